This is an optimization exercise on Yosys and OpenROAD, whose aim is small area, a short achievable clock period and few clock cycles, not a production implementation. At most, simulation tests tie the RTL to the original design; equivalence was not proved. Runs are listed by start time; runs that overlapped did not see each other's results, and the first one shown may already differ from the original design. Not every run is shown, and edits may drop behaviour that the tests do not exercise. For run 1, only the layout was checked, not whether the RTL still works. Power is estimated from default activity; no workload was simulated.

==> flow/run.sh <==
#!/bin/bash
# synth_recipe.tcl (not shown) runs the flow's synth.tcl, then flattens the netlist and writes it again
# the make line also repeats each setting of config.mk as NAME=value (left out here)
make -C /OpenROAD-flow-scripts/flow DESIGN_CONFIG=/design/flow/config.mk WORK_HOME=/design/flow/orfs CLKGATE_MAP_FILE= SYNTH_SCRIPT=/design/flow/synth_recipe.tcl finish
==> flow/config.mk <==
export PLATFORM = sky130hd
export DESIGN_NAME = chunk_unit
export DESIGN_NICKNAME = chunk_unit
export VERILOG_FILES = /design/flow/design.v
export SDC_FILE = /design/flow/constraint.sdc
export NUM_CORES = 4
export LEC_CHECK = 0
export CAP_MARGIN = 20
export CORE_MARGIN = 2
export CORE_UTILIZATION = 40
export SLEW_MARGIN = 20
==> flow/constraint.sdc <==
create_clock -name core_clock -period 12.0 [get_ports {clk}]
set_input_delay 2.4000 -clock core_clock [delete_from_list [all_inputs] [get_ports {clk}]]
set_output_delay 2.4000 -clock core_clock [all_outputs]
set_load 0.01 [all_outputs]
==> flow/design.v <==
module chunk_div (
    input  wire        clk,
    input  wire        rst,
    input  wire        start,
    input  wire [63:0] dividend,
    input  wire [63:0] divisor,
    output reg         done,
    output wire [63:0] quotient,
    output wire [63:0] remainder
);
    reg [63:0] dq;       
    reg [63:0] rem;
    reg [63:0] dvs;
    reg [6:0]  count;
    reg        busy;
    wire [64:0] trial = {rem, dq[63]} - {1'b0, dvs};
    assign quotient  = dq;
    assign remainder = rem;
    always @(posedge clk) begin
        if (rst) begin
            busy  <= 1'b0;
            done  <= 1'b0;
            count <= 7'd0;
        end else begin
            done <= 1'b0;
            if (start) begin
                dq    <= dividend;
                rem   <= 64'd0;
                dvs   <= divisor;
                count <= 7'd64;
                busy  <= 1'b1;
            end else if (busy) begin
                if (!trial[64]) begin
                    rem <= trial[63:0];
                    dq  <= {dq[62:0], 1'b1};
                end else begin
                    rem <= {rem[62:0], dq[63]};
                    dq  <= {dq[62:0], 1'b0};
                end
                count <= count - 7'd1;
                if (count == 7'd1) begin
                    busy <= 1'b0;
                    done <= 1'b1;
                end
            end
        end
    end
endmodule
module chunk_unit (
    input  wire        clk,
    input  wire        rst,
    input  wire        start,
    input  wire [1:0]  op,
    input  wire [2:0]  mode,
    input  wire [15:0] w,
    input  wire [15:0] h,
    input  wire [15:0] s,
    input  wire [63:0] a,
    input  wire [31:0] b,
    output wire        ready,
    output reg         done,
    output reg         fault,
    output reg  [4:0]  cause,
    output reg  [63:0] r0,
    output reg  [31:0] r1
);
    localparam OP_CAP    = 2'd0;
    localparam OP_BPF    = 2'd1;
    localparam OP_MAXBLK = 2'd2;
    localparam OP_DERIVE = 2'd3;
    localparam C_UNRECOGNIZED = 5'd12;
    localparam C_UNSUPPORTED  = 5'd13;
    localparam C_INCOMPATIBLE = 5'd14;
    localparam S_IDLE     = 5'd0;
    localparam S_CHECK    = 5'd1;
    localparam S_CAP_W    = 5'd2;
    localparam S_CAP_H    = 5'd3;
    localparam S_CAP_M    = 5'd4;
    localparam S_BPF_M1   = 5'd5;
    localparam S_BPF_M2   = 5'd6;
    localparam S_BPF_D    = 5'd7;
    localparam S_GCD      = 5'd8;
    localparam S_GCD_D    = 5'd9;
    localparam S_LOOP     = 5'd10;
    localparam S_LOOP_W   = 5'd11;
    localparam S_LOOP_H   = 5'd12;
    localparam S_LOOP_M   = 5'd13;
    localparam S_DER_D    = 5'd14;
    localparam S_DIVWAIT  = 5'd15;
    reg [4:0]  state, after_div;
    reg [1:0]  op_q;
    reg [2:0]  mode_q;
    reg [15:0] w_q, h_q, s_q;
    reg [63:0] a_q;
    reg [31:0] b_q;
    reg [15:0] cand;         
    reg [15:0] ga, gb;       
    reg [15:0] qw;           
    reg [33:0] pix;          
    reg         div_start;
    reg  [63:0] div_n, div_d;
    wire        div_done;
    wire [63:0] div_q, div_r;
    chunk_div u_div (
        .clk(clk), .rst(rst), .start(div_start),
        .dividend(div_n), .divisor(div_d),
        .done(div_done), .quotient(div_q), .remainder(div_r)
    );
    reg  [15:0] mul_a, mul_b;
    wire [31:0] mul_p = mul_a * mul_b;
    wire [1:0]  bpb = (mode_q == 3'd2) ? 2'd3 : 2'd1;
    assign ready = (state == S_IDLE);
    task finish_ok(input [63:0] v0, input [31:0] v1);
        begin
            done  <= 1'b1;
            fault <= 1'b0;
            cause <= 5'd0;
            r0    <= v0;
            r1    <= v1;
            state <= S_IDLE;
        end
    endtask
    task finish_fault(input [4:0] c);
        begin
            done  <= 1'b1;
            fault <= 1'b1;
            cause <= c;
            r0    <= 64'd0;
            r1    <= 32'd0;
            state <= S_IDLE;
        end
    endtask
    task divide(input [63:0] n, input [63:0] d, input [4:0] next);
        begin
            div_n     <= n;
            div_d     <= d;
            div_start <= 1'b1;
            after_div <= next;
            state     <= S_DIVWAIT;
        end
    endtask
    always @(posedge clk) begin
        if (rst) begin
            state     <= S_IDLE;
            after_div <= S_IDLE;
            done      <= 1'b0;
            fault     <= 1'b0;
            cause     <= 5'd0;
            r0        <= 64'd0;
            r1        <= 32'd0;
            div_start <= 1'b0;
        end else begin
            done      <= 1'b0;
            div_start <= 1'b0;
            case (state)
            S_IDLE: begin
                if (start) begin
                    op_q   <= op;
                    mode_q <= mode;
                    w_q    <= w;
                    h_q    <= h;
                    s_q    <= s;
                    a_q    <= a;
                    b_q    <= b;
                    state  <= S_CHECK;
                end
            end
            S_CHECK: begin
                case (op_q)
                OP_CAP, OP_BPF: begin
                    if (mode_q > 3'd4)
                        finish_fault(C_UNRECOGNIZED);
                    else if (mode_q != 3'd0 && mode_q != 3'd2)
                        finish_fault(C_UNSUPPORTED);
                    else if (s_q == 16'd0 || w_q == 16'd0 || h_q == 16'd0)
                        finish_fault(C_INCOMPATIBLE);
                    else if (op_q == OP_CAP)
                        divide({48'd0, w_q}, {48'd0, s_q}, S_CAP_W);
                    else begin
                        mul_a <= w_q;
                        mul_b <= h_q;
                        state <= S_BPF_M1;
                    end
                end
                OP_MAXBLK: begin
                    if (w_q == 16'd0 || h_q == 16'd0)
                        finish_fault(C_INCOMPATIBLE);
                    else begin
                        ga    <= w_q;
                        gb    <= h_q;
                        state <= S_GCD;
                    end
                end
                default: begin  
                    if (b_q == 32'd0)
                        finish_fault(C_INCOMPATIBLE);
                    else
                        divide(a_q, {32'd0, b_q}, S_DER_D);
                end
                endcase
            end
            S_DIVWAIT: begin
                if (div_done)
                    state <= after_div;
            end
            S_CAP_W: begin
                if (div_r != 64'd0)
                    finish_fault(C_INCOMPATIBLE);
                else begin
                    qw <= div_q[15:0];
                    divide({48'd0, h_q}, {48'd0, s_q}, S_CAP_H);
                end
            end
            S_CAP_H: begin
                if (div_r != 64'd0)
                    finish_fault(C_INCOMPATIBLE);
                else begin
                    mul_a <= qw;
                    mul_b <= div_q[15:0];
                    state <= S_CAP_M;
                end
            end
            S_CAP_M: begin
                finish_ok({32'd0, mul_p} * bpb, 32'd0);
            end
            S_BPF_M1: begin
                pix   <= {2'd0, mul_p} * bpb;
                mul_a <= s_q;
                mul_b <= s_q;
                state <= S_BPF_M2;
            end
            S_BPF_M2: begin
                divide({30'd0, pix}, {32'd0, mul_p}, S_BPF_D);
            end
            S_BPF_D: begin
                if (div_r != 64'd0 || div_q[2:0] != 3'd0)
                    finish_fault(C_INCOMPATIBLE);
                else
                    finish_ok({3'd0, div_q[63:3]}, 32'd0);
            end
            S_GCD: begin
                if (gb == 16'd0) begin
                    cand  <= ga;
                    state <= S_LOOP;
                end else
                    divide({48'd0, ga}, {48'd0, gb}, S_GCD_D);
            end
            S_GCD_D: begin
                ga    <= gb;
                gb    <= div_r[15:0];
                state <= S_GCD;
            end
            S_LOOP: begin
                if (cand == 16'd0)
                    finish_fault(C_INCOMPATIBLE);
                else
                    divide({48'd0, w_q}, {48'd0, cand}, S_LOOP_W);
            end
            S_LOOP_W: begin
                if (div_r != 64'd0) begin
                    cand  <= cand - 16'd1;
                    state <= S_LOOP;
                end else begin
                    qw <= div_q[15:0];
                    divide({48'd0, h_q}, {48'd0, cand}, S_LOOP_H);
                end
            end
            S_LOOP_H: begin
                if (div_r != 64'd0) begin
                    cand  <= cand - 16'd1;
                    state <= S_LOOP;
                end else begin
                    mul_a <= qw;
                    mul_b <= div_q[15:0];
                    state <= S_LOOP_M;
                end
            end
            S_LOOP_M: begin
                if ({32'd0, mul_p} > a_q)
                    finish_ok({48'd0, cand}, 32'd0);
                else begin
                    cand  <= cand - 16'd1;
                    state <= S_LOOP;
                end
            end
            S_DER_D: begin
                if (div_r != 64'd0)
                    finish_ok(div_q + 64'd1, b_q - div_r[31:0]);
                else
                    finish_ok(div_q, 32'd0);
            end
            default: state <= S_IDLE;
            endcase
        end
    end
endmodule
==> results.json, run 1 <==
{
  "p_seq_share_pct": 27.1,
  "cts_made_buffers": 77,
  "crit_family": "adder cells",
  "swShare_pct": 46.5,
  "io_buffers": 254,
  "yosysSeqAreaShare_pct": 43.4,
  "p_comb_share_pct": 55.0,
  "avgSynthCellArea_sq_um": 10.5,
  "leakage_nw": 18.9,
  "wl_per_cell_um": 25.3,
  "worstSetupPathDepth": 34,
  "drc": 0,
  "drt-total-wl_um": 144000,
  "dp_hpwl_um": 107000,
  "cp-endpoint": "r1[31]",
  "r2r-start": "mul_a[3]",
  "finalNonFillerCells": 5674,
  "grt_pass1_wl_um": 211000,
  "ff2ff_path_depth": 34,
  "synth_cells": 4034,
  "crit_path_frequent_cell": "fa_1",
  "powerDensity_nw_per_um2": 264,
  "post_cts_resize_count": 0,
  "die_h_um": 330,
  "die_x_um": 330,
  "layout-drive-gt1-share_pct": 7.22,
  "cp_max_fo": 27,
  "tns_ns": 0,
  "path_clk_slew_ns": 0.06,
  "antenna_left": 0,
  "post_cts.repair.setup_buffers": 0,
  "yosysTopAreaCell": "edfxtp_1",
  "place_congestion": 0.973,
  "min_period_ns": 9.98,
  "p_int_mw": 6.91,
  "clock_latency_ns": 0.68,
  "cts.path.max_buffers": 3,
  "vias": 32900,
  "cts_tree": "built",
  "slew_headroom_pct": 21.2,
  "yosysTopAreaCellShare_pct": 37.8,
  "synthArstFlopShare_pct": 0,
  "first_iter_violations": 3948,
  "placed_cells": 5533,
  "io_pins": 256,
  "h-tree-depth": 3,
  "critical_path_class": "reg2reg",
  "synth.distinct_cells": 89,
  "area_delta_synth_final_pct": 15.3,
  "tightestPinTransition_ns": 1.17,
  "cts_sinks": 654,
  "max_stage_delay_ns": 0.71,
  "drt_pass1_iterations": 9,
  "rsz0062_at_grt": "false",
  "critPathBufInv": 6,
  "core-area_sq_um": 105000,
  "hold_violations": 0,
  "die-area_sq_um": 109000,
  "cts_root_buffer": "clkbuf_16",
  "cts_hold_buf": 0,
  "synth.area.top_cells": "edfxtp_1, fa_1, ha_1",
  "grt_max_degree": 78,
  "synthFlopType": "edfxtp_1",
  "viasPerCell": 5.79,
  "cp-end-kind": "flip-flop",
  "critPathLaunch": "mul_a[3]",
  "grt_overflow": 0,
  "r2r-end": "r1[31]",
  "synth_seq_cells": 654,
  "cap_violations": 0,
  "clock.fmax_mhz": 100,
  "fp-row-count": 119,
  "start_util_pct": 40.4,
  "startpoint_type": "flip-flop",
  "slew_violations": 0,
  "r2r_slack_ns": 2.02,
  "nets": 4805,
  "synth_edf_count": 535,
  "grt_usage_pct": 26.2,
  "switching_power_mw": 6.00,
  "fin_crit_sh_pct": 83.1,
  "grt_pass1_vias": 32000,
  "syn_area_sq_um": 42500,
  "outcome": "finished clean",
  "crit_required_ns": 12.62,
  "synth_warnings": 2,
  "antenna_found_initial": 7,
  "clockPowerShare_pct": 17.9,
  "arrival_ns": 10.59,
  "hold_path_class": "reg2reg",
  "utilization_pct": 46.5,
  "vdd_drop_max_uv": 303,
  "cp_slowest_cell": "o31ai_1",
  "setup_viol": 0,
  "skew_ns": 0.0562
}
[area by class of cell]
| type | instances | area, sq um |
|---|---|---|
| Antenna cell | 1 | 2.50 |
| Clock buffer | 101 | 2130 |
| Clock inverter | 39 | 317 |
| Fill cell | 9889 | 56300 |
| Inverter | 383 | 1440 |
| Multi-Input combinational cell | 2799 | 22000 |
| Sequential cell | 654 | 18500 |
| Tap cell | 1391 | 1740 |
| Timing Repair Buffer | 306 | 2940 |
[cell usage in the layout (no fill, tap or decap), drive strengths merged, types with 11 or more instances in the layout]
cell,n
a221o,38
nand2,355
nor4,51
fa,197
or3,34
xnor2,122
edfxtp,535
buf,53
or2,15
o21a,24
clkbuf,101
o211ai,12
o21bai,18
nor2b,53
nand4,51
a211oi,50
nor2,257
and2,201
and3,29
xor2,70
dfxtp,119
a21oi,215
ha,235
a21boi,11
o21ai,113
a222oi,78
a31oi,45
nand2b,20
inv,387
o31ai,17
or4,12
mux2,91
a22oi,34
clkinv,30
nand3,57
a22o,43
a21o,75
clkdlybuf4s50,253
nor3,51
mux2i,16
[worst min-delay path by stage]
stage              start  slack, ns  cells after the start       endpoint
2_1_floorplan   div_d[0]       0.40                      0   u_div.dvs[0]
3_3_place_gp   div_d[31]       0.40                      0  u_div.dvs[31]
3_5_place_dp   div_d[20]       0.41                      0  u_div.dvs[20]
4_1_cts        div_d[24]       0.41                      0  u_div.dvs[24]
5_1_grt        div_d[31]       0.42                      0  u_div.dvs[31]
6_report       div_d[26]       0.41                      0  u_div.dvs[26]
[worst reg2reg max path: cells and delay by family (launching register included)]
family / cells / cell delay (ns)
compound gates: 12 / 2.73
simple gates: 7 / 1.85
buf+inv: 6 / 0.57
fa+ha+maj: 8 / 3.87
flops: 1 / 0.64
xor+xnor: 1 / 0.28
[metrics by stage]
| stage | area, sq um | total power [mW] | hold slack (ns) | setup slack (ns) |
|---|---|---|---|---|
| global route | 49000 | 13.7 | 0.418 | 1.26 |
| finish | 49000 | 12.9 | 0.408 | 2.02 |
| global placement | 46500 | 10.5 | 0.402 | 2.09 |
| floorplan | 42500 | 7.94 | 0.400 | 3.24 |
| detailed placement | 46500 | 10.5 | 0.405 | 2.11 |
| CTS | 49000 | 12.9 | 0.414 | 2.08 |
[routing by layer]
metal | global-route usage, % | wire [um] | vias to the layer above
li1 | - | - | 14900
met1 | 36.8 | 62200 | 16200
met2 | 40.1 | 63600 | 1447
met3 | 4.59 | 11500 | 277
met4 | 10.5 | 6180 | 10
met5 | 0 | 61 | -
[kinds of logic (layout without fill, tap and decap cells)]
| family | Yosys count | after routing | share of synthesized area (%) |
|---|---|---|---|
| AOI/OAI and AO/OA | 844 | 844 | 14.0 |
| xor gates and xnor gates | 192 | 192 | 3.96 |
| adders and majority gates | 432 | 432 | 16.2 |
| buffers and inverters | 581 | 829 | 5.24 |
| DFF | 654 | 654 | 43.4 |
| muxes | 107 | 107 | 2.79 |
| other | 1 | 2 | 0.00882 |
| and+or+nand+nor | 1223 | 1223 | 14.4 |
[Yosys cell counts (all sizes together), types with 12 or more instances]
cell type	number
nand2	355
a21o	75
mux2i	16
nor2b	53
a21oi	215
nor3	51
a222oi	78
nand2b	20
or3	34
a221o	38
nand4	51
nand3	57
or4	12
buf	22
o31ai	17
o21ai	113
o21a	24
and2	201
dfxtp	119
nor2	257
o211ai	12
inv	382
mux2	91
a22o	43
ha	235
nor4	51
a211oi	50
xnor2	122
fa	197
and3	29
xor2	70
or2	15
clkbuf	176
a22oi	34
edfxtp	535
o21bai	18
a31oi	45
[power by group through the flow]
stage	Combinational, mW	Clock (mW)	Sequential [mW]
final	7.10	2.31	3.50
after global routing	7.78	2.43	3.52
after detailed placement	6.95	0	3.53
after CTS	7.02	2.35	3.49
after floorplan	4.62	0	3.31
after global placement	6.95	0	3.53
[sequential cells by signal (all words and copies together) (netlist names), 32 cells and up]
register,flops
a_q,64
b_q,32
div_d,32
div_n,64
pix,34
r0,64
r1,32
u_div.dq,64
u_div.dvs,32
u_div.rem,64
==> run 2: changes to the inputs <==
==> flow/design.v (replaced) <==
module chunk_alu #(parameter W = 34) (
    input  wire [W-1:0] x,
    input  wire [W-1:0] y,
    input  wire         inv,
    input  wire         cin,
    output wire [W-1:0] res,
    output wire         cout
);
    assign {cout, res} = {1'b0, x} + {1'b0, y ^ {W{inv}}} + {{W{1'b0}}, cin};
endmodule
module chunk_unit (
    input  wire        clk,
    input  wire        rst,
    input  wire        start,
    input  wire [1:0]  op,
    input  wire [2:0]  mode,
    input  wire [15:0] w,
    input  wire [15:0] h,
    input  wire [15:0] s,
    input  wire [63:0] a,
    input  wire [31:0] b,
    output reg         ready,
    output reg         done,
    output reg         fault,
    output wire [4:0]  cause,
    output wire [63:0] r0,
    output wire [31:0] r1
);
    localparam S_IDLE = 5'd0;
    localparam C_D    = 5'd1,  C_K    = 5'd2,  C_M   = 5'd3,  FIN3  = 5'd4;
    localparam B_M    = 5'd5,  B_X3   = 5'd6,  B_D   = 5'd7,  B_K   = 5'd8;
    localparam M_M    = 5'd9,  M_P1   = 5'd10, M_D   = 5'd11, M_K   = 5'd12;
    localparam M_SQ   = 5'd13, M_GCD  = 5'd14, M_SHL = 5'd15, M_CMP = 5'd16;
    localparam M_DG   = 5'd17, M_SR   = 5'd18;
    localparam D_D    = 5'd19, D_F    = 5'd20;
    reg [4:0]  st;
    reg [6:0]  cnt;
    reg [2:0]  mode_r;
    reg [63:0] A;        
    reg [31:0] B;        
    reg [15:0] W, H, S;
    reg [31:0] ACC;      
    reg [18:0] ACC2;     
    reg [1:0]  cz;       
    assign r0    = A;
    assign r1    = B;
    assign cause = {3'b011, cz};
    wire bpb3   = (mode_r == 3'd2);
    wire acc_z  = (ACC == 32'd0);
    wire acc2_z = (ACC2 == 19'd0);
    reg  [33:0] X, Y;
    reg         inv, cin;
    wire [33:0] res;
    wire        cout;
    chunk_alu #(.W(34)) u_alu1 (.x(X), .y(Y), .inv(inv), .cin(cin), .res(res), .cout(cout));
    wire ge = cout;
    reg dbit;
    always @(*) begin
        case (st)
        C_D, M_DG: dbit = W[15];
        default:   dbit = A[63];
        endcase
    end
    always @(*) begin
        X = {1'b0, ACC, dbit};
        Y = {18'd0, S};
        inv = 1'b1;
        cin = 1'b1;
        case (st)
        D_D, M_D: Y = {2'd0, B};
        C_M, B_M, M_M: begin
            X = {1'b0, ACC, 1'b0};
            Y = H[15] ? {18'd0, W} : 34'd0;
            inv = 1'b0; cin = 1'b0;
        end
        FIN3, B_X3: begin
            X = {2'd0, ACC};
            Y = bpb3 ? {1'b0, ACC, 1'b0} : 34'd0;
            inv = 1'b0; cin = 1'b0;
        end
        M_P1: begin
            X = {2'd0, ACC};
            Y = 34'd0;
            cin = 1'b0;              
        end
        M_SQ: begin
            X = {ACC, A[31:30]};
            Y = {16'd0, S, 2'b01};
        end
        M_GCD: begin
            X = {18'd0, W};
            Y = {18'd0, H};
        end
        M_CMP: begin
            X = {18'd0, W};
            cin = 1'b0;              
        end
        M_SR: begin
            X = {2'd0, ACC};
            Y = {18'd0, W};
            inv = 1'b0; cin = 1'b0;
        end
        D_F: begin
            X = {2'd0, ACC};
            Y = {2'd0, B};
            cin = 1'b0;              
        end
        default: ;
        endcase
    end
    reg  [23:0] X2, Y2;
    wire [23:0] res2;
    wire        ge2;
    chunk_alu #(.W(24)) u_alu2 (.x(X2), .y(Y2), .inv(1'b1), .cin(1'b1), .res(res2), .cout(ge2));
    always @(*) begin
        X2 = {8'd0, ACC[15:0]};
        Y2 = {8'd0, S};
        case (st)
        C_D:      X2 = {7'd0, ACC2[15:0], H[15]};
        B_D: begin
            X2 = {5'd0, ACC2};
            Y2 = {6'd0, S, 2'b00};
        end
        D_D, M_D: begin
            X2 = ACC[23:0];
            Y2 = B[31:8];
        end
        M_GCD: begin
            X2 = {8'd0, H};
            Y2 = {8'd0, W};
        end
        M_SR:     X2 = ACC[23:0];
        default: ;
        endcase
    end
    wire top8z = (A[63:56] == 8'd0);
    wire skipA = (cnt[6:3] != 4'd0) &&
                 ((acc_z && top8z) || (!ge2 && ACC[31:24] == 8'd0));
    wire lastA = skipA ? (cnt == 7'd8) : (cnt == 7'd1);
    wire skipC = acc_z && acc2_z && (W[15:8] == 8'd0) && (H[15:8] == 8'd0) && (cnt[6:3] != 4'd0);
    wire lastC = skipC ? (cnt == 7'd8) : (cnt == 7'd1);
    wire skipB = acc_z && acc2_z && top8z && (cnt[6:3] != 4'd0);
    wire lastB = skipB ? (cnt == 7'd8) : (cnt == 7'd1);
    wire skipM = acc_z && (H[15:8] == 8'd0) && (cnt[6:3] != 4'd0);
    wire lastM = skipM ? (cnt == 7'd8) : (cnt == 7'd1);
    wire skipG = acc_z && (W[15:8] == 8'd0) && (cnt[6:3] != 4'd0);
    wire lastG = skipG ? (cnt == 7'd8) : (cnt == 7'd1);
    wire mode_bad = (mode_r != 3'd0) && (mode_r != 3'd2);
    task finish_ok;
        begin
            done  <= 1'b1;
            fault <= 1'b0;
            ready <= 1'b1;
            st    <= S_IDLE;
        end
    endtask
    task finish_fault(input [1:0] c);
        begin
            done  <= 1'b1;
            fault <= 1'b1;
            cz    <= c;
            ready <= 1'b1;
            st    <= S_IDLE;
        end
    endtask
    task div_a;
        begin
            if (skipA) begin
                A   <= {A[55:0], 8'd0};
                ACC <= {ACC[23:0], A[63:56]};
                cnt <= cnt - 7'd8;
            end else begin
                if (ge) begin
                    ACC <= res[31:0];
                    A   <= {A[62:0], 1'b1};
                end else begin
                    ACC <= X[31:0];
                    A   <= {A[62:0], 1'b0};
                end
                cnt <= cnt - 7'd1;
            end
        end
    endtask
    task mul_step;
        begin
            if (skipM) begin
                H   <= {H[7:0], H[15:8]};
                cnt <= cnt - 7'd8;
            end else begin
                ACC <= res[31:0];
                H   <= {H[14:0], H[15]};
                cnt <= cnt - 7'd1;
            end
        end
    endtask
    always @(posedge clk) begin
        if (rst) begin
            st    <= S_IDLE;
            ready <= 1'b1;
            done  <= 1'b0;
            fault <= 1'b0;
            cz    <= 2'd0;
        end else begin
            done <= 1'b0;
            case (st)
            S_IDLE: begin
                mode_r <= mode;
                A      <= a;
                B      <= b;
                W      <= w;
                H      <= h;
                S      <= s;
                ACC    <= 32'd0;
                ACC2   <= 19'd0;
                cnt    <= (op == 2'd3) ? 7'd64 : 7'd16;
                if (start) begin
                    ready <= 1'b0;
                    case (op)
                    2'd0:    st <= C_D;
                    2'd1:    st <= B_M;
                    2'd2:    st <= M_M;
                    default: st <= D_D;
                    endcase
                end
            end
            C_D: begin
                if (skipC) begin
                    W   <= {W[7:0], 8'd0};
                    H   <= {H[7:0], 8'd0};
                    cnt <= cnt - 7'd8;
                end else begin
                    if (ge) begin
                        ACC <= res[31:0];
                        W   <= {W[14:0], 1'b1};
                    end else begin
                        ACC <= X[31:0];
                        W   <= {W[14:0], 1'b0};
                    end
                    if (ge2) begin
                        ACC2 <= {3'd0, res2[15:0]};
                        H    <= {H[14:0], 1'b1};
                    end else begin
                        ACC2 <= {3'd0, X2[15:0]};
                        H    <= {H[14:0], 1'b0};
                    end
                    cnt <= cnt - 7'd1;
                end
                if (lastC) st <= C_K;
            end
            C_K: begin
                if (mode_r > 3'd4)
                    finish_fault(2'd0);
                else if (mode_bad)
                    finish_fault(2'd1);
                else if (S == 16'd0 || W == 16'd0 || H == 16'd0 || !acc_z || !acc2_z)
                    finish_fault(2'd2);
                else begin
                    cnt <= 7'd16;
                    st  <= C_M;
                end
            end
            C_M: begin
                mul_step;
                if (lastM) st <= FIN3;
            end
            FIN3: begin
                A <= {30'd0, res};
                finish_ok;
            end
            B_M: begin
                mul_step;
                if (lastM) st <= B_X3;
            end
            B_X3: begin
                A   <= {res, 30'd0};
                ACC <= 32'd0;
                cnt <= 7'd34;
                st  <= B_D;
            end
            B_D: begin
                if (skipB) begin
                    A   <= {A[55:0], 8'd0};
                    cnt <= cnt - 7'd8;
                end else begin
                    if (ge) ACC <= res[31:0];
                    else    ACC <= X[31:0];
                    if (ge2) ACC2 <= {res2[17:0], ge};
                    else     ACC2 <= {ACC2[17:0], ge};
                    A   <= {A[62:0], ge2};
                    cnt <= cnt - 7'd1;
                end
                if (lastB) st <= B_K;
            end
            B_K: begin
                if (mode_r > 3'd4)
                    finish_fault(2'd0);
                else if (mode_bad)
                    finish_fault(2'd1);
                else if (S == 16'd0 || W == 16'd0 || H == 16'd0 || !acc_z || !acc2_z)
                    finish_fault(2'd2);
                else
                    finish_ok;
            end
            M_M: begin
                B <= A[31:0];
                mul_step;
                if (lastM) st <= M_P1;
            end
            M_P1: begin
                if (W == 16'd0 || H == 16'd0 || A[63:32] != 32'd0)
                    finish_fault(2'd2);
                else if (B == 32'd0) begin
                    S   <= 16'hffff;
                    cnt <= 7'd0;
                    st  <= M_GCD;
                end else begin
                    A   <= {res[31:0], 32'd0};
                    ACC <= 32'd0;
                    cnt <= 7'd32;
                    st  <= M_D;
                end
            end
            M_D: begin
                div_a;
                if (lastA) st <= M_K;
            end
            M_K: begin
                if (A[31:0] == 32'd0) finish_fault(2'd2);
                else begin
                    ACC <= 32'd0;
                    S   <= 16'd0;
                    cnt <= 7'd16;
                    st  <= M_SQ;
                end
            end
            M_SQ: begin
                if (acc_z && S == 16'd0 && A[31:24] == 8'd0 && cnt[6:2] != 5'd0) begin
                    A   <= {A[55:0], 8'd0};
                    cnt <= cnt - 7'd4;
                    if (cnt == 7'd4) begin
                        cnt <= 7'd0;
                        st  <= M_GCD;
                    end
                end else begin
                    if (ge) begin
                        ACC <= res[31:0];
                        S   <= {S[14:0], 1'b1};
                    end else begin
                        ACC <= X[31:0];
                        S   <= {S[14:0], 1'b0};
                    end
                    A   <= {A[61:0], 2'b00};
                    cnt <= cnt - 7'd1;
                    if (cnt == 7'd1) begin
                        cnt <= 7'd0;
                        st  <= M_GCD;
                    end
                end
            end
            M_GCD: begin
                if (!W[0] && !H[0]) begin
                    W   <= {1'b0, W[15:1]};
                    H   <= {1'b0, H[15:1]};
                    cnt <= cnt + 7'd1;
                end else if (!W[0] || !H[0]) begin
                    if (!W[0]) W <= {1'b0, W[15:1]};
                    if (!H[0]) H <= {1'b0, H[15:1]};
                end else if (res[15:0] == 16'd0)
                    st <= M_SHL;
                else if (ge)
                    W <= {1'b0, res[15:1]};
                else
                    H <= {1'b0, res2[15:1]};
            end
            M_SHL: begin
                ACC <= 32'd0;
                if (cnt != 7'd0) begin
                    W   <= {W[14:0], 1'b0};
                    cnt <= cnt - 7'd1;
                end else
                    st <= M_CMP;
            end
            M_CMP: begin
                if (ge) begin            
                    cnt <= 7'd16;
                    st  <= M_DG;
                end else begin
                    A <= {48'd0, W};
                    finish_ok;
                end
            end
            M_DG: begin
                if (skipG) begin
                    W   <= {W[7:0], 8'd0};
                    cnt <= cnt - 7'd8;
                end else begin
                    if (ge) begin
                        ACC <= res[31:0];
                        W   <= {W[14:0], 1'b1};
                    end else begin
                        ACC <= X[31:0];
                        W   <= {W[14:0], 1'b0};
                    end
                    cnt <= cnt - 7'd1;
                end
                if (lastG) st <= M_SR;
            end
            M_SR: begin
                if (ge2) begin               
                    ACC <= {8'd0, res2};
                    W   <= W + 16'd1;
                end else if (acc_z) begin
                    A <= {48'd0, S};
                    finish_ok;
                end else begin               
                    ACC <= res[31:0];
                    S   <= S - 16'd1;
                end
            end
            D_D: begin
                div_a;
                if (lastA) st <= D_F;
            end
            D_F: begin
                if (B == 32'd0)
                    finish_fault(2'd2);
                else begin
                    if (!acc_z) begin
                        A <= A + 64'd1;
                        B <= ~res[31:0];
                    end else
                        B <= 32'd0;
                    finish_ok;
                end
            end
            default: st <= S_IDLE;
            endcase
        end
    end
endmodule
==> run 2 against run 1 <==
  * Area after synthesis decreased by 48%
  * Global-route usage increased by 16 points
  * Non-clock buffer count up 42
  * Critical endpoint is now A[45]
  * Critical path type unchanged
  * Highest routed layer unchanged
  * Final cell count down 36%
==> results.json, run 2 <==
{
  "outcome": "finished clean",
  "reg.largest.list": "A: 64 flops, ACC: 32 flops, B: 32 flops",
  "area_delta_synth_final_pct": 19.5,
  "drt-total-wl_um": 127000,
  "critPathLaunch": "st[3]",
  "antenna_found_initial": 9,
  "path_clk_slew_ns": 0.06,
  "yosysSeqAreaShare_pct": 28.9,
  "critical_path_class": "reg2reg",
  "cts_made_buffers": 29,
  "synth_edf_count": 205,
  "avgSynthCellArea_sq_um": 7.85,
  "fp-row-count": 85,
  "synth_warnings": 1,
  "synth.distinct_cells": 84,
  "slew_headroom_pct": 18.1,
  "cts_sinks": 215,
  "core-area_sq_um": 54100,
  "dp_hpwl_um": 92800,
  "cts.path.max_buffers": 3,
  "start_util_pct": 40.7,
  "synth_cells": 2806,
  "viasPerCell": 7.34,
  "setup_viol": 0,
  "crit_required_ns": 12.22,
  "io_pins": 256,
  "layout-drive-gt1-share_pct": 7.05,
  "wl_per_cell_um": 34.8,
  "die_h_um": 239,
  "cp-end-kind": "flip-flop",
  "antenna_left": 0,
  "worst_hold_startpoint": "ready",
  "grt_usage_pct": 42.6,
  "slew_violations": 0,
  "synth_seq_cells": 215,
  "min_period_ns": 8.11,
  "cts_tree": "built",
  "yosysTopAreaCell": "edfxtp_1",
  "fin_crit_sh_pct": 67.6,
  "synthMostInstantiatedCell": "nand2_1",
  "hold_path_class": "reg2reg",
  "clock_latency_ns": 0.62,
  "largest-register": "A",
  "register_area_sq_um": 6360,
  "post_cts_resize_count": 0,
  "vias": 26700,
  "yosysTopAreaCellShare_pct": 28.0,
  "drt_pass1_iterations": 13,
  "final_common_cell": "nand2_1",
  "h-tree-depth": 1,
  "largest_register_ffs": 64,
  "cap_violations": 0,
  "layout_common_cells": "nand2_1, clkdlybuf4s50_1, nor2_1",
  "cts_hold_buf": 0,
  "rsz0062_at_grt": "false",
  "antennaDiodeCount": 0,
  "final.fill_count": 5262,
  "clock.fmax_mhz": 123,
  "grt_pass1_vias": 24600,
  "arrival_ns": 8.33,
  "drc": 0,
  "tightestPinTransition_ns": 1.22,
  "cp_max_fo": 45,
  "cts_root_buffer": "clkbuf_16",
  "synth_common_cells": "nand2_1, nor2_1, clkbuf_1",
  "hold_violations": 0,
  "io_buffers": 252,
  "syn_area_sq_um": 22000,
  "die_x_um": 239,
  "synthArstFlopShare_pct": 0,
  "r2r-start": "st[3]",
  "nets": 3141,
  "grt_overflow": 0,
  "synth.area.top_cells": "edfxtp_1, nand2_1, a221oi_1",
  "post_cts.repair.setup_buffers": 0,
  "skew_ns": 0.0576,
  "synthFlopType": "edfxtp_1",
  "grt_max_degree": 68,
  "multi_input_area_sq_um": 14600,
  "startpoint_type": "flip-flop",
  "die-area_sq_um": 56900,
  "place_congestion": 1.03,
  "tns_ns": 0,
  "grt_pass1_wl_um": 178000,
  "first_iter_violations": 5344
}
## run 2: cell types whose count changed in the layout (fill, tap and decap cells not counted), sizes merged, moves of 88 or more
cell    delta
edfxtp   -330
fa       -194
and2     -176
a221oi   +118
ha       -162
inv      -316
dfxtp    -109
mux2      -88
## run 2: through the flow
| stage | std cells | util, % | area (sq um) | worst slack (ns) | hold WS (ns) |
|---|---|---|---|---|---|
| final | 3631 | 48.6 | 26300 | 3.89 | 0.490 |
| after global routing | 3631 | 48.6 | 26300 | 3.48 | 0.503 |
| after CTS | 3629 | 48.5 | 26300 | 3.70 | 0.488 |
| after detailed placement | 3576 | 46.7 | 25300 | 3.74 | 0.476 |
| after global placement | 3576 | 46.7 | 25300 | 3.84 | 0.472 |
| after floorplan | 2807 | - | 22000 | 5.06 | 0.491 |
## run 2: routing by layer
metal	vias to the layer above	routed length (um)	global-route usage, %	part of all wire, %
li1	11100	-	-	-
met4	10	8990	24.3	7.1
met5	-	53	0	0.042
met1	12700	47700	55.5	38
met3	529	18000	13.8	14
met2	2377	51700	61.8	41
## run 2: final cells by class
class                      count  share of cell area (%)
multi-input combinational   2247                    55.4
timing repair buffer         348                    12.4
tap                          696                    3.31
inverter                      72                    1.03
sequential                   215                    24.1
clock buffer                  35                    2.99
clock inverter                18                   0.732
## run 2: kinds of logic after synthesis
| family | synth area share, % |
|---|---|
| xor gates and xnor gates | 6.09 |
| DFF | 28.9 |
| AOI/OAI and AO/OA | 33.2 |
| buffers and inverters | 6.02 |
| muxes | 1.29 |
| other | 0.0341 |
| adders and majority gates | 4.42 |
| and+or+nand+nor | 20.1 |
## run 2: path summary, 6_finish.rpt
| kind | cells past startpoint | slack [ns] | endpoint |
|---|---|---|---|
| worst min-delay path | 2 | 0.49 | ready |
| worst max-delay path | 20 | 3.89 | A[45] |
| worst max register to register | 20 | 3.89 | A[45] |
| worst min register to register | 2 | 0.49 | ready |
## run 2: worst max-delay path, stage by stage (launching register included)
cell and delay (ns):
dfxtp_1 0.31, buf_4 0.30, nand2b_1 0.48, or3_1 0.19, buf_4 0.48, nand2_2 0.56
a222oi_1 0.44, nand2_1 0.11, a221oi_1 0.32, xnor2_1 0.12, ha_1 0.38, nor2b_1 0.18
o211ai_1 0.35, a2111oi_0 0.17, or3_1 0.51, o2111a_1 0.30, o21ai_1 0.67, nand2_1 0.19
a21oi_1 0.24, and4_2 0.84, buf_4 0.54
Testbench counts for the RTL of run 2, summed over its fixed seeds: cycles 47,471.
Power of run 2 is not shown: default switching activity piles up to over one toggle a cycle in this logic, so the estimate is an artifact.
==> run 3: changes to the inputs <==
--- a/flow/design.v
+++ b/flow/design.v
@@ -35,2 +35,3 @@
     localparam D_D    = 5'd19, D_F    = 5'd20;
+    localparam B_PRE  = 5'd21, M_PRE  = 5'd22, M_SI  = 5'd23;
     reg [4:0]  st;
@@ -71,4 +72,9 @@
         C_M, B_M, M_M: begin
-            X = {1'b0, ACC, 1'b0};
-            Y = H[15] ? {18'd0, W} : 34'd0;
+            X = {ACC, 2'b00};
+            case (H[15:14])
+            2'b00: Y = 34'd0;
+            2'b01: Y = {18'd0, W};
+            2'b10: Y = {17'd0, W, 1'b0};
+            default: Y = {15'd0, ACC2};
+            endcase
             inv = 1'b0; cin = 1'b0;
@@ -98,5 +104,9 @@
         M_SR: begin
-            X = {2'd0, ACC};
-            Y = {18'd0, W};
-            inv = 1'b0; cin = 1'b0;
+            X = {10'd0, ACC[23:0]};
+            if (!ACC[23])
+                Y = {17'd0, S, 1'b0};    
+            else begin
+                Y = {18'd0, W};          
+                inv = 1'b0;
+            end
         end
@@ -113,3 +123,4 @@
     wire        ge2;
-    chunk_alu #(.W(24)) u_alu2 (.x(X2), .y(Y2), .inv(1'b1), .cin(1'b1), .res(res2), .cout(ge2));
+    reg         sub2;
+    chunk_alu #(.W(24)) u_alu2 (.x(X2), .y(Y2), .inv(sub2), .cin(sub2), .res(res2), .cout(ge2));
     always @(*) begin
@@ -117,3 +128,9 @@
         Y2 = {8'd0, S};
+        sub2 = 1'b1;
         case (st)
+        C_K, B_PRE, M_PRE: begin       
+            X2 = {7'd0, W, 1'b0};
+            Y2 = {8'd0, W};
+            sub2 = 1'b0;
+        end
         C_D:      X2 = {7'd0, ACC2[15:0], H[15]};
@@ -131,3 +148,7 @@
         end
-        M_SR:     X2 = ACC[23:0];
+        M_SI:     X2 = ACC[23:0];
+        M_SR: begin
+            X2 = ACC[23:0];
+            sub2 = !ACC[23];             
+        end
         default: ;
@@ -143,4 +164,4 @@
     wire lastB = skipB ? (cnt == 7'd8) : (cnt == 7'd1);
-    wire skipM = acc_z && (H[15:8] == 8'd0) && (cnt[6:3] != 4'd0);
-    wire lastM = skipM ? (cnt == 7'd8) : (cnt == 7'd1);
+    wire skipM = acc_z && (H[15:12] == 4'd0) && (cnt[6:1] != 6'd0);
+    wire lastM = skipM ? (cnt == 7'd2) : (cnt == 7'd1);
     wire skipG = acc_z && (W[15:8] == 8'd0) && (cnt[6:3] != 4'd0);
@@ -186,7 +207,7 @@
             if (skipM) begin
-                H   <= {H[7:0], H[15:8]};
-                cnt <= cnt - 7'd8;
+                H   <= {H[11:0], H[15:12]};
+                cnt <= cnt - 7'd2;
             end else begin
                 ACC <= res[31:0];
-                H   <= {H[14:0], H[15]};
+                H   <= {H[13:0], H[15:14]};
                 cnt <= cnt - 7'd1;
@@ -214,3 +235,3 @@
                 ACC2   <= 19'd0;
-                cnt    <= (op == 2'd3) ? 7'd64 : 7'd16;
+                cnt    <= (op == 2'd3) ? 7'd64 : (op == 2'd0) ? 7'd16 : 7'd8;
                 if (start) begin
@@ -219,4 +240,4 @@
                     2'd0:    st <= C_D;
-                    2'd1:    st <= B_M;
-                    2'd2:    st <= M_M;
+                    2'd1:    st <= B_PRE;
+                    2'd2:    st <= M_PRE;
                     default: st <= D_D;
@@ -257,4 +278,5 @@
                 else begin
-                    cnt <= 7'd16;
-                    st  <= C_M;
+                    ACC2 <= res2[18:0];
+                    cnt  <= 7'd8;
+                    st   <= C_M;
                 end
@@ -269,2 +291,10 @@
             end
+            B_PRE, M_PRE: begin
+                ACC2 <= res2[18:0];
+                if (skipM) begin
+                    H   <= {H[11:0], H[15:12]};
+                    cnt <= cnt - 7'd2;
+                end
+                st <= (st == B_PRE) ? B_M : M_M;
+            end
             B_M: begin
@@ -274,5 +304,6 @@
             B_X3: begin
-                A   <= {res, 30'd0};
-                ACC <= 32'd0;
-                cnt <= 7'd34;
+                A    <= {res, 30'd0};
+                ACC  <= 32'd0;
+                ACC2 <= 19'd0;
+                cnt  <= 7'd34;
                 st  <= B_D;
@@ -316,5 +347,5 @@
                 end else begin
-                    A   <= {res[31:0], 32'd0};
+                    A   <= {res, 30'd0};
                     ACC <= 32'd0;
-                    cnt <= 7'd32;
+                    cnt <= 7'd34;
                     st  <= M_D;
@@ -383,2 +414,3 @@
             M_CMP: begin
+                A <= {48'd0, W};
                 if (ge) begin            
@@ -386,6 +418,4 @@
                     st  <= M_DG;
-                end else begin
-                    A <= {48'd0, W};
+                end else
                     finish_ok;
-                end
             end
@@ -405,13 +435,22 @@
                 end
-                if (lastG) st <= M_SR;
+                if (lastG) st <= M_SI;
+            end
+            M_SI: begin
+                ACC <= {8'd0, res2};     
+                st  <= M_SR;
             end
             M_SR: begin
-                if (ge2) begin               
-                    ACC <= {8'd0, res2};
-                    W   <= W + 16'd1;
-                end else if (acc_z) begin
-                    A <= {48'd0, S};
+                A <= {48'd0, S};
+                if (!ACC[23]) begin          
+                    if (!res[23]) begin
+                        ACC <= {8'd0, res[23:0]};
+                        W   <= W + 16'd2;
+                    end else begin
+                        ACC <= {8'd0, res2};
+                        W   <= W + 16'd1;
+                    end
+                end else if (res2 == 24'd0)  
                     finish_ok;
-                end else begin               
-                    ACC <= res[31:0];
+                else begin                   
+                    ACC <= {8'd0, res[23:0]};
                     S   <= S - 16'd1;
--- a/flow/config.mk
+++ b/flow/config.mk
@@ -10,2 +10,3 @@
 export CORE_UTILIZATION = 40
+export SETUP_SLACK_MARGIN = 5
 export SLEW_MARGIN = 20
==> run 3 against run 2 <==
  * Still clean
  * Critical path type unchanged
  * Setup slack better by 1.1 ns
  * Die area increased by 9.2%
  * Synthesized cell count grew 12%
  * Sequential share of layout area shrank 2.0 points
==> results.json, run 3 <==
{
  "outcome": "finished clean",
  "slew_violations": 0,
  "avgSynthCellArea_sq_um": 7.70,
  "worstPathCellList": "buf_6, xnor2_1, nor3_2, buf_4, a222oi_1, a21oi_1, xnor2_1, ha_1, a211oi_1, nor2_1, o31a_1, or4b_1, a41oi_1, xnor2_1, a2111oi_0, and4_1, nand3_1, nor2_1, nor3_4, buf_4",
  "vias": 29900,
  "drt-total-wl_um": 143000,
  "nets": 3491,
  "synth.area.top_cells": "edfxtp_1, a21oi_1, nor2_1",
  "synth_cells": 3129,
  "io_buffers": 252,
  "die_x_um": 249,
  "synth_warnings": 1,
  "synthArstFlopShare_pct": 0,
  "antenna_left": 0,
  "dp_hpwl_um": 106000,
  "worst_hold_slack_ns": 0.464,
  "grt_max_degree": 65,
  "layout-drive-gt1-share_pct": 8.23,
  "die_h_um": 249,
  "synth_common_cells": "nor2_1, nand2_1, a21oi_1",
  "synth_seq_cells": 215,
  "startpoint_type": "flip-flop",
  "cts_hold_buf": 0,
  "cap_violations": 0,
  "max_stage_delay_ns": 0.68,
  "slew_headroom_pct": 12.4,
  "start_util_pct": 40.7,
  "drt_pass1_iterations": 10,
  "area_delta_synth_final_pct": 19.5,
  "yosysSeqAreaShare_pct": 26.4,
  "antenna_found_initial": 5,
  "grt_pass1_vias": 27900,
  "globalRouteMet2Util_pct": 65.0,
  "holdPathStages": 2,
  "wl_per_cell_um": 35.4,
  "fp-row-count": 89,
  "hold_violations": 0,
  "h-tree-depth": 1,
  "grt.busiest_layer": "met2",
  "grt_overflow": 0,
  "clock.fmax_mhz": 143,
  "yosysTopAreaCell": "edfxtp_1",
  "synth.distinct_cells": 95,
  "reg.largest.list": "A: 64 flops, ACC: 32 flops, B: 32 flops",
  "crit_path_frequent_cell": "xnor2_1",
  "arrival_ns": 7.28,
  "setup_viol": 0,
  "cp_max_fo": 31,
  "cts_root_buffer": "clkbuf_16",
  "crit_required_ns": 12.31,
  "synth_edf_count": 205,
  "layout_common_cells": "nand2_1, nor2_1, a21oi_1",
  "cts.path.max_buffers": 3,
  "cts_sinks": 215,
  "tightestPinTransition_ns": 1.30,
  "tns_ns": 0,
  "io_pins": 256,
  "hold_path_class": "reg2reg",
  "die-area_sq_um": 62200,
  "critical_path_class": "reg2reg",
  "largest_register_ffs": 64,
  "min_period_ns": 6.97,
  "grt_pass1_wl_um": 203000,
  "use_met1_pct": 56.6,
  "clock_latency_ns": 0.62,
  "grt_usage_pct": 44.0,
  "cp_slowest_cell": "a222oi_1",
  "met3_usage_pct": 13.5,
  "first_iter_violations": 5839,
  "yosysTopAreaCellShare_pct": 25.6,
  "largest-register": "A",
  "core-area_sq_um": 59200,
  "final_common_cell": "nand2_1",
  "synthMostInstantiatedCell": "nor2_1",
  "cts_made_buffers": 29,
  "synthFlopType": "edfxtp_1",
  "path_clk_slew_ns": 0.06,
  "ff2ff_path_depth": 20,
  "fin_crit_sh_pct": 58.1,
  "viasPerCell": 7.39,
  "place_congestion": 1.06,
  "cts_tree": "built",
  "syn_area_sq_um": 24100,
  "drc": 0,
  "skew_ns": 0.0200,
  "rsz0062_at_grt": "true",
  "cp-end-kind": "flip-flop"
}
[run 3: logic make-up after synthesis]
| family | after synthesis | share of synthesized area, % |
|---|---|---|
| multiplexers | 45 | 1.92 |
| flip-flops | 215 | 26.4 |
| XOR/XNOR | 166 | 6.04 |
| adder cells (fa/ha/maj) | 83 | 4.40 |
| other | 2 | 0.0312 |
| buffers and inverters | 352 | 5.70 |
| AO/OA/AOI/OAI | 1196 | 34.9 |
| AND/OR/NAND/NOR | 1070 | 20.6 |
[run 3: metrics by stage]
stage	util, %	instance area, sq um	cells	setup WS (ns)
5_1_grt	48.6	28800	4052	4.83
6_report	48.6	28800	4053	5.03
2_1_floorplan	-	24100	3130	5.15
3_5_place_dp	46.4	27500	3988	4.47
4_1_cts	48.3	28600	4046	5.02
3_3_place_gp	46.4	27500	3988	4.22
[run 3: worst paths after layout]
path	start	to	slack, ns
hold / removal	cz[0]	cz[0]	0.46
setup reg to reg	st[3]	ACC[29]	5.03
hold reg to reg	cz[0]	cz[0]	0.46
setup / recovery	st[3]	ACC[29]	5.03
[run 3: worst max-delay path, delay by kind of cell, from the launching register on]
| kind | cells | cell delay (ns) |
|---|---|---|
| XOR/XNOR | 3 | 0.89 |
| buffers and inverters | 3 | 0.76 |
| AO/OA/AOI/OAI | 6 | 2.27 |
| adder cells (fa/ha/maj) | 1 | 0.44 |
| flip-flops | 1 | 0.41 |
| AND/OR/NAND/NOR | 7 | 1.83 |
[run 3: layer usage]
| metal | vias to the layer above | wire [um] | part of all wire (%) |
|---|---|---|---|
| met3 | 537 | 20900 | 15 |
| met2 | 2726 | 59700 | 42 |
| li1 | 12400 | - | - |
| met5 | - | 135 | 0.094 |
| met4 | 8 | 9920 | 6.9 |
| met1 | 14300 | 52700 | 37 |
[run 3: final cells by class]
class                      count  area, sq um
fill                        5815        30500
multi-input combinational   2563        16700
sequential                   215         6360
timing repair buffer         373         3460
tap                          773          967
clock buffer                  38          821
inverter                      74          285
clock inverter                16          215
antenna                        1         2.50
[run 3: what timing repair did]
item,CTS,global route
gates cloned,0,0
setup buffers,4,6
pin swaps,1,3
gates resized for setup,12,25
setup endpoints to repair,162,187
Testbench counts for the RTL of run 3, summed over its fixed seeds: cycles 40,823.
Power of run 3 is left out for the same reason.
==> run 4: changes to the inputs <==
==> flow/design.v (replaced) <==
module chunk_alu #(parameter W = 34) (
    input  wire [W-1:0] x,
    input  wire [W-1:0] y,
    input  wire         inv,
    input  wire         cin,
    output wire [W-1:0] res,
    output wire         cout
);
    assign {cout, res} = {1'b0, x} + {1'b0, y ^ {W{inv}}} + {{W{1'b0}}, cin};
endmodule
module chunk_unit (
    input  wire        clk,
    input  wire        rst,
    input  wire        start,
    input  wire [1:0]  op,
    input  wire [2:0]  mode,
    input  wire [15:0] w,
    input  wire [15:0] h,
    input  wire [15:0] s,
    input  wire [63:0] a,
    input  wire [31:0] b,
    output reg         ready,
    output reg         done,
    output reg         fault,
    output wire [4:0]  cause,
    output wire [63:0] r0,
    output wire [31:0] r1
);
    localparam S_IDLE = 5'd0;
    localparam C_D    = 5'd1,  C_K    = 5'd2,  C_M   = 5'd3,  FIN3  = 5'd4;
    localparam B_PRE  = 5'd5,  B_M    = 5'd6,  B_X3  = 5'd7,  B_D   = 5'd8;
    localparam B_K    = 5'd9;
    localparam M_PRE  = 5'd10, M_M    = 5'd11, M_P1  = 5'd12, M_D   = 5'd13;
    localparam M_SQ   = 5'd14, M_CMP  = 5'd15, M_DG  = 5'd16, M_SI  = 5'd17;
    localparam M_SR   = 5'd18;
    localparam D_D    = 5'd19, D_F    = 5'd20, D_I1  = 5'd21, D_I2  = 5'd22;
    localparam M_N    = 5'd23, M_C2   = 5'd24;
    reg [4:0]  st;
    reg [6:0]  cnt;
    reg [2:0]  mode_r;
    reg [63:0] A;        
    reg [31:0] B;        
    reg [15:0] W, H, S;
    reg [31:0] ACC;      
    reg [18:0] ACC2;     
    reg [1:0]  cz;       
    reg        g_run;    
    reg        g_shl;    
    reg [3:0]  kc;       
    reg        ic;       
    reg        found;    
    reg        g_gt_t;   
    assign r0    = A;
    assign r1    = B;
    assign cause = {3'b011, cz};
    wire bpb3   = (mode_r == 3'd2);
    wire acc_z  = (ACC == 32'd0);
    wire acc2_z = (ACC2 == 19'd0);
    localparam NC = 27;
    localparam K_XDIV = 0,  K_XW15 = 1,  K_XMUL = 2,  K_XACC = 3,  K_XW   = 4,
               K_YS   = 5,  K_YB   = 6,  K_YMUL = 7,  K_YACC3 = 8, K_SR   = 9,
               K_ADD  = 10, K_CIN  = 11,
               K_2K   = 12, K_2CD  = 13, K_2BD  = 14, K_2ACC = 15, K_2SQ  = 16,
               K_Y2S  = 17, K_Y2S4 = 18, K_Y2B  = 19, K_Y2W  = 20, K_Y2S01 = 21,
               K_2ADD = 22, K_XAL = 23, K_XAH = 24, K_YIC = 25, K_Y2S16 = 26;
    function [NC-1:0] ctl_of(input [4:0] s);
        reg [NC-1:0] c;
        begin
            c = {NC{1'b0}};
            case (s)
            C_D: begin
                c[K_XDIV] = 1; c[K_XW15] = 1; c[K_YS] = 1; c[K_CIN] = 1;
                c[K_2CD] = 1; c[K_Y2S] = 1;
            end
            M_DG: begin
                c[K_XDIV] = 1; c[K_XW15] = 1; c[K_YS] = 1; c[K_CIN] = 1;
                c[K_2ACC] = 1; c[K_Y2S16] = 1;
            end
            B_D: begin
                c[K_XDIV] = 1; c[K_YS] = 1; c[K_CIN] = 1;
                c[K_2BD] = 1; c[K_Y2S4] = 1;
            end
            M_D, D_D: begin
                c[K_XDIV] = 1; c[K_YB] = 1; c[K_CIN] = 1;
                c[K_2ACC] = 1; c[K_Y2B] = 1;
            end
            C_M, B_M, M_M: begin
                c[K_XMUL] = 1; c[K_YMUL] = 1; c[K_ADD] = 1;
            end
            FIN3, B_X3: begin
                c[K_XACC] = 1; c[K_YACC3] = 1; c[K_ADD] = 1;
            end
            M_P1:  c[K_XACC] = 1;                        
            M_SQ: begin
                c[K_2SQ] = 1; c[K_Y2S01] = 1;
            end
            M_CMP: begin
                c[K_XW] = 1; c[K_YS] = 1;                
            end
            M_SI: begin
                c[K_2ACC] = 1; c[K_Y2S] = 1;
            end
            M_SR: begin
                c[K_XACC] = 1; c[K_SR] = 1; c[K_CIN] = 1;
                c[K_2ACC] = 1; c[K_Y2S] = 1;
            end
            D_F: begin
                c[K_XACC] = 1; c[K_YB] = 1;              
            end
            D_I1: begin                                  
                c[K_XAL] = 1; c[K_CIN] = 1; c[K_ADD] = 1;
            end
            D_I2: begin                                  
                c[K_XAH] = 1; c[K_YIC] = 1; c[K_ADD] = 1;
            end
            C_K, B_PRE, M_PRE: begin                     
                c[K_2K] = 1; c[K_Y2W] = 1; c[K_2ADD] = 1;
            end
            default: ;
            endcase
            ctl_of = c;
        end
    endfunction
    reg [NC-1:0] k;
    wire [33:0] X, Y;
    wire        inv, cin;
    wire [33:0] res;
    wire        cout;
    chunk_alu #(.W(34)) u_alu1 (.x(X), .y(Y), .inv(inv), .cin(cin), .res(res), .cout(cout));
    wire ge = cout;
    wire dbit = k[K_XW15] ? W[15] : A[63];
    reg  [33:0] ymul;
    always @(*) begin
        case (H[15:14])
        2'b00:   ymul = 34'd0;
        2'b01:   ymul = {18'd0, W};
        2'b10:   ymul = {17'd0, W, 1'b0};
        default: ymul = {15'd0, ACC2};
        endcase
    end
    assign X = ({34{k[K_XDIV]}} & {1'b0, ACC, dbit})
             | ({34{k[K_XMUL]}} & {ACC, 2'b00})
             | ({34{k[K_XACC]}} & {2'd0, ACC})
             | ({34{k[K_XW]}}   & {18'd0, W})
             | ({34{k[K_XAL]}}  & A[33:0])
             | ({34{k[K_XAH]}}  & A[63:30]);
    assign Y = ({34{k[K_YS]}}   & {18'd0, S})
             | ({34{k[K_YB]}}   & {2'd0, B})
             | ({34{k[K_YMUL]}} & ymul)
             | ({34{k[K_YACC3] & bpb3}} & {1'b0, ACC, 1'b0})
             | ({34{k[K_SR] & !ACC[23]}} & {16'd0, S, 2'b00})   
             | ({34{k[K_SR] &  ACC[23]}} & {18'd0, W})          
             | ({34{k[K_YIC]}}  & {29'd0, ic, 4'd0});
    assign inv = !(k[K_ADD] || (k[K_SR] && ACC[23]));
    assign cin = k[K_CIN];
    wire [23:0] X2, Y2;
    wire [23:0] res2;
    wire        ge2;
    wire        sub2 = !(k[K_2ADD] || (k[K_SR] && ACC[23]));
    chunk_alu #(.W(24)) u_alu2 (.x(X2), .y(Y2), .inv(sub2), .cin(sub2), .res(res2), .cout(ge2));
    assign X2 = ({24{k[K_2K]}}   & {7'd0, W, 1'b0})
              | ({24{k[K_2CD]}}  & {7'd0, ACC2[15:0], H[15]})
              | ({24{k[K_2BD]}}  & {5'd0, ACC2})
              | ({24{k[K_2ACC]}} & ACC[23:0])
              | ({24{k[K_2SQ]}}  & {3'd0, ACC2, B[31:30]});
    assign Y2 = ({24{k[K_Y2S]}}  & {8'd0, S})
              | ({24{k[K_Y2S4]}} & {6'd0, S, 2'b00})
              | ({24{k[K_Y2B]}}  & B[31:8])
              | ({24{k[K_Y2W]}}  & {8'd0, W})
              | ({24{k[K_Y2S01]}} & {6'd0, S, 2'b01})
              | ({24{k[K_Y2S16]}} & {12'd0, S[15:4]});
    wire [16:0] gd  = {1'b0, W} - {1'b0, H};
    wire        gneg = gd[16];
    wire        geq  = (W == H);
    wire top8z = (A[63:56] == 8'd0);
    wire skipAz = acc_z && top8z;
    wire skipA = (cnt[6:3] != 4'd0) &&
                 (skipAz || (cnt != 7'd8 && !ge2 && ACC[31:24] == 8'd0));
    wire lastA = (cnt == 7'd1) || (cnt == 7'd8 && skipAz);
    wire skipC = acc_z && acc2_z && (W[15:12] == 4'd0) && (H[15:12] == 4'd0) && (cnt[6:2] != 5'd0);
    wire lastC = skipC ? (cnt == 7'd4) : (cnt == 7'd1);
    wire skipB = acc_z && acc2_z && top8z && (cnt[6:3] != 4'd0);
    wire lastB = skipB ? (cnt == 7'd8) : (cnt == 7'd1);
    wire skipM = acc_z && (H[15:12] == 4'd0) && (cnt[6:1] != 6'd0);
    wire lastM = skipM ? (cnt == 7'd2) : (cnt == 7'd1);
    wire skipGz = acc_z && (W[15:12] == 4'd0);
    wire skipG = (cnt[6:2] != 5'd0) &&
                 (skipGz || (cnt != 7'd4 && !ge2 && ACC[31:24] == 8'd0));
    wire lastG = (cnt == 7'd1) || (cnt == 7'd4 && skipGz);
    wire skipQ = acc2_z && (S == 16'd0) && (B[31:24] == 8'd0) && (cnt[6:2] != 5'd0);
    wire lastQ = skipQ ? (cnt == 7'd4) : (cnt == 7'd1);
    wire mode_bad = (mode_r != 3'd0) && (mode_r != 3'd2);
    task go(input [4:0] ns);
        begin
            st <= ns;
            k  <= ctl_of(ns);
        end
    endtask
    task finish_ok;
        begin
            done  <= 1'b1;
            fault <= 1'b0;
            ready <= 1'b1;
            go(S_IDLE);
        end
    endtask
    task finish_fault(input [1:0] c);
        begin
            done  <= 1'b1;
            fault <= 1'b1;
            cz    <= c;
            ready <= 1'b1;
            go(S_IDLE);
        end
    endtask
    task div_a;
        begin
            if (skipA) begin
                A   <= {A[55:0], 8'd0};
                ACC <= {ACC[23:0], A[63:56]};
                cnt <= cnt - 7'd8;
            end else begin
                if (ge) begin
                    ACC <= res[31:0];
                    A   <= {A[62:0], 1'b1};
                end else begin
                    ACC <= X[31:0];
                    A   <= {A[62:0], 1'b0};
                end
                cnt <= cnt - 7'd1;
            end
        end
    endtask
    task mul_step;
        begin
            if (skipM) begin
                H   <= {H[11:0], H[15:12]};
                cnt <= cnt - 7'd2;
            end else begin
                ACC <= res[31:0];
                H   <= {H[13:0], H[15:14]};
                cnt <= cnt - 7'd1;
            end
        end
    endtask
    always @(posedge clk) begin
        if (rst) begin
            go(S_IDLE);
            ready <= 1'b1;
            done  <= 1'b0;
            fault <= 1'b0;
            cz    <= 2'd0;
            g_run <= 1'b0;
            g_shl <= 1'b0;
        end else begin
            done <= 1'b0;
            if (g_run) begin
                if (!W[0] && !H[0]) begin
                    W  <= {1'b0, W[15:1]};
                    H  <= {1'b0, H[15:1]};
                    kc <= kc + 4'd1;
                end else if (!W[0] || !H[0]) begin
                    if (!W[0]) W <= {1'b0, W[15:1]};
                    if (!H[0]) H <= {1'b0, H[15:1]};
                end else if (geq) begin
                    g_run <= 1'b0;
                    g_shl <= 1'b1;
                end else if (!gneg)
                    W <= {1'b0, gd[15:1]};
                else begin
                    W <= H;
                    H <= W;
                end
            end
            if (g_shl && kc != 4'd0) begin
                W  <= {W[14:0], 1'b0};
                kc <= kc - 4'd1;
            end
            case (st)
            S_IDLE: begin
                mode_r <= mode;
                A      <= a;
                B      <= b;
                W      <= w;
                H      <= h;
                S      <= s;
                ACC    <= 32'd0;
                ACC2   <= 19'd0;
                g_shl  <= 1'b0;
                kc     <= 4'd0;
                cnt    <= (op == 2'd3) ? 7'd64 : (op == 2'd0) ? 7'd16 : 7'd8;
                if (start) begin
                    ready <= 1'b0;
                    case (op)
                    2'd0:    go(C_D);
                    2'd1:    go(B_PRE);
                    2'd2:    go(M_PRE);
                    default: go(D_D);
                    endcase
                end
            end
            C_D: begin
                if (skipC) begin
                    W   <= {W[11:0], 4'd0};
                    H   <= {H[11:0], 4'd0};
                    cnt <= cnt - 7'd4;
                end else begin
                    if (ge) begin
                        ACC <= res[31:0];
                        W   <= {W[14:0], 1'b1};
                    end else begin
                        ACC <= X[31:0];
                        W   <= {W[14:0], 1'b0};
                    end
                    if (ge2) begin
                        ACC2 <= {3'd0, res2[15:0]};
                        H    <= {H[14:0], 1'b1};
                    end else begin
                        ACC2 <= {3'd0, X2[15:0]};
                        H    <= {H[14:0], 1'b0};
                    end
                    cnt <= cnt - 7'd1;
                end
                if (lastC) go(C_K);
            end
            C_K: begin
                if (mode_r > 3'd4)
                    finish_fault(2'd0);
                else if (mode_bad)
                    finish_fault(2'd1);
                else if (S == 16'd0 || W == 16'd0 || H == 16'd0 || !acc_z || !acc2_z)
                    finish_fault(2'd2);
                else begin
                    ACC2 <= res2[18:0];
                    cnt  <= 7'd8;
                    go(C_M);
                end
            end
            C_M: begin
                mul_step;
                if (lastM) go(FIN3);
            end
            FIN3: begin
                A <= {30'd0, res};
                finish_ok;
            end
            B_PRE, M_PRE: begin
                ACC2 <= res2[18:0];
                if (skipM) begin
                    H   <= {H[11:0], H[15:12]};
                    cnt <= cnt - 7'd2;
                end
                go((st == B_PRE) ? B_M : M_M);
            end
            B_M: begin
                mul_step;
                if (lastM) go(B_X3);
            end
            B_X3: begin
                A    <= {res, 30'd0};
                ACC  <= 32'd0;
                ACC2 <= 19'd0;
                cnt  <= 7'd34;
                go(B_D);
            end
            B_D: begin
                if (skipB) begin
                    A   <= {A[55:0], 8'd0};
                    cnt <= cnt - 7'd8;
                end else begin
                    if (ge) ACC <= res[31:0];
                    else    ACC <= X[31:0];
                    if (ge2) ACC2 <= {res2[17:0], ge};
                    else     ACC2 <= {ACC2[17:0], ge};
                    A   <= {A[62:0], ge2};
                    cnt <= cnt - 7'd1;
                end
                if (lastB) go(B_K);
            end
            B_K: begin
                if (mode_r > 3'd4)
                    finish_fault(2'd0);
                else if (mode_bad)
                    finish_fault(2'd1);
                else if (S == 16'd0 || W == 16'd0 || H == 16'd0 || !acc_z || !acc2_z)
                    finish_fault(2'd2);
                else
                    finish_ok;
            end
            M_M: begin
                B <= A[31:0];
                S <= 16'd0;
                mul_step;
                if (lastM) go(M_P1);
            end
            M_P1: begin
                ACC2 <= 19'd0;
                if (W == 16'd0 || H == 16'd0 || A[63:32] != 32'd0)
                    finish_fault(2'd2);
                else begin
                    g_run <= 1'b1;
                    if (B == 32'd0) begin
                        S <= 16'hffff;
                        go(M_CMP);
                    end else begin
                        A   <= {res, 30'd0};
                        ACC <= 32'd0;
                        cnt <= 7'd34;
                        go(M_D);
                    end
                end
            end
            M_D: begin
                div_a;
                if (lastA) go(M_N);
            end
            M_N: begin
                B   <= A[31:0];      
                cnt <= 7'd16;
                go(M_SQ);
            end
            M_SQ: begin
                if (skipQ) begin
                    B   <= {B[23:0], 8'd0};
                    cnt <= cnt - 7'd4;
                end else begin
                    if (ge2) begin
                        ACC2 <= res2[18:0];
                        S    <= {S[14:0], 1'b1};
                    end else begin
                        ACC2 <= X2[18:0];
                        S    <= {S[14:0], 1'b0};
                    end
                    B   <= {B[29:0], 2'b00};
                    cnt <= cnt - 7'd1;
                end
                if (lastQ) go(M_CMP);
            end
            M_CMP: begin
                ACC    <= 32'd0;
                g_gt_t <= ge;
                if (g_shl && kc == 4'd0) go(M_C2);
            end
            M_C2: begin
                found <= 1'b0;
                if (S == 16'd0)
                    finish_fault(2'd2);
                else if (g_gt_t) begin
                    cnt <= 7'd16;
                    go(M_DG);
                end else begin               
                    S <= W;                  
                    W <= 16'd1;
                    go(M_SI);
                end
            end
            M_DG: begin
                if (skipG) begin
                    W   <= {W[11:0], 4'd0};
                    ACC <= {ACC[27:0], W[15:12]};
                    cnt <= cnt - 7'd4;
                end else begin
                    if (ge) begin
                        ACC <= res[31:0];
                        W   <= {W[14:0], 1'b1};
                    end else begin
                        ACC <= X[31:0];
                        W   <= {W[14:0], 1'b0};
                    end
                    cnt <= cnt - 7'd1;
                end
                if (lastG) go(M_SI);
            end
            M_SI: begin
                ACC <= {8'd0, res2};     
                go(M_SR);
            end
            M_SR: begin
                if (found)                   
                    finish_ok;
                else if (!ACC[23]) begin     
                    if (!res[23]) begin
                        ACC <= {8'd0, res[23:0]};
                        W   <= W + 16'd4;
                    end else begin
                        ACC <= {8'd0, res2};
                        W   <= W + 16'd1;
                    end
                end else begin               
                    A     <= {48'd0, S};
                    found <= (res2 == 24'd0);
                    ACC   <= {8'd0, res[23:0]};
                    S     <= S - 16'd1;
                end
            end
            D_D: begin
                div_a;
                if (lastA) go(D_F);
            end
            D_F: begin
                if (B == 32'd0)
                    finish_fault(2'd2);
                else if (!acc_z) begin       
                    B <= ~res[31:0];
                    go(D_I1);
                end else begin
                    B <= 32'd0;
                    finish_ok;
                end
            end
            D_I1: begin                      
                A[33:0] <= res;
                ic      <= cout;
                go(D_I2);
            end
            D_I2: begin                      
                A[63:30] <= res;
                finish_ok;
            end
            default: go(S_IDLE);
            endcase
        end
    end
endmodule
==> flow/flow/run.sh (new file) <==
#!/bin/bash
set -euo pipefail
if ! bash standard.sh SETUP_SLACK_MARGIN=7.5 finish > flow_make.log 2>&1; then
    tail -40 flow_make.log
    exit 1
fi
tail -5 flow_make.log
==> flow/standard.sh (new file) <==
#!/bin/bash
# synth_recipe.tcl (not shown) runs the flow's synth.tcl, then flattens the netlist and writes it again
# the make line also repeats each setting of config.mk as NAME=value (left out here)
make -C /OpenROAD-flow-scripts/flow DESIGN_CONFIG=/design/flow/config.mk WORK_HOME=/design/flow/orfs CLKGATE_MAP_FILE= SYNTH_SCRIPT=/design/flow/synth_recipe.tcl "${@:-finish}"
--- a/flow/config.mk
+++ b/flow/config.mk
@@ -10,3 +10,2 @@
 export CORE_UTILIZATION = 40
-export SETUP_SLACK_MARGIN = 5
 export SLEW_MARGIN = 20
removed: flow/run.sh
==> run 4 against run 3 <==
  * Clock skew rose by 0.0013 ns
  * Sequential share of layout area fell by 0.67 points
  * Setup slack improved by 2.4 ns
  * Die area rose by 5.2%
  * Clock-buffer cell count rose by 4
  * Core utilization rose by 3.6 points
  * Worst hold slack got worse by 0.0012 ns
  * Area after synthesis rose by 5.3%
  * Sequential cell count rose by 30
  * First-iteration DRC count rose by 5.9%
  * Routed wire length rose by 6.9%
  * Final cell count rose by 7.3%
  * Critical path type unchanged
  * Largest cell class unchanged
==> results.json, run 4 <==
{
  "largest_register_ffs": 64,
  "io_buffers": 252,
  "largest-register": "A",
  "wl_per_cell_um": 35.2,
  "yosysTopAreaCell": "edfxtp_1",
  "cp-end-kind": "flip-flop",
  "cap_violations": 0,
  "io_pins": 256,
  "cts_sinks": 245,
  "first_iter_violations": 6181,
  "worstPathCellList": "buf_12, nand2_1, o21ai_4, xor2_1, nand2_1, o31ai_4, fa_2, fa_2, nor2b_2, o31a_1, o311a_4, o21ai_4, and2_4, a31oi_4, o21ai_4, buf_12, mux2i_1, o221ai_1, a31o_2",
  "clock_latency_ns": 0.57,
  "antenna_left": 0,
  "synth_common_cells": "a21oi_1, nand2_1, nor2_1",
  "nets": 3726,
  "met3WireLength_um": 25200,
  "grt_usage_pct": 44.0,
  "synthFlopType": "edfxtp_1",
  "startpoint_type": "flip-flop",
  "viasPerCell": 7.29,
  "outcome": "finished clean",
  "die-area_sq_um": 65400,
  "layout-drive-gt1-share_pct": 15.9,
  "top_layer_used": "met5",
  "layout_common_cells": "nand2_1, nor2_1, a21oi_1",
  "crit_path_frequent_cell": "o21ai_4",
  "area_delta_synth_final_pct": 29.4,
  "synth_cells": 3214,
  "reg.largest.list": "A: 64 flops, ACC: 32 flops, B: 32 flops",
  "path_clk_slew_ns": 0.06,
  "die_x_um": 256,
  "grt_overflow": 0,
  "slew_violations": 0,
  "synth_warnings": 1,
  "tns_ns": 0,
  "hold_violations": 0,
  "skew_ns": 0.0214,
  "met1_length_um": 58000,
  "hold_path_class": "reg2reg",
  "start_util_pct": 40.3,
  "cp_max_fo": 13,
  "grt_max_degree": 61,
  "cp_slowest_cell": "dfxtp_2",
  "cts_root_buffer": "clkbuf_16",
  "setup_viol": 0,
  "crit_required_ns": 12.32,
  "drt-total-wl_um": 153000,
  "fp-row-count": 92,
  "slew_headroom_pct": 20.7,
  "synth_edf_count": 212,
  "cts_tree": "built",
  "h-tree-depth": 2,
  "avgSynthCellArea_sq_um": 7.89,
  "final.fill_count": 5992,
  "yosysSeqAreaShare_pct": 27.7,
  "syn_area_sq_um": 25400,
  "max_stage_delay_ns": 0.49,
  "grt_pass1_vias": 29000,
  "drc": 0,
  "final_common_cell": "nand2_1",
  "cts.path.max_buffers": 3,
  "synth.distinct_cells": 86,
  "dp_hpwl_um": 107000,
  "die_h_um": 256,
  "min_period_ns": 4.57,
  "core-area_sq_um": 62900,
  "drt_pass1_iterations": 13,
  "vias": 31700,
  "wl_met2_um": 60200,
  "tightestPinTransition_ns": 1.19,
  "grt_pass1_wl_um": 214000,
  "rsz0062_at_grt": "true",
  "yosysTopAreaCellShare_pct": 25.1,
  "arrival_ns": 4.89,
  "synth_seq_cells": 245,
  "cts_made_buffers": 34,
  "synthArstFlopShare_pct": 0,
  "place_congestion": 1.02,
  "synth.area.top_cells": "edfxtp_1, a21oi_1, ha_1",
  "fin_crit_sh_pct": 38.1,
  "critical_path_class": "reg2reg",
  "clock.fmax_mhz": 219,
  "synthMostInstantiatedCell": "a21oi_1",
  "antenna_found_initial": 7
}
-- run 4: metal layers --
| metal | vias to the layer above | track usage [%] |
|---|---|---|
| met4 | 12 | 23.5 |
| met1 | 15300 | 59.2 |
| met2 | 2937 | 60.1 |
| met3 | 546 | 17.2 |
| li1 | 12900 | - |
| met5 | - | 0 |
-- run 4: kinds of logic (layout without fill, tap and decap cells) --
logic type / Yosys count / in the layout / share of synthesized area [%]
AOI/OAI and AO/OA: 1263 / 1266 / 34.5
and+or+nand+nor: 968 / 969 / 17.8
buffers and inverters: 394 / 670 / 5.97
DFF: 245 / 245 / 27.7
xor gates and xnor gates: 154 / 154 / 5.32
adders and majority gates: 101 / 101 / 5.13
muxes: 87 / 87 / 3.53
other: 2 / 11 / 0.0296
-- run 4: worst paths after layout --
path / startpoint / to / slack, ns / cells after the start
worst min-delay path: ready / ready / 0.46 / 2
worst min register to register: ready / ready / 0.46 / 2
worst max register to register: k[7] / ACC[23] / 7.43 / 19
worst max-delay path: k[7] / ACC[23] / 7.43 / 19
-- run 4: area by class of cell --
class	instances	area, sq um	area share, %
antenna	8	20.0	0.0610
inverter	84	324	0.987
timing repair buffer	528	5080	15.5
sequential	245	7030	21.4
clock inverter	16	123	0.374
tap	846	1060	3.23
clock buffer	42	881	2.68
multi-input combinational	2580	18300	55.8
-- run 4: critical path: cells and delay by family (launching register included) --
family / cells / cell delay, ns
AND/OR/NAND/NOR: 4 / 0.48
XOR/XNOR: 1 / 0.17
buffers and inverters: 2 / 0.41
AO/OA/AOI/OAI: 9 / 1.93
flip-flops: 1 / 0.49
adder cells (fa/ha/maj): 2 / 0.58
multiplexers: 1 / 0.25
-- run 4: through the flow --
stage | hold slack, ns | util [%] | cells | setup WS, ns | instance area (sq um)
after global routing | 0.475 | 52.2 | 4341 | 7.40 | 32800
after detailed placement | 0.450 | 45.8 | 4113 | 6.19 | 28800
after CTS | 0.461 | 49.7 | 4256 | 7.43 | 31300
after global placement | 0.441 | 45.8 | 4113 | 5.99 | 28800
final | 0.462 | 52.2 | 4349 | 7.43 | 32800
after floorplan | 0.432 | - | 3215 | 7.07 | 25400
-- run 4: timing repair --
| item | CTS | global route |
|---|---|---|
| hold buffers | 0 | 0 |
| setup buffers | 78 | 77 |
| pin swaps | 35 | 82 |
| setup endpoints to repair | 195 | 203 |
| cloned | 7 | 5 |
| gates resized for setup | 140 | 137 |
Testbench counts for the RTL of run 4, summed over its fixed seeds: cycles 36,985.
Power of run 4 is left out for the same reason.
==> run 5: changes to the inputs <==
--- a/flow/design.v
+++ b/flow/design.v
@@ -52,2 +52,7 @@
     reg        g_gt_t;   
+    reg        godd;     
+    reg  [2:0] hm;       
+    function [2:0] dig(input [1:0] d);
+        dig = {d == 2'd3, d == 2'd2, d == 2'd1};
+    endfunction
     assign r0    = A;
@@ -124,2 +129,3 @@
     reg [NC-1:0] k;
+    wire sr2 = godd && S[0];
     wire [33:0] X, Y;
@@ -131,11 +137,5 @@
     wire dbit = k[K_XW15] ? W[15] : A[63];
-    reg  [33:0] ymul;
-    always @(*) begin
-        case (H[15:14])
-        2'b00:   ymul = 34'd0;
-        2'b01:   ymul = {18'd0, W};
-        2'b10:   ymul = {17'd0, W, 1'b0};
-        default: ymul = {15'd0, ACC2};
-        endcase
-    end
+    wire [33:0] ymul = ({34{hm[0]}} & {18'd0, W})
+                     | ({34{hm[1]}} & {17'd0, W, 1'b0})
+                     | ({34{hm[2]}} & {15'd0, ACC2});
     assign X = ({34{k[K_XDIV]}} & {1'b0, ACC, dbit})
@@ -151,3 +151,4 @@
              | ({34{k[K_SR] & !ACC[23]}} & {16'd0, S, 2'b00})   
-             | ({34{k[K_SR] &  ACC[23]}} & {18'd0, W})          
+             | ({34{k[K_SR] &  ACC[23] & !sr2}} & {18'd0, W})   
+             | ({34{k[K_SR] &  ACC[23] &  sr2}} & {17'd0, W, 1'b1})  
              | ({34{k[K_YIC]}}  & {29'd0, ic, 4'd0});
@@ -237,2 +238,3 @@
                 H   <= {H[11:0], H[15:12]};
+                hm  <= dig(H[11:10]);
                 cnt <= cnt - 7'd2;
@@ -241,2 +243,3 @@
                 H   <= {H[13:0], H[15:14]};
+                hm  <= dig(H[13:12]);
                 cnt <= cnt - 7'd1;
@@ -267,2 +270,3 @@
                     g_shl <= 1'b1;
+                    godd  <= (kc == 4'd0);
                 end else if (!gneg)
@@ -334,2 +338,3 @@
                     ACC2 <= res2[18:0];
+                    hm   <= dig(H[15:14]);
                     cnt  <= 7'd8;
@@ -348,2 +353,3 @@
                 ACC2 <= res2[18:0];
+                hm   <= dig(skipM ? H[11:10] : H[15:14]);
                 if (skipM) begin
@@ -492,3 +498,3 @@
                     ACC   <= {8'd0, res[23:0]};
-                    S     <= S - 16'd1;
+                    S     <= sr2 ? S - 16'd2 : S - 16'd1;
                 end
==> flow/flow/run.sh (replaced) <==
#!/bin/bash
# Standard ORFS layout (standard.sh, unchanged synthesis and steps),
# with two knobs on top of the design's settings:
#  - repair_timing is asked for a 7 ns setup margin, so that it sizes and
#    buffers the datapath well below the 12 ns clock;
#  - the port buffers that global placement inserts on every input and
#    output are buf_1 cells instead of the tool's default pick.
# The constraints are the design's.  make's output goes to flow_make.log;
# ORFS keeps each step's log under orfs/logs.
set -euo pipefail
if ! bash standard.sh SETUP_SLACK_MARGIN=7 \
        "BUFFER_PORTS_ARGS=-buffer_cell sky130_fd_sc_hd__buf_1" \
        finish > flow_make.log 2>&1; then
    tail -40 flow_make.log
    exit 1
fi
tail -5 flow_make.log
==> run 5 against run 4 <==
  * Critical path type unchanged
  * Non-clock buffer count decreased by 90
  * Die area shrank 1.7%
  * Critical endpoint is now W[14]
  * Fmax fell by 9.4%
  * Sequential share of layout area up 2.9 points
  * Sequential cell count grew 4
  * Core utilization decreased by 4.7 points
  * Cell area is 11% lower
  * Via count fell by 2.9%
==> results.json, run 5 <==
{
  "outcome": "finished clean",
  "largest_register_ffs": 64,
  "cts_tree": "built",
  "dpl_cell_area_sq_um": 26700,
  "vias": 30800,
  "hold_violations": 0,
  "fin_crit_sh_pct": 42.1,
  "min_period_ns": 5.05,
  "synth_warnings": 1,
  "die_x_um": 254,
  "avgSynthCellArea_sq_um": 7.96,
  "clock.fmax_mhz": 198,
  "synthArstFlopShare_pct": 0,
  "worstPathCellList": "buf_4, a222oi_1, inv_1, a222oi_1, nand3_1, xor2_1, ha_1, and3_1, nand3_1, o21ai_2, o21ai_1, buf_4, a211o_1, nand3_4, o21a_2, or4b_2, xor2_1, o2111ai_1",
  "slew_violations": 0,
  "layout-drive-gt1-share_pct": 12.6,
  "placed_cells": 4035,
  "synthFlopType": "edfxtp_1",
  "max_stage_delay_ns": 0.61,
  "critical_path_class": "reg2reg",
  "wl_per_cell_um": 35.6,
  "drt_pass1_iterations": 13,
  "setup_viol": 0,
  "synth.distinct_cells": 92,
  "finalNonFillerCells": 4185,
  "cp-end-kind": "flip-flop",
  "dp_hpwl_um": 108000,
  "reg.largest.list": "A: 64 flops, ACC: 32 flops, B: 32 flops",
  "grt_usage_pct": 44.3,
  "critPathBufInv": 3,
  "synth_edf_count": 216,
  "grt_overflow": 0,
  "multi_input_area_sq_um": 17200,
  "area_delta_synth_final_pct": 17.8,
  "tightestPinTransition_ns": 1.13,
  "grt_pass1_vias": 28100,
  "utilization_pct": 47.6,
  "io_buffers": 252,
  "antenna_left": 0,
  "hold_path_class": "reg2reg",
  "cts_hold_buf": 0,
  "startpoint_type": "flip-flop",
  "yosysSeqAreaShare_pct": 28.7,
  "ff2ff_path_depth": 18,
  "synth_cells": 3133,
  "path_clk_slew_ns": 0.06,
  "place_congestion": 1.07,
  "final.fill_count": 6125,
  "rsz0062_at_grt": "true",
  "final_common_cell": "nand2_1",
  "largest-register": "A",
  "arrival_ns": 5.36,
  "cp_slowest_cell": "or4b_2",
  "syn_area_sq_um": 24900,
  "cp_max_fo": 7,
  "grt_max_degree": 64,
  "synthMostInstantiatedCell": "nand2_1",
  "start_util_pct": 40.4,
  "register_area_sq_um": 7150,
  "holdPathStages": 2,
  "synth_common_cells": "nand2_1, nor2_1, a21oi_1",
  "nets": 3575,
  "final_area_sq_um": 29400,
  "skew_ns": 0.0336,
  "grt.busiest_layer": "met2",
  "drt-total-wl_um": 149000,
  "h-tree-depth": 2,
  "slew_headroom_pct": 24.4,
  "viasPerCell": 7.35,
  "die_h_um": 254,
  "synth.area.top_cells": "edfxtp_1, a21oi_1, a222oi_1",
  "cap_violations": 0,
  "die-area_sq_um": 64300,
  "cts_sinks": 249,
  "fp-row-count": 91,
  "first_iter_violations": 6453,
  "layout_common_cells": "nand2_1, nor2_1, a21oi_1",
  "globalRouteMet2Util_pct": 61.9,
  "grt_pass1_wl_um": 207000,
  "met3_usage_pct": 15.3,
  "use_met1_pct": 60.7,
  "synth_seq_cells": 249,
  "antenna_found_initial": 2,
  "core-area_sq_um": 61700,
  "drc": 0,
  "io_pins": 256,
  "cts_root_buffer": "clkbuf_16",
  "cts.path.max_buffers": 3,
  "worstSetupPathDepth": 18,
  "crit_family": "compound AO/OA/AOI/OAI gates",
  "yosysTopAreaCellShare_pct": 26.0,
  "yosysTopAreaCell": "edfxtp_1",
  "cts_made_buffers": 34,
  "clock_latency_ns": 0.58,
  "crit_required_ns": 12.32,
  "tns_ns": 0
}
run 5: changes by cell type after synthesis, moves of 21 or more:
cell	before	now
xor2_1	70	46
a31oi_1	29	50
a222oi_1	92	126
nor2_1	298	325
o21a_1	43	21
nand2_1	303	326
clkbuf_1	268	245
mux2i_1	67	28
o21ai_0	204	131
run 5: what timing repair did:
item	4_1_cts	5_1_grt
cloned	4	5
setup endpoints to repair	158	137
pin swaps	27	35
setup buffers	39	37
resized for setup	93	74
run 5: per-layer routing:
metal / part of all wire, % / vias to the layer above
met1: 38 / 14800
met2: 39 / 2887
met5: 0.022 / -
met3: 16 / 577
li1: - / 12600
met4: 6.3 / 4
run 5: worst paths after layout:
kind | slack [ns] | startpoint | endpoint
min reg2reg | 0.48 | cz[0] | cz[0]
max reg2reg | 6.95 | hm[2] | W[14]
max | 6.95 | hm[2] | W[14]
min | 0.48 | cz[0] | cz[0]
run 5: cell type report:
cell class | instances | area share [%]
Tap cell | 837 | 3.57
Timing Repair inverter | 1 | 0.0171
Sequential cell | 249 | 24.4
Clock buffer | 44 | 3.13
Antenna cell | 2 | 0.0171
Inverter | 89 | 1.18
Multi-Input combinational cell | 2508 | 58.5
Timing Repair Buffer | 438 | 8.92
Clock inverter | 17 | 0.354
run 5: cell families (layout without fill, tap and decap cells):
kind of cell    count (synthesis)  after routing  synth area share (%)
compound gates               1202           1202                  34.3
xor+xnor                      144            144                  5.06
fa+ha+maj                     102            102                  5.27
buf+inv                       379            589                  5.90
flops                         249            249                  28.7
mux                            53             53                  2.25
other cells                     2              5                0.0301
simple gates                 1002           1004                  18.5
run 5: worst min-delay path, delay by kind of cell (launching register included):
kind	cells	cell delay [ns]
and+or+nand+nor	1	0.06
AOI/OAI and AO/OA	1	0.05
DFF	1	0.31
run 5: stage by stage:
stage,worst slack (ns),hold slack (ns)
after floorplan,7.00,0.432
after global placement,5.08,0.451
after detailed placement,5.61,0.456
after CTS,7.00,0.474
after global routing,6.90,0.510
final,6.95,0.475
Testbench counts for the RTL of run 5, summed over its fixed seeds: cycles 36,185.
Power of run 5 is left out for the same reason.
==> run 6: changes to the inputs <==
--- a/flow/flow/run.sh
+++ b/flow/flow/run.sh
@@ -3,3 +3,3 @@
 # with two knobs on top of the design's settings:
-#  - repair_timing is asked for a 7 ns setup margin, so that it sizes and
+#  - repair_timing is asked for a 7.5 ns setup margin, so that it sizes and
 #    buffers the datapath well below the 12 ns clock;
@@ -10,3 +10,3 @@
 set -euo pipefail
-if ! bash standard.sh SETUP_SLACK_MARGIN=7 \
+if ! bash standard.sh SETUP_SLACK_MARGIN=7.5 \
         "BUFFER_PORTS_ARGS=-buffer_cell sky130_fd_sc_hd__buf_1" \
==> run 6 against run 5 <==
  * Clock skew shrank 0.015 ns
  * Setup slack improved by 0.086 ns
  * Routed wire length grew 5.0%
  * Die area stayed put
==> results.json, run 6 <==
{
  "met3_usage_pct": 15.7,
  "cts_tree": "built",
  "dp_hpwl_um": 109000,
  "arrival_ns": 5.32,
  "cap_violations": 0,
  "final.fill_count": 5894,
  "worst_hold_slack_ns": 0.469,
  "worstPathCellList": "buf_12, a222oi_1, inv_1, a222oi_1, nand3_1, xor2_2, ha_4, buf_6, a21o_1, a221o_1, a21o_1, o211ai_1, buf_4, nand2_4, a2111oi_4, xnor2_2, a222oi_1, a21oi_1",
  "critical_path_class": "reg2reg",
  "reg.largest.list": "A: 64 flops, ACC: 32 flops, B: 32 flops",
  "layout-drive-gt1-share_pct": 21.8,
  "cts_sinks": 249,
  "fp-row-count": 91,
  "synth.distinct_cells": 92,
  "use_met1_pct": 60.5,
  "layout_setup_ws_ns": 7.04,
  "core-area_sq_um": 61700,
  "crit_path_frequent_cell": "a222oi_1",
  "synth.area.top_cells": "edfxtp_1, a21oi_1, a222oi_1",
  "io_pins": 256,
  "yosysTopAreaCell": "edfxtp_1",
  "slew_headroom_pct": 22.5,
  "start_util_pct": 40.4,
  "cp_slowest_cell": "a222oi_1",
  "area_delta_synth_final_pct": 30.2,
  "min_period_ns": 4.96,
  "clock.fmax_mhz": 202,
  "synth_seq_cells": 249,
  "max_stage_delay_ns": 0.60,
  "grt_overflow": 0,
  "drt_pass1_iterations": 14,
  "vias": 32300,
  "yosysTopAreaCellShare_pct": 26.0,
  "tightestPinTransition_ns": 1.16,
  "die_x_um": 254,
  "cp-end-kind": "flip-flop",
  "globalRouteMet2Util_pct": 66.3,
  "grt_pass1_wl_um": 214000,
  "drc": 0,
  "setup_viol": 0,
  "drt-total-wl_um": 156000,
  "largest-register": "A",
  "preCtsSetupSlack_ns": 5.61,
  "first_iter_violations": 7502,
  "antenna_found_initial": 10,
  "synth_warnings": 1,
  "slew_violations": 0,
  "viasPerCell": 7.40,
  "grt_max_degree": 64,
  "wl_per_cell_um": 35.8,
  "startpoint_type": "flip-flop",
  "synth_edf_count": 216,
  "fin_crit_sh_pct": 41.3,
  "path_clk_slew_ns": 0.06,
  "largest_register_ffs": 64,
  "cts_made_buffers": 31,
  "nets": 3755,
  "rsz0062_at_grt": "true",
  "die_h_um": 254,
  "grt_pass1_vias": 29400,
  "utilization_pct": 52.6,
  "final_common_cell": "nand2_1",
  "hold_path_class": "reg2reg",
  "synthArstFlopShare_pct": 0,
  "layout_common_cells": "nand2_1, nor2_1, a21oi_1",
  "tns_ns": 0,
  "avgSynthCellArea_sq_um": 7.96,
  "yosysSeqAreaShare_pct": 28.7,
  "hold_violations": 0,
  "syn_area_sq_um": 24900,
  "grt_usage_pct": 45.8,
  "skew_ns": 0.0190,
  "crit_required_ns": 12.36,
  "cp_max_fo": 6,
  "place_congestion": 1.03,
  "grt.busiest_layer": "met2",
  "synth_common_cells": "nand2_1, nor2_1, a21oi_1",
  "antenna_left": 0,
  "synthMostInstantiatedCell": "nand2_1",
  "h-tree-depth": 1,
  "synth_cells": 3133,
  "clock_latency_ns": 0.63,
  "io_buffers": 252,
  "die-area_sq_um": 64300,
  "synthFlopType": "edfxtp_1",
  "cts_root_buffer": "clkbuf_16",
  "outcome": "finished clean",
  "cts.path.max_buffers": 3
}
## run 6: cell counts after synthesis
Identical to the previous run, type by type.
## run 6: layer usage
layer	wire length, um	vias to the layer above	share of wire (%)
met5	77	-	0.049
met4	10700	6	6.9
met3	25200	758	16
met2	63300	3164	41
met1	57000	15400	36
li1	-	12900	-
## run 6: worst max-delay path: cells and delay by family (launching register included)
| kind | cells | cell delay, ns |
|---|---|---|
| simple gates | 2 | 0.35 |
| buf+inv | 4 | 0.53 |
| compound gates | 9 | 2.77 |
| flops | 1 | 0.42 |
| fa+ha+maj | 1 | 0.19 |
| xor+xnor | 2 | 0.42 |
## run 6: kinds of logic (layout without fill, tap and decap cells)
logic type	count (synthesis)	in the layout	share of synthesized area (%)
AO/OA/AOI/OAI	1202	1203	34.3
AND/OR/NAND/NOR	1002	1003	18.5
buffers and inverters	379	766	5.90
flip-flops	249	249	28.7
XOR/XNOR	144	144	5.06
adder cells (fa/ha/maj)	102	102	5.27
multiplexers	53	53	2.25
other	2	9	0.0301
## run 6: worst paths after layout
path,startpoint,end,slack [ns],depth (start not counted)
worst min register to register,ready,ready,0.47,2
worst max-delay path,W[15],A[30],7.04,18
worst min-delay path,ready,ready,0.47,2
worst max register to register,W[15],A[30],7.04,18
## run 6: repair_timing
item,in CTS,in global routing
endpoints found under the setup margin,206,226
gates resized for setup,324,192
gates cloned,9,8
hold buffers,0,0
setup buffers,168,89
pin swaps,131,152
## run 6: layout make-up
cell class | count | area (sq um) | share of cell area, %
Multi-Input combinational cell | 2508 | 18500 | 57.0
Timing Repair inverter | 2 | 21.3 | 0.0655
Clock buffer | 36 | 795 | 2.45
Clock inverter | 19 | 180 | 0.555
Antenna cell | 6 | 15.0 | 0.0463
Timing Repair Buffer | 620 | 4400 | 13.5
Inverter | 89 | 345 | 1.06
Sequential cell | 249 | 7160 | 22.0
Tap cell | 837 | 1050 | 3.23
## run 6: stage by stage
step	cell area (sq um)	cells
after floorplan	25100	3134
after global placement	26700	4028
after detailed placement	26700	4029
after CTS	30600	4261
after global routing	32400	4361
final	32500	4366
Power of run 6 is left out for the same reason.

-- afterwards: timing with drivers on the ports --
How much do the figures lean on ideal ports? The routed layouts below were timed once more, with nothing changed but the port constraints.
Step 1 assumes that a clkbuf_16 drives the clock port and a buf_2 every other input.
Step 2, shift: input delay + t, output delay - t, t = (earliest + latest rising clock arrival at the registers) / 2. This alone moves slack from input paths to output paths.
a / b / c = ideal ports / drivers / drivers and shift; a / b = the first two.
| run | t, ns | setup WS [ns] | hold slack, ns | worst data-port slew with drivers (ns) | pins driven straight from the clock port |
|---|---|---|---|---|---|
| run 1 | 0.725 | 2.022 / 2.022 / 2.022 | 0.408 / 0.408 / 0.408 | 0.12 | 1 |
| run 2 | 0.655 | 3.891 / 3.891 / 3.891 | 0.490 / 0.490 / 0.490 | 0.07 | 1 |
| run 3 | 0.676 | 5.030 / 5.030 / 5.030 | 0.464 / 0.464 / 0.464 | 0.08 | 1 |
| run 4 | 0.633 | 7.429 / 7.429 / 7.393 | 0.462 / 0.462 / 0.462 | 0.05 | 1 |
| run 5 | 0.629 | 6.954 / 6.954 / 6.954 | 0.475 / 0.475 / 0.475 | 0.05 | 1 |
| run 6 | 0.680 | 7.040 / 7.040 / 7.040 | 0.469 / 0.469 / 0.469 | 0.07 | 1 |
After both steps setup and hold are still met in every run listed. The setup slack of run 4, which loses most, moves by 0.000 ns with the drivers and by -0.036 ns with both steps.
